This is an optimization exercise on Yosys and OpenROAD, whose aim is small area, a short achievable clock period and few clock cycles per item, not a production implementation.
RTL that was checked went through simulation tests only; none was proved equivalent to the original.
Order is by start time. A run may have started before the one above it ended, and the first run may already hold edits.
The series may have gaps, and a smaller design here may also do less where the tests do not look.
Only the layout flow was run in run 1; the RTL was not checked for function there.

==> flow/config.mk <==
export PLATFORM = sky130hd
export DESIGN_NAME = pbkdf2_iter
export DESIGN_NICKNAME = pbkdf2_iter
export VERILOG_FILES = /design/flow/design.v
export SDC_FILE = /design/flow/constraint.sdc
export NUM_CORES = 4
export LEC_CHECK = 0
export CAP_MARGIN = 20
export CORE_MARGIN = 2
export CORE_UTILIZATION = 40
export PLACE_DENSITY = 0.6
export SLEW_MARGIN = 20
==> flow/constraint.sdc <==
create_clock -name core_clock -period 10.0 [get_ports {clk}]
set_input_delay 2.0000 -clock core_clock [delete_from_list [all_inputs] [get_ports {clk}]]
set_output_delay 2.0000 -clock core_clock [all_outputs]
set_load 0.01 [all_outputs]
==> flow/design.v <==
module pbkdf2_iter (
    input  wire         clk,
    input  wire         rst,           
    input  wire         in_valid,
    output wire         in_ready,
    input  wire [255:0] istate,
    input  wire [255:0] ostate,
    input  wire [255:0] u1,
    input  wire [16:0]  iterations,    
    output reg          out_valid,
    output wire [255:0] dk
);
    localparam [255:0] PAD = {32'h80000000, 32'h0, 32'h0, 32'h0,
                              32'h0, 32'h0, 32'h0, 32'h00000300};
    function [31:0] rotr;
        input [31:0] x;
        input integer n;
        rotr = (x >> n) | (x << (32 - n));
    endfunction
    function [31:0] big_sigma0;
        input [31:0] x;
        big_sigma0 = rotr(x, 2) ^ rotr(x, 13) ^ rotr(x, 22);
    endfunction
    function [31:0] big_sigma1;
        input [31:0] x;
        big_sigma1 = rotr(x, 6) ^ rotr(x, 11) ^ rotr(x, 25);
    endfunction
    function [31:0] small_sigma0;
        input [31:0] x;
        small_sigma0 = rotr(x, 7) ^ rotr(x, 18) ^ (x >> 3);
    endfunction
    function [31:0] small_sigma1;
        input [31:0] x;
        small_sigma1 = rotr(x, 17) ^ rotr(x, 19) ^ (x >> 10);
    endfunction
    reg  [255:0] ist;           
    reg  [255:0] ost;           
    reg  [255:0] tacc;          
    reg  [255:0] hs;            
    reg  [511:0] wwin;          
    reg  [5:0]   rnd;           
    reg          fin;           
    reg          outer;         
    reg  [16:0]  remaining;     
    reg          busy;
    assign in_ready = !busy;
    assign dk       = tacc;
    reg [31:0] k_t;
    always @(*) begin
        case (rnd)
            6'd0: k_t = 32'h428a2f98;
            6'd1: k_t = 32'h71374491;
            6'd2: k_t = 32'hb5c0fbcf;
            6'd3: k_t = 32'he9b5dba5;
            6'd4: k_t = 32'h3956c25b;
            6'd5: k_t = 32'h59f111f1;
            6'd6: k_t = 32'h923f82a4;
            6'd7: k_t = 32'hab1c5ed5;
            6'd8: k_t = 32'hd807aa98;
            6'd9: k_t = 32'h12835b01;
            6'd10: k_t = 32'h243185be;
            6'd11: k_t = 32'h550c7dc3;
            6'd12: k_t = 32'h72be5d74;
            6'd13: k_t = 32'h80deb1fe;
            6'd14: k_t = 32'h9bdc06a7;
            6'd15: k_t = 32'hc19bf174;
            6'd16: k_t = 32'he49b69c1;
            6'd17: k_t = 32'hefbe4786;
            6'd18: k_t = 32'h0fc19dc6;
            6'd19: k_t = 32'h240ca1cc;
            6'd20: k_t = 32'h2de92c6f;
            6'd21: k_t = 32'h4a7484aa;
            6'd22: k_t = 32'h5cb0a9dc;
            6'd23: k_t = 32'h76f988da;
            6'd24: k_t = 32'h983e5152;
            6'd25: k_t = 32'ha831c66d;
            6'd26: k_t = 32'hb00327c8;
            6'd27: k_t = 32'hbf597fc7;
            6'd28: k_t = 32'hc6e00bf3;
            6'd29: k_t = 32'hd5a79147;
            6'd30: k_t = 32'h06ca6351;
            6'd31: k_t = 32'h14292967;
            6'd32: k_t = 32'h27b70a85;
            6'd33: k_t = 32'h2e1b2138;
            6'd34: k_t = 32'h4d2c6dfc;
            6'd35: k_t = 32'h53380d13;
            6'd36: k_t = 32'h650a7354;
            6'd37: k_t = 32'h766a0abb;
            6'd38: k_t = 32'h81c2c92e;
            6'd39: k_t = 32'h92722c85;
            6'd40: k_t = 32'ha2bfe8a1;
            6'd41: k_t = 32'ha81a664b;
            6'd42: k_t = 32'hc24b8b70;
            6'd43: k_t = 32'hc76c51a3;
            6'd44: k_t = 32'hd192e819;
            6'd45: k_t = 32'hd6990624;
            6'd46: k_t = 32'hf40e3585;
            6'd47: k_t = 32'h106aa070;
            6'd48: k_t = 32'h19a4c116;
            6'd49: k_t = 32'h1e376c08;
            6'd50: k_t = 32'h2748774c;
            6'd51: k_t = 32'h34b0bcb5;
            6'd52: k_t = 32'h391c0cb3;
            6'd53: k_t = 32'h4ed8aa4a;
            6'd54: k_t = 32'h5b9cca4f;
            6'd55: k_t = 32'h682e6ff3;
            6'd56: k_t = 32'h748f82ee;
            6'd57: k_t = 32'h78a5636f;
            6'd58: k_t = 32'h84c87814;
            6'd59: k_t = 32'h8cc70208;
            6'd60: k_t = 32'h90befffa;
            6'd61: k_t = 32'ha4506ceb;
            6'd62: k_t = 32'hbef9a3f7;
            6'd63: k_t = 32'hc67178f2;
            default: k_t = 32'h0;
        endcase
    end
    wire [31:0] a = hs[255:224];
    wire [31:0] b = hs[223:192];
    wire [31:0] c = hs[191:160];
    wire [31:0] d = hs[159:128];
    wire [31:0] e = hs[127:96];
    wire [31:0] f = hs[95:64];
    wire [31:0] g = hs[63:32];
    wire [31:0] h = hs[31:0];
    wire [31:0] w_t  = wwin[511:480];
    wire [31:0] ch   = (e & f) ^ (~e & g);
    wire [31:0] maj  = (a & b) ^ (a & c) ^ (b & c);
    wire [31:0] t1   = h + big_sigma1(e) + ch + k_t + w_t;
    wire [31:0] t2   = big_sigma0(a) + maj;
    wire [255:0] hs_next = {t1 + t2, a, b, c, d + t1, e, f, g};
    wire [31:0] w_new = small_sigma1(wwin[63:32]) + wwin[223:192]
                      + small_sigma0(wwin[479:448]) + wwin[511:480];
    wire [255:0] base = outer ? ost : ist;
    wire [255:0] digest;
    genvar gi;
    generate
        for (gi = 0; gi < 8; gi = gi + 1) begin : g_add
            assign digest[255-32*gi -: 32] = base[255-32*gi -: 32] + hs[255-32*gi -: 32];
        end
    endgenerate
    always @(posedge clk) begin
        if (rst) begin
            busy      <= 1'b0;
            out_valid <= 1'b0;
            fin       <= 1'b0;
            outer     <= 1'b0;
            rnd       <= 6'd0;
        end else begin
            out_valid <= 1'b0;
            if (!busy) begin
                if (in_valid) begin
                    fin   <= 1'b0;
                    outer <= 1'b0;
                    rnd   <= 6'd0;
                    if (iterations == 17'd1)
                        out_valid <= 1'b1;
                    else
                        busy <= 1'b1;
                end
            end else if (!fin) begin
                rnd <= rnd + 6'd1;
                if (rnd == 6'd63)
                    fin <= 1'b1;
            end else begin
                fin <= 1'b0;
                rnd <= 6'd0;
                if (!outer) begin
                    outer <= 1'b1;
                end else begin
                    outer <= 1'b0;
                    if (remaining == 17'd1) begin
                        busy      <= 1'b0;
                        out_valid <= 1'b1;
                    end
                end
            end
        end
    end
    always @(posedge clk) begin
        if (!busy) begin
            if (in_valid) begin
                ist       <= istate;
                ost       <= ostate;
                tacc      <= u1;
                remaining <= iterations - 17'd1;
                hs        <= istate;
                wwin      <= {u1, PAD};
            end
        end else if (!fin) begin
            hs   <= hs_next;
            wwin <= {wwin[479:0], w_new};
        end else begin
            wwin <= {digest, PAD};
            if (!outer) begin
                hs <= ost;
            end else begin
                hs        <= ist;
                tacc      <= tacc ^ digest;
                remaining <= remaining - 17'd1;
            end
        end
    end
endmodule
==> flow/run.sh <==
#!/bin/bash
# synth_recipe.tcl (not shown) runs the flow's synth.tcl, then flattens the netlist and writes it again
# the make line also repeats each setting of config.mk as NAME=value (left out here)
make -C /OpenROAD-flow-scripts/flow DESIGN_CONFIG=/design/flow/config.mk WORK_HOME=/design/flow/orfs CLKGATE_MAP_FILE= SYNTH_SCRIPT=/design/flow/synth_recipe.tcl finish
==> out/summary.txt, run 1 <==
largest net degree at the start of global routing = 190
clock skew = 0.06723 ns
Hold Buf Count CTS = 0
final hold violation count = 0
register area share after synthesis = 48.50%
TritonCTS clock tree = built
dpl cells = 12700
Synth Instances = 8829
min Tclk post-route = 7.970 ns
vias in the first global route = 73090
CP arrival = 8.54 ns
CP Capture Type = flip-flop
share of post-route cells with drive strength above 1 = 7.531%
ys flop type = edfxtp_1
CTS Buf Count = 180
Post-CTS Setup Bufs = 0
Synthesis Warnings = 1
Critical-path top delay cell = o311ai_0
DRC = 0
layout filler cell count = 22090
Synth async-reset ratio = 0%
Slew Limit Fails = 0
Clock Sinks = 1595
initial detailed-routing violation count = 10000
final core utilization = 48.42%
final antenna-violating net count = 0
Starting Density = 40.25%
first-pass GRT wire length = 593100 µm
clock-pin slew on the worst setup and hold paths = 0.06 ns
slew margin rel. = 16.54%
DRT Wirelength = 439000 µm
clk root buf = clkbuf_16
CTS max path bufs = 3
nets = 11050
FP Rows = 181
die area = 248700 µm²
Layout Cells excl Fill = 13070
worst slew pin tran = 1.242 ns
antenna violations before repair = 69
vias per inst = 5.933
CP top delay family = compound AO/OA/AOI/OAI gates
Slowest Stage Delay on Critical Path = 0.62 ns
routability congestion estimate = 0.9646
# H-tree levels = 4
DRT Pass-1 Iters = 6
Die W = 498.7 µm
endpoints failing setup = 0
slack of the critical path = 2.030 ns
RSZ-0062 raised after global routing = no
worst-path fanout max = 5
core outline area = 243200 µm²
Max Fclk = 125.5 MHz
period utilization = 79.70%
Global Route Usage Sum = 34.14%
IO Port Bufs = 1045
Post-Synthesis Cell Area = 97890 µm²
routed length per placed instance = 33.60 µm
EDFF count, synth = 1553
placed instance area = 111700 µm²
DP HPWL = 343100 µm
cts repair resizes = 0
worst slack at placement = 2.136 ns
top-level port count = 1046
CP Launch Type = flip-flop
Max-cap violations = 0
syn avg cell area = 11.09 µm²
Hold WC Path Type = flip-flop to flip-flop
Critical Setup Path Class = flip-flop to flip-flop
post-synthesis register bit count = 1595
Post-Syn Nets = 10210
Final Instance Area = 117800 µm²
Clk Latency, worst-skew pair = 0.86 ns
CP required = 10.57 ns
vias = 77520
Die Y = 498.7 µm
P&R area growth vs syn = 20.31%
GR Overflow Total = 0
Worst Path Buf+Inv = 4
status = finished clean
post-synthesis cell type count = 94
[routing by layer]
metal	up-vias	share of wire [%]	global-route usage, %
met1	38850	42	47.62
met2	4192	44	51.91
met4	30	4.5	14.07
li1	33820	-	-
met5	-	0.044	0
met3	627	9.2	6.574
[registers in the layout, indices dropped and copies added, names as in the netlist]
signal,cells
busy,1
fin,1
hs,256
ist,256
k_t,32
ost,256
out_valid,1
outer,1
remaining,17
rnd,6
tacc,256
wwin,512
[worst paths after layout]
kind	cells after the start	start	to	slack [ns]
max	30	wwin[481]$_DFFE_PN_	hs[254]$_DFFE_PN_	2.03
min	1	wwin[163]$_SDFFCE_PN0N_	wwin[195]$_SDFFCE_PN0N_	0.51
max reg2reg	30	wwin[481]$_DFFE_PN_	hs[254]$_DFFE_PN_	2.03
min reg2reg	1	wwin[163]$_SDFFCE_PN0N_	wwin[195]$_SDFFCE_PN0N_	0.51
[cell families (layout without fill, tap and decap cells)]
group                      Yosys count  after routing  share of synthesized area [%]
AOI/OAI and AO/OA                 2352           2352                          15.09
and+or+nand+nor                   1782           1782                          8.253
DFF                               1595           1595                          48.50
buffers and inverters              920           1917                          3.534
xor gates and xnor gates           868            868                          7.788
muxes                              722            722                          7.800
adders and majority gates          590            590                          9.032
other                                0             37                              0
[layout by cell type (no fill, tap or decap), types with 37 or more instances in the layout]
cell type,netlist,routed
nand3_1,76,76
o211ai_1,50,50
mux2i_1,405,405
buf_4,0,71
and2_1,213,212
mux2_2,316,316
xor2_1,300,300
clkbuf_16,0,183
diode_2,0,37
xnor2_1,566,563
nor3_1,88,88
o21bai_1,55,55
a31oi_1,52,52
nand2_1,338,337
o21ai_0,359,357
a21o_1,381,380
nand2b_1,61,58
a211oi_1,256,256
nor2b_1,38,38
o21a_1,70,70
a21oi_1,868,867
edfxtp_1,1553,1553
fa_1,195,195
inv_1,446,441
nor2_1,834,829
ha_1,393,393
clkdlybuf4s50_1,0,1045
dfxtp_1,42,39
clkinv_1,2,53
[metrics by stage]
stage | TNS [ns] | hold slack [ns]
floorplan | -3194.52 | 0.4967
global placement | 0 | 0.4991
detailed placement | 0 | 0.5024
CTS | 0 | 0.4968
global route | 0 | 0.5250
finish | 0 | 0.5063
[cell type report]
type	instances	area (µm²)	area share, %
clock buffers	208	4673	3.968
inverters	449	1704	1.447
repair buffers	1137	11410	9.692
multi-input cells	6314	47050	39.95
well taps	3202	4006	3.402
diodes	37	92.59	0.07862
flip-flops and latches	1595	47490	40.32
clock inverters	123	1339	1.137
[Yosys cell counts (18+ instances only)]
cell / number / area, µm²
a211oi_1: 256 / 1922
a21o_1: 381 / 2860
a21oi_1: 868 / 4344
a31oi_1: 52 / 325.3
and2_1: 213 / 1333
and3_1: 31 / 193.9
buf_1: 52 / 195.2
clkbuf_1: 414 / 1554
dfxtp_1: 42 / 840.8
edfxtp_1: 1553 / 46630
fa_1: 195 / 3904
ha_1: 393 / 4917
inv_1: 446 / 1674
mux2_2: 316 / 3558
mux2i_1: 405 / 4054
nand2_1: 338 / 1269
nand2b_1: 61 / 381.6
nand3_1: 76 / 380.4
nor2_1: 834 / 3131
nor2b_1: 38 / 237.7
nor3_1: 88 / 440.4
o211ai_1: 50 / 375.4
o21a_1: 70 / 525.5
o21ai_0: 359 / 1797
o21bai_1: 55 / 412.9
o22ai_1: 36 / 225.2
o31ai_1: 20 / 150.1
or2_2: 18 / 112.6
or3_1: 22 / 137.6
xnor2_1: 566 / 4957
xor2_1: 300 / 2628
Power of run 1 is not shown: default switching activity piles up to over one toggle a cycle in this logic, so the estimate is an artifact.
==> run 2: changes to the inputs <==
==> flow/design.v (replaced) <==
module pbkdf2_iter (
    input  wire         clk,
    input  wire         rst,           
    input  wire         in_valid,
    output wire         in_ready,
    input  wire [255:0] istate,
    input  wire [255:0] ostate,
    input  wire [255:0] u1,
    input  wire [16:0]  iterations,    
    output reg          out_valid,
    output wire [255:0] dk
);
    function [31:0] rotr;
        input [31:0] x;
        input integer n;
        rotr = (x >> n) | (x << (32 - n));
    endfunction
    function [31:0] big_sigma0;
        input [31:0] x;
        big_sigma0 = rotr(x, 2) ^ rotr(x, 13) ^ rotr(x, 22);
    endfunction
    function [31:0] big_sigma1;
        input [31:0] x;
        big_sigma1 = rotr(x, 6) ^ rotr(x, 11) ^ rotr(x, 25);
    endfunction
    function [31:0] small_sigma0;
        input [31:0] x;
        small_sigma0 = rotr(x, 7) ^ rotr(x, 18) ^ (x >> 3);
    endfunction
    function [31:0] small_sigma1;
        input [31:0] x;
        small_sigma1 = rotr(x, 17) ^ rotr(x, 19) ^ (x >> 10);
    endfunction
    function [63:0] csa;
        input [31:0] x, y, z;
        reg [31:0] s, c;
        begin
            s = x ^ y ^ z;
            c = (x & y) | (x & z) | (y & z);
            csa = {c[30:0], 1'b0, s};
        end
    endfunction
    localparam [2047:0] KNEXT = {
        32'h428a2f98, 32'hc67178f2, 32'hbef9a3f7, 32'ha4506ceb,
        32'h90befffa, 32'h8cc70208, 32'h84c87814, 32'h78a5636f,
        32'h748f82ee, 32'h682e6ff3, 32'h5b9cca4f, 32'h4ed8aa4a,
        32'h391c0cb3, 32'h34b0bcb5, 32'h2748774c, 32'h1e376c08,
        32'h19a4c116, 32'h106aa070, 32'hf40e3585, 32'hd6990624,
        32'hd192e819, 32'hc76c51a3, 32'hc24b8b70, 32'ha81a664b,
        32'ha2bfe8a1, 32'h92722c85, 32'h81c2c92e, 32'h766a0abb,
        32'h650a7354, 32'h53380d13, 32'h4d2c6dfc, 32'h2e1b2138,
        32'h27b70a85, 32'h14292967, 32'h06ca6351, 32'hd5a79147,
        32'hc6e00bf3, 32'hbf597fc7, 32'hb00327c8, 32'ha831c66d,
        32'h983e5152, 32'h76f988da, 32'h5cb0a9dc, 32'h4a7484aa,
        32'h2de92c6f, 32'h240ca1cc, 32'h0fc19dc6, 32'hefbe4786,
        32'he49b69c1, 32'hc19bf174, 32'h9bdc06a7, 32'h80deb1fe,
        32'h72be5d74, 32'h550c7dc3, 32'h243185be, 32'h12835b01,
        32'hd807aa98, 32'hab1c5ed5, 32'h923f82a4, 32'h59f111f1,
        32'h3956c25b, 32'he9b5dba5, 32'hb5c0fbcf, 32'h71374491
    };
    reg  [255:0] ri;              
    reg  [255:0] ro;              
    reg  [255:0] rt;              
    reg  [31:0] a, b, c, d, e, f, g, h;
    reg  [31:0] hk;             
    reg  [511:0] win;              
    reg  [5:0]  rnd;            
    reg         outer;          
    reg         first;          
    reg         drain;          
    reg  [16:0] cnt;            
    reg         busy;
    assign in_ready = !busy;
    assign dk = {rt[31:0], rt[63:32], rt[95:64], rt[127:96], rt[159:128], rt[191:160], rt[223:192], rt[255:224]};
    wire        busy_n  = rst ? 1'b0 : (busy ? !done_n : in_valid);
    wire        done_n;
    wire [5:0]  rnd_n   = busy ? rnd + 6'd1 : 6'd63;
    wire        r63     = (rnd == 6'd63);
    wire        outer_n = !busy ? 1'b1 : (r63 ? !outer : outer);
    wire        first_n = !busy ? 1'b1 : ((r63 && !outer) ? 1'b0 : first);
    wire        n63   = (rnd_n == 6'd63);
    wire        n7    = (rnd_n == 6'd7);
    wire        n14   = (rnd_n == 6'd14);
    wire        n15   = (rnd_n == 6'd15);
    wire        nd    = (rnd_n[5:3] == 3'd0);                    
    wire        nc    = ((rnd_n[5:3] == 3'd1) && !n15) || n7;    
    wire        nn    = !nd && !nc && !n15 && !n63;              
    wire        nfst  = first_n && !(n63 && !outer_n);
    wire        npbi  = outer_n ^ n63;
    reg q_r63, q_nrm, q_o3, q_w0, q_w8, q_pbt, q_pbi, q_pbo, q_nbo, q_nbi;
    reg q_wa, q_ws, q_p7, q_p14, q_xen, q_fst;
    always @(posedge clk) begin
        q_r63 <= n63;
        q_nrm <= nn;
        q_o3  <= nn || n15;
        q_w0  <= nn || (!nfst && !n7);
        q_w8  <= n7 && !nfst;
        q_pbt <= !nn && nfst;
        q_pbi <= !nn && !nfst && npbi;
        q_pbo <= !nn && !nfst && !npbi;
        q_nbo <= n63 && !outer_n;           
        q_nbi <= n63 && outer_n;
        q_wa  <= n63 && !nfst;
        q_ws  <= !n63 && !nc;
        q_p7  <= n7;
        q_p14 <= n14;
        q_xen <= !outer_n && nd && !nfst;
        q_fst <= nfst;
    end
    wire [31:0] w_t  = win[32*(15) +: 32];
    wire [31:0] ch   = (e & f) ^ (~e & g);
    wire [31:0] maj  = (a & b) ^ (a & c) ^ (b & c);
    wire [31:0] s1e  = big_sigma1(e);
    wire [31:0] s0a  = big_sigma0(a);
    wire [63:0] l1  = csa(hk, w_t, ch);
    wire [63:0] l1b = csa(s1e, s0a, maj);
    wire [63:0] la2 = csa(l1[31:0], l1[63:32], l1b[31:0]);
    wire [63:0] la3 = csa(la2[31:0], la2[63:32], l1b[63:32]);
    wire [31:0] a_new = la3[31:0] + la3[63:32];
    wire [63:0] le2 = csa(l1[31:0], l1[63:32], s1e);
    wire [63:0] le3 = csa(le2[31:0], le2[63:32], d);
    wire [31:0] e_new = le3[31:0] + le3[63:32];
    wire [31:0] pb  = ({32{q_pbt}} & rt[32*(1) +: 32]) | ({32{q_pbi}} & ri[32*(1) +: 32])
                    | ({32{q_pbo}} & ro[32*(1) +: 32]);
    wire [31:0] o1  = {32{q_nrm}} & small_sigma1(win[32*(14) +: 32]);
    wire [31:0] o3  = {32{q_o3}} & small_sigma0(win[32*(1) +: 32]);
    wire [31:0] o2  = ({32{q_nrm}} & win[32*(9) +: 32]) | pb;
    wire [31:0] o4  = ({32{q_w0}} & win[32*(0) +: 32]) | ({32{q_w8}} & win[32*(8) +: 32]);
    wire [63:0] ls1 = csa(o1, o2, o3);
    wire [63:0] ls2 = csa(ls1[31:0], ls1[63:32], o4);
    wire [31:0] sched = ls2[31:0] + ls2[63:32];
    wire        q_rn  = !q_r63;
    wire [31:0] hk_h  = ({32{q_nbo}} & ro[32*(0) +: 32]) | ({32{q_nbi}} & ri[32*(0) +: 32])
                      | ({32{q_rn}} & g);
    wire [31:0] hk_b  = {32{q_r63}} & pb;
    wire [63:0] lk    = csa(hk_h, KNEXT[32*rnd +: 32], hk_b);
    wire [31:0] hk_new = lk[31:0] + lk[63:32];
    assign done_n = drain ? (rnd == 6'd7) : (r63 && outer && first && cnt == 17'd1);
    always @(posedge clk) begin
        busy      <= busy_n;
        out_valid <= !rst && busy && done_n;
        if (rst || !busy)
            drain <= 1'b0;
        else if (r63 && outer && !first && cnt == 17'd2)
            drain <= 1'b1;
        else if (done_n)
            drain <= 1'b0;
    end
    always @(posedge clk) begin
        rnd   <= rnd_n;
        outer <= outer_n;
        first <= first_n;
        if (!busy)
            cnt <= iterations;
        else if (r63 && outer && !first)
            cnt <= cnt - 17'd1;
    end
    integer i;
    always @(posedge clk) begin
        for (i = 0; i < 8; i = i + 1) begin
            if (!busy) begin
                ri[32*(i) +: 32] <= istate[255 - 32 * ((i + 7) % 8) -: 32];
                ro[32*(i) +: 32] <= ostate[255 - 32 * ((i + 7) % 8) -: 32];
                rt[32*(i) +: 32] <= u1[255 - 32 * ((i + 7) % 8) -: 32];
            end else begin
                ri[32*(i) +: 32] <= ri[32*((i + 1) % 8) +: 32];
                ro[32*(i) +: 32] <= ro[32*((i + 1) % 8) +: 32];
                if (i == 0)
                    rt[32*(i) +: 32] <= rt[32*(1) +: 32] ^ ({32{q_xen}} & sched);
                else
                    rt[32*(i) +: 32] <= rt[32*((i + 1) % 8) +: 32];
            end
        end
    end
    always @(posedge clk) begin
        hk <= hk_new;
        if (q_r63) begin
            a <= q_nbo ? ro[32*(1) +: 32] : ri[32*(1) +: 32];
            b <= q_nbo ? ro[32*(2) +: 32] : ri[32*(2) +: 32];
            c <= q_nbo ? ro[32*(3) +: 32] : ri[32*(3) +: 32];
            d <= q_nbo ? ro[32*(4) +: 32] : ri[32*(4) +: 32];
            e <= q_nbo ? ro[32*(5) +: 32] : ri[32*(5) +: 32];
            f <= q_nbo ? ro[32*(6) +: 32] : ri[32*(6) +: 32];
            g <= q_nbo ? ro[32*(7) +: 32] : ri[32*(7) +: 32];
            h <= q_nbo ? ro[32*(0) +: 32] : ri[32*(0) +: 32];
        end else begin
            a <= a_new;
            b <= a;
            c <= b;
            d <= c;
            e <= e_new;
            f <= e;
            g <= f;
            h <= g;
        end
    end
    integer k;
    always @(posedge clk) begin
        for (k = 0; k < 15; k = k + 1)
            win[32*(k) +: 32] <= win[32*(k + 1) +: 32];
        if (q_r63) begin
            win[32*(0) +: 32]  <= a;
            win[32*(1) +: 32]  <= b;
            win[32*(2) +: 32]  <= c;
            win[32*(3) +: 32]  <= e_new;
            win[32*(4) +: 32]  <= e;
            win[32*(5) +: 32]  <= f;
            win[32*(6) +: 32]  <= g;
        end
        win[32*(15) +: 32] <= ({32{q_wa}} & a_new) | ({32{q_ws}} & sched)
                            | {q_p7, 21'h0, q_p14, q_p14, 8'h0};
    end
endmodule
--- a/flow/config.mk
+++ b/flow/config.mk
@@ -9,4 +9,6 @@
 export CORE_MARGIN = 2
-export CORE_UTILIZATION = 40
+export CORE_UTILIZATION = 50
 export PLACE_DENSITY = 0.6
+export SETUP_SLACK_MARGIN = 5
 export SLEW_MARGIN = 20
+export TNS_END_PERCENT = 100
==> out/summary.txt, run 2 <==
period utilization = 50.40% (was 79.70%)
DRC = 0 (unchanged)
routed length per placed instance = 34.81 µm (was 33.60 µm)
Critical Setup Path Class = flip-flop to flip-flop (unchanged)
Clk Latency, worst-skew pair = 0.82 ns (was 0.86 ns)
endpoints failing setup = 0 (unchanged)
P&R area growth vs syn = 28.53% (was 20.31%)
RSZ-0062 raised after global routing = yes (was no)
XOR/XNOR Fraction of Synth Area = 4.699% (was 7.788%)
CP required = 10.67 ns (was 10.57 ns)
vias per inst = 6.017 (was 5.933)
Simple-Gate Fraction of Synth Area = 6.682% (was 8.253%)
vias in the first global route = 56160 (was 73090)
DRT Pass-1 Iters = 8 (was 6)
hold path startpoint = win[397]$_DFF_P_ (was wwin[163]$_SDFFCE_PN0N_)
adder-cell share of the synthesized area = 10.62% (was 9.032%)
Die Y = 380.2 µm (was 498.7 µm)
register area share after synthesis = 44.90% (was 48.50%)
FP Rows = 138 (was 181)
synth cell count leaders = dfxtp_1 (1562), mux2_2 (995), a21oi_1 (404), inv_1 (389), nand2_1 (375) (was edfxtp_1 (1553), a21oi_1 (868), nor2_1 (834), xnor2_1 (566), inv_1 (446))
post-synth top area share = 44.18% (was 47.64%)
CP Launch Type = flip-flop (unchanged)
IO Port Bufs = 1045 (unchanged)
most frequent cells in the layout = dfxtp_1 (1471), clkdlybuf4s50_1 (1045), mux2_2 (995), a21oi_1 (388), inv_1 (383) (was edfxtp_1 (1553), clkdlybuf4s50_1 (1045), a21oi_1 (867), nor2_1 (829), xnor2_1 (563))
Hold Buf Count CTS = 0 (unchanged)
placed instance area = 82600 µm² (was 111700 µm²)
routability congestion estimate = 1.049 (was 0.9646)
core outline area = 141100 µm² (was 243200 µm²)
final hold violation count = 0 (unchanged)
layout filler cell count = 11340 (was 22090)
largest net degree at the start of global routing = 166 (was 190)
most frequent cell after synthesis = dfxtp_1 (was edfxtp_1)
Starting Density = 50.17% (was 40.25%)
ys flop type = dfxtp_1 (was edfxtp_1)
Setup crit start = e[21]$_DFF_P_ (was wwin[481]$_DFFE_PN_)
EDFF count, synth = 17 (was 1553)
min Tclk post-route = 5.040 ns (was 7.970 ns)
Clock Sinks = 1579 (was 1595)
crit path cell chain = xnor2_4 > xnor2_4 > inv_1 > fa_1 > inv_1 > fa_1 > fa_1 > ha_1 > a21oi_1 > o21ai_0 > a32oi_2 > nor4b_4 > a21oi_4 > a31oi_1 > xor2_1 > o22ai_1
GR Overflow Total = 0 (unchanged)
die area = 144600 µm² (was 248700 µm²)
Final Instance Area = 90970 µm² (was 117800 µm²)
Critical-path top delay cell = fa_1 (was o311ai_0)
Slowest Stage Delay on Critical Path = 0.58 ns (was 0.62 ns)
post-synthesis register bit count = 1579 (was 1595)
Max Fclk = 198.4 MHz (was 125.5 MHz)
final core utilization = 64.49% (was 48.42%)
multiplexer share of the synthesized area = 18.98% (was 7.800%)
initial detailed-routing violation count = 7034 (was 10000)
clock skew = 0.05555 ns (was 0.06723 ns)
CP Capture Type = flip-flop (unchanged)
Compound-Gate Fraction of Synth Area = 9.855% (was 15.09%)
Global Route Usage Sum = 44.59% (was 34.14%)
CTS Buf Count = 164 (was 180)
DRT Wirelength = 333400 µm (was 439000 µm)
TritonCTS clock tree = built (unchanged)
antenna violations before repair = 104 (was 69)
DP HPWL = 266800 µm (was 343100 µm)
largest family of logic cells by synthesized area = multiplexers (was compound AO/OA/AOI/OAI gates)
clk root buf = clkbuf_16 (unchanged)
Synth async-reset ratio = 0% (unchanged)
nets = 8718 (was 11050)
Post-Synthesis Cell Area = 70780 µm² (was 97890 µm²)
Critical Path Most Common Cell = fa_1
Post-Syn Nets = 7758 (was 10210)
Max-cap violations = 0 (unchanged)
Synthesis Warnings = 1 (unchanged)
Synth area leaders = dfxtp_1 (44%), mux2_2 (16%), fa_1 (7.9%), xnor2_1 (3.2%), mux2i_1 (2.9%) (was edfxtp_1 (48%), xnor2_1 (5.1%), ha_1 (5.0%), a21oi_1 (4.4%), mux2i_1 (4.1%))
Synth Instances = 6537 (was 8829)
status = finished clean (unchanged)
syn avg cell area = 10.83 µm² (was 11.09 µm²)
worst-path fanout max = 6 (was 5)
reg2reg start = e[21]$_DFF_P_ (was wwin[481]$_DFFE_PN_)
final antenna-violating net count = 0 (unchanged)
Slew Limit Fails = 0 (unchanged)
CTS max path bufs = 3 (unchanged)
Hold WC Path Type = flip-flop to flip-flop (unchanged)
setup total negative slack = 0 ns (unchanged)
largest area contributor in the netlist = dfxtp_1 (was edfxtp_1)
top-level port count = 1046 (unchanged)
slew margin rel. = 16.80% (was 16.54%)
vias = 57610 (was 77520)
max FFs per register = 512 (unchanged)
worst slew pin tran = 1.240 ns (was 1.242 ns)
share of post-route cells with drive strength above 1 = 22.87% (was 7.531%)
first-pass GRT wire length = 448100 µm (was 593100 µm)
Worst Hold Margin = 0.2934 ns (was 0.5063 ns)
Die W = 380.2 µm (was 498.7 µm)
CP arrival = 5.71 ns (was 8.54 ns)
# H-tree levels = 4 (unchanged)
most common cell after layout, fill and taps aside = dfxtp_1 (was edfxtp_1)
register bank with the most flops = win (was wwin)
post-synthesis cell type count = 101 (was 94)
clock-pin slew on the worst setup and hold paths = 0.07 ns (was 0.06 ns)
## run 2: cell families (layout without fill, tap and decap cells)
kind of cell | after synthesis | after routing
AO/OA/AOI/OAI | 1092 | 1092
XOR/XNOR | 378 | 378
adder cells (fa/ha/maj) | 434 | 434
buffers and inverters | 785 | 1879
flip-flops | 1579 | 1579
multiplexers | 1210 | 1210
other | 0 | 54
AND/OR/NAND/NOR | 1059 | 1059
## run 2: final timing paths
path                            to  slack (ns)  cells after the start
hold / removal    win[365]$_DFF_P_        0.29                      0
setup reg to reg  win[508]$_DFF_P_        4.96                     16
hold reg to reg   win[365]$_DFF_P_        0.29                      0
setup / recovery  win[508]$_DFF_P_        4.96                     16
## run 2: layer usage
layer  vias to the layer above  global-route usage, %  share of wire [%]
met5                         -                 0.6944               0.10
met4                        36                  26.91                7.1
met3                       892                  14.50                 12
met2                      3681                  67.82                 44
met1                     28490                  54.99                 38
li1                      24510                      -                  -
## run 2: layout make-up
class | count | area (µm²) | area share, %
multi-input combinational | 4173 | 37360 | 41.07
clock inverter | 76 | 1008 | 1.109
timing repair buffer | 1183 | 11830 | 13.00
tap | 1890 | 2365 | 2.599
clock buffer | 224 | 4733 | 5.203
sequential | 1579 | 32020 | 35.20
antenna | 54 | 135.1 | 0.1485
inverter | 396 | 1523 | 1.674
## run 2: what timing repair did
item / CTS / global route
setup endpoints to repair: 133 / 94
hold endpoints to repair: 0 / 0
setup buffers: 29 / 41
pin swaps: 24 / 46
cloned: 2 / 1
resized for setup: 251 / 197
## run 2: metrics by stage
| stage | std cells | setup slack, ns |
|---|---|---|
| 4_1_cts | 9478 | 4.975 |
| 3_5_place_dp | 9147 | 3.333 |
| 3_3_place_gp | 9143 | 3.356 |
| 2_1_floorplan | 6537 | 5.006 |
| 6_report | 9575 | 4.960 |
| 5_1_grt | 9547 | 4.896 |
## run 2: worst max-delay path, delay by kind of cell, from the launching register on
kind                       cells  cell delay, ns
AOI/OAI and AO/OA              6            1.27
DFF                            1            0.52
xor gates and xnor gates       3            0.70
buffers and inverters          2            0.14
adders and majority gates      4            1.93
and+or+nand+nor                1            0.34
Testbench counts for the RTL of run 2, summed over its fixed seeds: cycles 230,632, iterations 1,846.
Power of run 2 is left out for the same reason.
==> run 3: changes to the inputs <==
--- a/flow/config.mk
+++ b/flow/config.mk
@@ -11,4 +11,2 @@
 export PLACE_DENSITY = 0.6
-export SETUP_SLACK_MARGIN = 5
 export SLEW_MARGIN = 20
-export TNS_END_PERCENT = 100
==> out/summary.txt, run 3 <==
status = finished clean (unchanged)
crit path to = hk[31]$_DFF_P_ (was win[508]$_DFF_P_)
Synth async-reset ratio = 0% (unchanged)
top-level port count = 1046 (unchanged)
Post-Syn Nets = 7758 (unchanged)
syn avg cell area = 10.83 µm² (unchanged)
Synth area leaders = dfxtp_1 (44%), mux2_2 (16%), fa_1 (7.9%), xnor2_1 (3.2%), mux2i_1 (2.9%) (unchanged)
routability congestion estimate = 1.063 (was 1.049)
# H-tree levels = 4 (unchanged)
Slew Limit Fails = 0 (unchanged)
post-synth top area share = 44.18% (unchanged)
largest net degree at the start of global routing = 189 (was 166)
layout filler cell count = 11620 (was 11340)
EDFF count, synth = 17 (unchanged)
Setup crit start = rnd[1]$_DFF_P_ (was e[21]$_DFF_P_)
Global Route Usage Sum = 44.32% (was 44.59%)
crit path cell chain = inv_1 > ha_1 > inv_1 > nand2_1 > and3_1 > a21oi_1 > o22ai_1 > o21ai_0 > fa_1 > inv_1 > ha_1 > inv_1 > fa_1 > nand2b_1 > a211oi_1 > o21bai_1 > a21oi_1 > nor3_1 > o31ai_1 > or4_1 > nand4_1 (was xnor2_4 > xnor2_4 > inv_1 > fa_1 > inv_1 > fa_1 > fa_1 > ha_1 > a21oi_1 > o21ai_0 > a32oi_2 > nor4b_4 > a21oi_4 > a31oi_1 > xor2_1 > o22ai_1)
Critical-path top delay cell = o31ai_1 (was fa_1)
worst slew pin tran = 1.361 ns (was 1.240 ns)
nets = 8652 (was 8718)
initial detailed-routing violation count = 6892 (was 7034)
Clk Latency, worst-skew pair = 0.81 ns (was 0.82 ns)
endpoints failing setup = 0 (unchanged)
Hold WC Path Type = flip-flop to flip-flop (unchanged)
post-synthesis cell type count = 101 (unchanged)
clock-pin slew on the worst setup and hold paths = 0.07 ns (about the same)
P&R area growth vs syn = 25.14% (was 28.53%)
largest area contributor in the netlist = dfxtp_1 (unchanged)
Worst Path Buf+Inv = 4 (was 2)
setup total negative slack = 0 ns (unchanged)
register area share after synthesis = 44.90% (unchanged)
Post-CTS Setup Bufs = 0 (was 29)
FP Rows = 138 (unchanged)
dpl cells = 9156 (was 9147)
R2R setup slack = 2.51 ns (was 4.96 ns)
worst-path fanout max = 15 (was 6)
GR Overflow Total = 0 (unchanged)
core outline area = 141100 µm² (unchanged)
die area = 144600 µm² (unchanged)
Critical Path Most Common Cell = inv_1 (was fa_1)
ys flop type = dfxtp_1 (unchanged)
vias per inst = 5.977 (was 6.017)
CP required = 10.66 ns (was 10.67 ns)
clock skew = 0.06741 ns (was 0.05555 ns)
CTS max path bufs = 3 (unchanged)
DRT Wirelength = 330500 µm (was 333400 µm)
DRT Pass-1 Iters = 8 (unchanged)
first-pass GRT wire length = 443500 µm (was 448100 µm)
final antenna-violating net count = 0 (unchanged)
Die Y = 380.2 µm (unchanged)
CP Launch Type = flip-flop (unchanged)
Critical Setup Path Class = flip-flop to flip-flop (unchanged)
capture point of the worst reg-to-reg path = hk[31]$_DFF_P_ (was win[508]$_DFF_P_)
TritonCTS clock tree = built (unchanged)
CTS Buf Count = 163 (was 164)
min Tclk post-route = 7.494 ns (was 5.040 ns)
Layout Cells excl Fill = 9523 (was 9575)
Worst R2R Path Depth = 21 (was 16)
post-synthesis register bit count = 1579 (unchanged)
DRC = 0 (unchanged)
worst slack at placement = 2.717 ns (was 3.333 ns)
Die W = 380.2 µm (unchanged)
cts repair resizes = 0 (was 251)
clk root buf = clkbuf_16 (unchanged)
IO Port Bufs = 1045 (unchanged)
slack of the critical path = 2.506 ns (was 4.960 ns)
most common cell after layout, fill and taps aside = dfxtp_1 (unchanged)
most frequent cell after synthesis = dfxtp_1 (unchanged)
Post-Synthesis Cell Area = 70780 µm² (unchanged)
reg2reg start = rnd[1]$_DFF_P_ (was e[21]$_DFF_P_)
Synthesis Warnings = 1 (unchanged)
CP arrival = 8.15 ns (was 5.71 ns)
vias = 56920 (was 57610)
Worst Hold Margin = 0.2840 ns (was 0.2934 ns)
DP HPWL = 267300 µm (was 266800 µm)
vias in the first global route = 54940 (was 56160)
RSZ-0062 raised after global routing = no (was yes)
period utilization = 74.94% (was 50.40%)
Crit path depth = 21 (was 16)
Clock Sinks = 1579 (unchanged)
slew margin rel. = 9.250% (was 16.80%)
most frequent cells in the layout = dfxtp_1 (1551), clkdlybuf4s50_1 (1045), mux2_2 (995), a21oi_1 (404), inv_1 (388) (was dfxtp_1 (1471), clkdlybuf4s50_1 (1045), mux2_2 (995), a21oi_1 (388), inv_1 (383))
synth cell count leaders = dfxtp_1 (1562), mux2_2 (995), a21oi_1 (404), inv_1 (389), nand2_1 (375) (unchanged)
Starting Density = 50.17% (unchanged)
share of post-route cells with drive strength above 1 = 18.45% (was 22.87%)
register bank with the most flops = win (unchanged)
Synth Instances = 6537 (unchanged)
Hold Buf Count CTS = 0 (unchanged)
Slowest Stage Delay on Critical Path = 0.79 ns (was 0.58 ns)
Max-cap violations = 0 (unchanged)
final hold violation count = 0 (unchanged)
routed length per placed instance = 34.70 µm (was 34.81 µm)
antenna violations before repair = 116 (was 104)
max FFs per register = 512 (unchanged)
CP Capture Type = flip-flop (unchanged)
Max Fclk = 133.4 MHz (was 198.4 MHz)
CP top delay family = compound AO/OA/AOI/OAI gates (was adder cells)
run 3: cell counts after synthesis:
Identical to the previous run, type by type.
run 3: worst min-delay path by stage:
| stage | startpoint | end | slack, ns | cells after the start |
|---|---|---|---|---|
| final | win[329]$_DFF_P_ | win[297]$_DFF_P_ | 0.28 | 0 |
| after floorplan | win[320]$_DFF_P_ | win[288]$_DFF_P_ | 0.31 | 0 |
| after global placement | win[345]$_DFF_P_ | win[313]$_DFF_P_ | 0.31 | 0 |
| after global routing | win[328]$_DFF_P_ | win[296]$_DFF_P_ | 0.29 | 0 |
| after detailed placement | win[334]$_DFF_P_ | win[302]$_DFF_P_ | 0.31 | 0 |
| after CTS | win[436]$_DFF_P_ | win[404]$_DFF_P_ | 0.29 | 0 |
run 3: routing by layer:
layer / vias to the layer above / GRT usage [%] / wire length (µm) / part of all wire [%]
met3: 819 / 14.21 / 37370 / 11
met4: 50 / 26.27 / 23420 / 7.1
met1: 28100 / 55.12 / 125600 / 38
li1: 24400 / - / - / -
met5: - / 0 / 329 / 0.10
met2: 3549 / 67.29 / 143800 / 44
run 3: kinds of logic (layout without fill, tap and decap cells):
kind of cell,Yosys count,in the layout,share of synthesized area [%]
flops,1579,1579,44.90
mux,1210,1210,18.98
compound gates,1092,1092,9.855
simple gates,1059,1059,6.682
buf+inv,785,1815,4.262
fa+ha+maj,434,434,10.62
xor+xnor,378,378,4.699
other cells,0,66,0
run 3: per-stage QoR:
stage               instance area (µm²)  utilization, %
finish                            88580           62.79
global route                      88500           62.74
CTS                               88410           62.67
detailed placement                82670           58.60
global placement                  82630           58.58
floorplan                         70780               -
run 3: layout make-up:
type | instances | area (µm²) | area share [%]
Timing Repair Buffer | 1118 | 11030 | 12.45
Clock buffer | 234 | 4758 | 5.372
Tap cell | 1890 | 2365 | 2.670
Inverter | 396 | 1488 | 1.680
Clock inverter | 67 | 982.2 | 1.109
Antenna cell | 66 | 165.2 | 0.1865
Multi-Input combinational cell | 4173 | 35990 | 40.63
Sequential cell | 1579 | 31800 | 35.91
run 3: worst reg2reg max path, stage by stage, from the launching register on:
cell      delay [ns]
dfxtp_1         0.75
inv_1           0.40
ha_1            0.48
inv_1           0.22
nand2_1         0.41
and3_1          0.35
a21oi_1         0.12
o22ai_1         0.08
o21ai_0         0.71
fa_1            0.56
inv_1           0.07
ha_1            0.20
inv_1           0.08
fa_1            0.45
nand2b_1        0.18
a211oi_1        0.50
o21bai_1        0.22
a21oi_1         0.27
nor3_1          0.21
o31ai_1         0.79
or4_1           0.22
nand4_1         0.09
Power of run 3 is left out for the same reason.
==> run 4: changes to the inputs <==
--- a/flow/design.v
+++ b/flow/design.v
@@ -89,6 +89,11 @@
     wire        npbi  = outer_n ^ n63;
+    reg [31:0] kq;
+    always @(posedge clk)
+        kq <= KNEXT[{rnd_n, 5'b00000} +: 32];
     reg q_r63, q_nrm, q_o3, q_w0, q_w8, q_pbt, q_pbi, q_pbo, q_nbo, q_nbi;
-    reg q_wa, q_ws, q_p7, q_p14, q_xen, q_fst;
-    always @(posedge clk) begin
+    reg q_wa, q_ws, q_p7, q_p14, q_xen, q_fst, q_rn, q_ld;
+    always @(posedge clk) begin
+        q_ld  <= !busy_n;                   
         q_r63 <= n63;
+        q_rn  <= !n63;
         q_nrm <= nn;
@@ -119,4 +124,5 @@
     wire [31:0] a_new = la3[31:0] + la3[63:32];
-    wire [63:0] le2 = csa(l1[31:0], l1[63:32], s1e);
-    wire [63:0] le3 = csa(le2[31:0], le2[63:32], d);
+    wire [63:0] le1 = csa(d, hk, w_t);
+    wire [63:0] le2 = csa(le1[31:0], le1[63:32], ch);
+    wire [63:0] le3 = csa(le2[31:0], le2[63:32], s1e);
     wire [31:0] e_new = le3[31:0] + le3[63:32];
@@ -131,3 +137,2 @@
     wire [31:0] sched = ls2[31:0] + ls2[63:32];
-    wire        q_rn  = !q_r63;
     wire [31:0] hk_h  = ({32{q_nbo}} & ro[32*(0) +: 32]) | ({32{q_nbi}} & ri[32*(0) +: 32])
@@ -135,3 +140,3 @@
     wire [31:0] hk_b  = {32{q_r63}} & pb;
-    wire [63:0] lk    = csa(hk_h, KNEXT[32*rnd +: 32], hk_b);
+    wire [63:0] lk    = csa(hk_h, kq, hk_b);
     wire [31:0] hk_new = lk[31:0] + lk[63:32];
@@ -160,37 +165,25 @@
         for (i = 0; i < 8; i = i + 1) begin
-            if (!busy) begin
-                ri[32*(i) +: 32] <= istate[255 - 32 * ((i + 7) % 8) -: 32];
-                ro[32*(i) +: 32] <= ostate[255 - 32 * ((i + 7) % 8) -: 32];
-                rt[32*(i) +: 32] <= u1[255 - 32 * ((i + 7) % 8) -: 32];
-            end else begin
-                ri[32*(i) +: 32] <= ri[32*((i + 1) % 8) +: 32];
-                ro[32*(i) +: 32] <= ro[32*((i + 1) % 8) +: 32];
-                if (i == 0)
-                    rt[32*(i) +: 32] <= rt[32*(1) +: 32] ^ ({32{q_xen}} & sched);
-                else
-                    rt[32*(i) +: 32] <= rt[32*((i + 1) % 8) +: 32];
-            end
+            ri[32*(i) +: 32] <= ({32{q_ld}} & istate[255 - 32 * ((i + 7) % 8) -: 32])
+                              | ({32{busy}} & ri[32*((i + 1) % 8) +: 32]);
+            ro[32*(i) +: 32] <= ({32{q_ld}} & ostate[255 - 32 * ((i + 7) % 8) -: 32])
+                              | ({32{busy}} & ro[32*((i + 1) % 8) +: 32]);
+            if (i == 0)
+                rt[32*(i) +: 32] <= ({32{q_ld}} & u1[255 - 32 * 7 -: 32])
+                                  | ({32{busy}} & (rt[32*(1) +: 32] ^ ({32{q_xen}} & sched)));
+            else
+                rt[32*(i) +: 32] <= ({32{q_ld}} & u1[255 - 32 * ((i + 7) % 8) -: 32])
+                                  | ({32{busy}} & rt[32*((i + 1) % 8) +: 32]);
         end
     end
+    wire [31:0] q_rn32 = {32{q_rn}}, q_bo32 = {32{q_nbo}}, q_bi32 = {32{q_nbi}};
     always @(posedge clk) begin
         hk <= hk_new;
-        if (q_r63) begin
-            a <= q_nbo ? ro[32*(1) +: 32] : ri[32*(1) +: 32];
-            b <= q_nbo ? ro[32*(2) +: 32] : ri[32*(2) +: 32];
-            c <= q_nbo ? ro[32*(3) +: 32] : ri[32*(3) +: 32];
-            d <= q_nbo ? ro[32*(4) +: 32] : ri[32*(4) +: 32];
-            e <= q_nbo ? ro[32*(5) +: 32] : ri[32*(5) +: 32];
-            f <= q_nbo ? ro[32*(6) +: 32] : ri[32*(6) +: 32];
-            g <= q_nbo ? ro[32*(7) +: 32] : ri[32*(7) +: 32];
-            h <= q_nbo ? ro[32*(0) +: 32] : ri[32*(0) +: 32];
-        end else begin
-            a <= a_new;
-            b <= a;
-            c <= b;
-            d <= c;
-            e <= e_new;
-            f <= e;
-            g <= f;
-            h <= g;
-        end
+        a <= (q_rn32 & a_new) | (q_bo32 & ro[32*(1) +: 32]) | (q_bi32 & ri[32*(1) +: 32]);
+        b <= (q_rn32 & a)     | (q_bo32 & ro[32*(2) +: 32]) | (q_bi32 & ri[32*(2) +: 32]);
+        c <= (q_rn32 & b)     | (q_bo32 & ro[32*(3) +: 32]) | (q_bi32 & ri[32*(3) +: 32]);
+        d <= (q_rn32 & c)     | (q_bo32 & ro[32*(4) +: 32]) | (q_bi32 & ri[32*(4) +: 32]);
+        e <= (q_rn32 & e_new) | (q_bo32 & ro[32*(5) +: 32]) | (q_bi32 & ri[32*(5) +: 32]);
+        f <= (q_rn32 & e)     | (q_bo32 & ro[32*(6) +: 32]) | (q_bi32 & ri[32*(6) +: 32]);
+        g <= (q_rn32 & f)     | (q_bo32 & ro[32*(7) +: 32]) | (q_bi32 & ri[32*(7) +: 32]);
+        h <= (q_rn32 & g)     | (q_bo32 & ro[32*(0) +: 32]) | (q_bi32 & ri[32*(0) +: 32]);
     end
@@ -198,13 +191,11 @@
     always @(posedge clk) begin
-        for (k = 0; k < 15; k = k + 1)
+        for (k = 7; k < 15; k = k + 1)
             win[32*(k) +: 32] <= win[32*(k + 1) +: 32];
-        if (q_r63) begin
-            win[32*(0) +: 32]  <= a;
-            win[32*(1) +: 32]  <= b;
-            win[32*(2) +: 32]  <= c;
-            win[32*(3) +: 32]  <= e_new;
-            win[32*(4) +: 32]  <= e;
-            win[32*(5) +: 32]  <= f;
-            win[32*(6) +: 32]  <= g;
-        end
+        win[32*(0) +: 32] <= (q_rn32 & win[32*(1) +: 32]) | ({32{q_r63}} & a);
+        win[32*(1) +: 32] <= (q_rn32 & win[32*(2) +: 32]) | ({32{q_r63}} & b);
+        win[32*(2) +: 32] <= (q_rn32 & win[32*(3) +: 32]) | ({32{q_r63}} & c);
+        win[32*(3) +: 32] <= (q_rn32 & win[32*(4) +: 32]) | ({32{q_r63}} & e_new);
+        win[32*(4) +: 32] <= (q_rn32 & win[32*(5) +: 32]) | ({32{q_r63}} & e);
+        win[32*(5) +: 32] <= (q_rn32 & win[32*(6) +: 32]) | ({32{q_r63}} & f);
+        win[32*(6) +: 32] <= (q_rn32 & win[32*(7) +: 32]) | ({32{q_r63}} & g);
         win[32*(15) +: 32] <= ({32{q_wa}} & a_new) | ({32{q_ws}} & sched)
--- a/flow/config.mk
+++ b/flow/config.mk
@@ -11,2 +11,4 @@
 export PLACE_DENSITY = 0.6
+export SETUP_SLACK_MARGIN = 5
 export SLEW_MARGIN = 20
+export TNS_END_PERCENT = 100
==> out/summary.txt, run 4 <==
FP Rows = 136 (was 138)
met2 Usage GRT = 63.93% (was 67.29%)
Synth async-reset ratio = 0% (unchanged)
period utilization = 52.00% (was 74.94%)
ys flop type = dfxtp_1 (unchanged)
Max Fclk = 192.3 MHz (was 133.4 MHz)
# H-tree levels = 4 (unchanged)
Post-Synthesis Cell Area = 68710 µm² (was 70780 µm²)
CTS Buf Count = 164 (was 163)
clk root buf = clkbuf_16 (unchanged)
GR peak layer = met2 (unchanged)
largest area contributor in the netlist = dfxtp_1 (unchanged)
P&R area growth vs syn = 29.93% (was 25.14%)
most common cell after layout, fill and taps aside = dfxtp_1 (unchanged)
EDFF count, synth = 17 (unchanged)
CTS max path bufs = 3 (unchanged)
routed length per placed instance = 33.72 µm (was 34.70 µm)
Global Route Usage Sum = 43.14% (was 44.32%)
vias per inst = 6.345 (was 5.977)
Die Y = 374.7 µm (was 380.2 µm)
routability congestion estimate = 1.059 (was 1.063)
Die W = 374.7 µm (was 380.2 µm)
DP HPWL = 240600 µm (was 267300 µm)
Slew Limit Fails = 0 (unchanged)
Hold Buf Count CTS = 0 (unchanged)
Synth area leaders = dfxtp_1 (47%), a22o_1 (13%), fa_1 (9.0%), inv_1 (3.8%), xnor2_1 (3.5%) (was dfxtp_1 (44%), mux2_2 (16%), fa_1 (7.9%), xnor2_1 (3.2%), mux2i_1 (2.9%))
TritonCTS clock tree = built (unchanged)
core outline area = 137000 µm² (was 141100 µm²)
setup total negative slack = 0 ns (unchanged)
Clock Sinks = 1613 (was 1579)
slack of the critical path = 4.800 ns (was 2.506 ns)
worst-path fanout max = 4 (was 15)
status = finished clean (unchanged)
Post-Syn Nets = 7763 (was 7758)
GR Util met1 = 57.11% (was 55.12%)
first-pass GRT wire length = 430600 µm (was 443500 µm)
Critical Setup Path Class = flip-flop to flip-flop (unchanged)
DRC = 0 (unchanged)
nets = 8672 (was 8652)
post-synth top area share = 46.50% (was 44.18%)
DRT Wirelength = 315900 µm (was 330500 µm)
vias in the first global route = 56770 (was 54940)
Max-cap violations = 0 (unchanged)
GR Overflow Total = 0 (unchanged)
initial detailed-routing violation count = 8512 (was 6892)
RSZ-0062 raised after global routing = yes (was no)
post-synthesis cell type count = 83 (was 101)
min Tclk post-route = 5.200 ns (was 7.494 ns)
DRT Pass-1 Iters = 12 (was 8)
antenna violations before repair = 33 (was 116)
synth cell count leaders = dfxtp_1 (1596), a22o_1 (1024), inv_1 (699), clkbuf_1 (438), nand2_1 (381) (was dfxtp_1 (1562), mux2_2 (995), a21oi_1 (404), inv_1 (389), nand2_1 (375))
Layout Cells excl Fill = 9370 (was 9523)
die area = 140400 µm² (was 144600 µm²)
CP required = 10.69 ns (was 10.66 ns)
most frequent cell after synthesis = dfxtp_1 (unchanged)
IO Port Bufs = 1045 (unchanged)
CP Capture Type = flip-flop (unchanged)
max FFs per register = 512 (unchanged)
CP Launch Type = flip-flop (unchanged)
met3 Use GR = 12.82% (was 14.21%)
final hold violation count = 0 (unchanged)
dpl cells = 8973 (was 9156)
Clk Latency, worst-skew pair = 0.82 ns (was 0.81 ns)
share of post-route cells with drive strength above 1 = 10.85% (was 18.45%)
register area share after synthesis = 47.24% (was 44.90%)
worst slew pin tran = 1.220 ns (was 1.361 ns)
final antenna-violating net count = 0 (unchanged)
slew margin rel. = 18.07% (was 9.250%)
Hold WC Path Type = flip-flop to flip-flop (unchanged)
clock-pin slew on the worst setup and hold paths = 0.07 ns (about the same)
endpoints failing setup = 0 (unchanged)
syn avg cell area = 10.53 µm² (was 10.83 µm²)
register bank with the most flops = win (unchanged)
clock skew = 0.03233 ns (was 0.06741 ns)
Synthesis Warnings = 1 (unchanged)
Synth Instances = 6523 (was 6537)
placed instance area = 80490 µm² (was 82670 µm²)
vias = 59450 (was 56920)
Final Instance Area = 89270 µm² (was 88580 µm²)
Starting Density = 50.16% (was 50.17%)
CP arrival = 5.89 ns (was 8.15 ns)
most frequent cells in the layout = dfxtp_1 (1498), clkdlybuf4s50_1 (1045), a22o_1 (1023), inv_1 (694), nand2_1 (369) (was dfxtp_1 (1551), clkdlybuf4s50_1 (1045), mux2_2 (995), a21oi_1 (404), inv_1 (388))
top-level port count = 1046 (unchanged)
post-synthesis register bit count = 1613 (was 1579)
largest net degree at the start of global routing = 197 (was 189)
worst slack at placement = 3.607 ns (was 2.717 ns)
-- run 4: worst max-delay path, stage by stage, from the launching register on --
cell	delay (ns)
dfxtp_1	0.65
xnor2_1	0.16
xnor2_1	0.26
nand2_1	0.18
fa_1	0.52
inv_1	0.05
fa_1	0.46
ha_1	0.41
a21oi_1	0.12
o211ai_1	0.39
nand3_1	0.34
o211ai_1	0.41
nand2_2	0.15
buf_4	0.17
o21bai_4	0.17
xor2_4	0.23
a21oi_1	0.11
a211o_1	0.30
-- run 4: cell families (layout without fill, tap and decap cells) --
logic type                 Yosys count  after routing  share of synthesized area, %
AOI/OAI and AO/OA                 2049           2049                         23.89
DFF                               1613           1613                         47.24
buffers and inverters             1190           2232                         6.514
and+or+nand+nor                    766            766                         4.884
adders and majority gates          453            453                         11.62
xor gates and xnor gates           412            412                         5.252
muxes                               40             40                        0.5918
other                                0             11                             0
-- run 4: stage by stage --
stage | hold slack [ns] | util (%)
CTS | 0.3090 | 64.34
global route | 0.3243 | 65.16
global placement | 0.3099 | 58.74
floorplan | 0.3096 | -
detailed placement | 0.3121 | 58.76
finish | 0.3178 | 65.17
-- run 4: layout make-up --
class / count / area, µm²
repair buffers: 1231 / 12270
multi-input cells: 3720 / 33600
fillers: 10810 / 47710
diodes: 11 / 27.53
well taps: 1794 / 2245
inverters: 702 / 2635
flip-flops and latches: 1613 / 32710
clock inverters: 75 / 1074
clock buffers: 224 / 4712
-- run 4: final timing paths --
path	start	to	slack (ns)	cells past startpoint
max	win[478]$_DFF_P_	rt[25]$_DFF_P_	4.80	17
min	win[333]$_DFF_P_	win[301]$_DFF_P_	0.32	0
max reg2reg	win[478]$_DFF_P_	rt[25]$_DFF_P_	4.80	17
min reg2reg	win[333]$_DFF_P_	win[301]$_DFF_P_	0.32	0
-- run 4: routing by layer --
metal  vias to the layer above  routed length [µm]
li1                      25010                   -
met1                     29680              122900
met2                      3957              134900
met3                       791               37970
met4                        18               20060
met5                         -                 104
-- run 4: what timing repair did --
item	in CTS	in global routing
setup buffers	50	31
cloned	2	3
pin swaps	87	84
gates resized for setup	320	153
endpoints found under the hold margin	0	0
endpoints found under the setup margin	96	57
Testbench counts for the RTL of run 4, summed over its fixed seeds: cycles 230,632, iterations 1,846.
Power of run 4 is left out for the same reason.
==> run 5: changes to the inputs <==
==> flow/flow/run.sh (new file) <==
#!/bin/bash
# Standard ORFS layout (standard.sh, unchanged synthesis, floorplan,
# power grid and tap cells), with two changes:
#  * ports are buffered with sky130_fd_sc_hd__buf_1 instead of the default
#    choice (every input and output port still gets its own buffer);
#  * clock tree: no dummy loads, smaller clock buffers.
set -euo pipefail
export BUFFER_PORTS_ARGS="-buffer_cell sky130_fd_sc_hd__buf_1"
export CTS_ARGS="-sink_clustering_enable -repair_clock_nets -dont_use_dummy_load -buf_list {sky130_fd_sc_hd__clkbuf_8 sky130_fd_sc_hd__clkbuf_16} -sink_clustering_size 20 -sink_clustering_max_diameter 60"
bash standard.sh finish > standard_flow.log 2>&1
==> flow/standard.sh (new file) <==
#!/bin/bash
# synth_recipe.tcl (not shown) runs the flow's synth.tcl, then flattens the netlist and writes it again
# the make line also repeats each setting of config.mk as NAME=value (left out here)
make -C /OpenROAD-flow-scripts/flow DESIGN_CONFIG=/design/flow/config.mk WORK_HOME=/design/flow/orfs CLKGATE_MAP_FILE= SYNTH_SCRIPT=/design/flow/synth_recipe.tcl "${@:-finish}"
removed: flow/run.sh
==> out/summary.txt, run 5 <==
IO Port Bufs = 1045 (unchanged)
Critical Path Most Common Cell = fa_1
Global Route Usage Sum = 42.86% (was 43.14%)
first-pass GRT wire length = 425500 µm (was 430600 µm)
final hold violation count = 0 (unchanged)
min Tclk post-route = 5.241 ns (was 5.200 ns)
register bank with the most flops = win (unchanged)
Slew Limit Fails = 0 (unchanged)
DRC = 0 (unchanged)
most frequent cell after synthesis = dfxtp_1 (unchanged)
most frequent cells in the layout = dfxtp_1 (1485), buf_1 (1045), a22o_1 (1023), inv_1 (694), nand2_1 (373) (was dfxtp_1 (1498), clkdlybuf4s50_1 (1045), a22o_1 (1023), inv_1 (694), nand2_1 (369))
Starting Density = 50.16% (unchanged)
RSZ-0062 raised after global routing = yes (unchanged)
Crit path depth = 20 (was 17)
DP HPWL = 240700 µm (was 240600 µm)
slew margin rel. = 25.18% (was 18.07%)
crit path cell chain = xor2_2 > xnor2_2 > fa_1 > fa_1 > inv_1 > fa_1 > ha_2 > inv_2 > fa_2 > nand2b_4 > a211oi_4 > o311ai_4 > a22o_4 > a22oi_2 > a31oi_2 > buf_4 > a21oi_4 > xor2_2 > a222oi_1 > inv_1 (was xnor2_1 > xnor2_1 > nand2_1 > fa_1 > inv_1 > fa_1 > ha_1 > a21oi_1 > o211ai_1 > nand3_1 > o211ai_1 > nand2_2 > buf_4 > o21bai_4 > xor2_4 > a21oi_1 > a211o_1)
highest routed metal layer = met5 (unchanged)
multi-input logic area = 33660 µm² (was 33600 µm²)
EDFF count, synth = 17 (unchanged)
Worst R2R Path Depth = 20 (was 17)
Critical-path top delay cell = fa_1 (was dfxtp_1)
routability congestion estimate = 1.050 (was 1.059)
P&R area growth vs syn = 17.17% (was 29.93%)
Max-cap violations = 0 (unchanged)
period utilization = 52.41% (was 52.00%)
CP top delay family = adder cells (was compound AO/OA/AOI/OAI gates)
# H-tree levels = 4 (unchanged)
worst-path fanout max = 7 (was 4)
endpoints failing setup = 0 (unchanged)
Post-Syn Nets = 7763 (unchanged)
post-synthesis register bit count = 1613 (unchanged)
DRT Pass-1 Iters = 13 (was 12)
CP arrival = 5.87 ns (was 5.89 ns)
post-synth top area share = 46.50% (unchanged)
Hold Buf Count CTS = 0 (unchanged)
CP Capture Type = flip-flop (unchanged)
TritonCTS clock tree = built (unchanged)
ys flop type = dfxtp_1 (unchanged)
CP Launch Type = flip-flop (unchanged)
top-level port count = 1046 (unchanged)
final antenna-violating net count = 0 (unchanged)
FP Rows = 136 (unchanged)
Clock Sinks = 1613 (unchanged)
most common cell after layout, fill and taps aside = dfxtp_1 (unchanged)
Reg area = 32720 µm² (was 32710 µm²)
clock skew = 0.08389 ns (was 0.03233 ns)
antenna violations before repair = 54 (was 33)
share of post-route cells with drive strength above 1 = 9.373% (was 10.85%)
Die W = 374.7 µm (unchanged)
setup total negative slack = 0 ns (unchanged)
Synth async-reset ratio = 0% (unchanged)
Synth area leaders = dfxtp_1 (47%), a22o_1 (13%), fa_1 (9.0%), inv_1 (3.8%), xnor2_1 (3.5%) (unchanged)
Synth Instances = 6523 (unchanged)
Die Y = 374.7 µm (unchanged)
layout filler cell count = 11870 (was 10810)
clk root buf = clkbuf_16 (unchanged)
largest area contributor in the netlist = dfxtp_1 (unchanged)
Setup crit start = a[24]$_DFF_P_ (was win[478]$_DFF_P_)
Worst Path Buf+Inv = 4 (was 2)
CP required = 10.63 ns (was 10.69 ns)
CTS Buf Count = 133 (was 164)
CTS max path bufs = 3 (unchanged)
Max Fclk = 190.8 MHz (was 192.3 MHz)
DRT Wirelength = 314600 µm (was 315900 µm)
register area share after synthesis = 47.24% (unchanged)
post-synthesis cell type count = 83 (unchanged)
max FFs per register = 512 (unchanged)
initial detailed-routing violation count = 8789 (was 8512)
synth cell count leaders = dfxtp_1 (1596), a22o_1 (1024), inv_1 (699), clkbuf_1 (438), nand2_1 (381) (unchanged)
met2 WL = 133900 µm (was 134900 µm)
hold depth = 0 (unchanged)
core outline area = 137000 µm² (unchanged)
reg2reg start = a[24]$_DFF_P_ (was win[478]$_DFF_P_)
syn avg cell area = 10.53 µm² (unchanged)
Slowest Stage Delay on Critical Path = 0.49 ns (was 0.65 ns)
worst slew pin tran = 1.122 ns (was 1.220 ns)
nets = 8646 (was 8672)
vias in the first global route = 55000 (was 56770)
routed length per placed instance = 34.12 µm (was 33.72 µm)
vias per inst = 6.412 (was 6.345)
vias = 59100 (was 59450)
Critical Setup Path Class = flip-flop to flip-flop (unchanged)
met3 WL = 36060 µm (was 37970 µm)
largest net degree at the start of global routing = 198 (was 197)
Synthesis Warnings = 1 (unchanged)
Clk Latency, worst-skew pair = 0.79 ns (was 0.82 ns)
status = finished clean (unchanged)
clock-pin slew on the worst setup and hold paths = 0.06 ns (was 0.07 ns)
hold path startpoint = win[419]$_DFF_P_ (was win[333]$_DFF_P_)
Post-Synthesis Cell Area = 68710 µm² (unchanged)
Hold WC Path Type = flip-flop to flip-flop (unchanged)
WL met1 = 124900 µm (was 122900 µm)
GR Overflow Total = 0 (unchanged)
die area = 140400 µm² (unchanged)
run 5: cell counts after synthesis:
No cell type changed its count.
run 5: metal layers:
| layer | up-vias | GRT usage [%] |
|---|---|---|
| met1 | 29650 | 58.62 |
| met3 | 748 | 10.96 |
| met5 | - | 0.3431 |
| li1 | 24850 | - |
| met4 | 26 | 21.66 |
| met2 | 3827 | 62.66 |
run 5: timing repair:
| item | in CTS | in global routing |
|---|---|---|
| endpoints found under the setup margin | 194 | 144 |
| cloned | 5 | 1 |
| pin swaps | 76 | 97 |
| setup buffers | 58 | 35 |
| resized for setup | 284 | 203 |
run 5: final timing paths:
kind | to | slack [ns]
worst max-delay path | a[28]$_DFF_P_ | 4.76
worst max register to register | a[28]$_DFF_P_ | 4.76
worst min register to register | win[387]$_DFF_P_ | 0.27
worst min-delay path | win[387]$_DFF_P_ | 0.27
run 5: metrics by stage:
stage,instance area [µm²],hold WS (ns),std cells,utilization (%),setup WS (ns)
6_report,80510,0.2676,9218,58.77,4.759
5_1_grt,80490,0.2713,9211,58.76,4.669
4_1_cts,79090,0.2706,9161,57.74,4.804
3_5_place_dp,73900,0.3121,8965,53.95,3.815
3_3_place_gp,73880,0.3100,8963,53.94,3.789
2_1_floorplan,68710,0.3096,6523,-,5.010
run 5: logic make-up (layout without fill, tap and decap cells):
logic type / count (synthesis) / after routing / synth area share, %
compound gates: 2049 / 2049 / 23.89
flops: 1613 / 1613 / 47.24
mux: 40 / 40 / 0.5918
other cells: 0 / 20 / 0
xor+xnor: 412 / 412 / 5.252
simple gates: 766 / 766 / 4.884
buf+inv: 1190 / 2071 / 6.514
fa+ha+maj: 453 / 453 / 11.62
run 5: final cells by class:
class / instances / share of cell area, %
Antenna cell: 20 / 0.06216
Timing Repair Buffer: 1236 / 7.283
Clock buffer: 133 / 4.134
Multi-Input combinational cell: 3720 / 41.82
Sequential cell: 1613 / 40.64
Tap cell: 1794 / 2.788
Inverter: 702 / 3.273
run 5: worst reg2reg max path, delay by kind of cell, from the launching register on:
| kind | cells | cell delay, ns |
|---|---|---|
| AND/OR/NAND/NOR | 1 | 0.16 |
| adder cells (fa/ha/maj) | 5 | 1.97 |
| AO/OA/AOI/OAI | 7 | 1.67 |
| XOR/XNOR | 3 | 0.47 |
| buffers and inverters | 4 | 0.38 |
| flip-flops | 1 | 0.48 |
Power of run 5 is left out for the same reason.
==> run 6: changes to the inputs <==
==> flow/flow/run.sh (replaced) <==
#!/bin/bash
# Standard ORFS layout (standard.sh, unchanged synthesis, floorplan,
# power grid and tap cells), with two changes:
#  * ports are buffered with sky130_fd_sc_hd__buf_1 instead of the default
#    choice (every input and output port still gets its own buffer);
#  * clock tree: no dummy loads, smaller clock buffers;
#  * timing repair aims 7 ns below the clock period (it repairs harder).
set -euo pipefail
export BUFFER_PORTS_ARGS="-buffer_cell sky130_fd_sc_hd__buf_1"
export CTS_ARGS="-sink_clustering_enable -repair_clock_nets -dont_use_dummy_load -buf_list {sky130_fd_sc_hd__clkbuf_8 sky130_fd_sc_hd__clkbuf_16} -sink_clustering_size 30 -sink_clustering_max_diameter 80"
bash standard.sh SETUP_SLACK_MARGIN=7 finish > standard_flow.log 2>&1
--- a/flow/config.mk
+++ b/flow/config.mk
@@ -9,4 +9,4 @@
 export CORE_MARGIN = 2
-export CORE_UTILIZATION = 50
-export PLACE_DENSITY = 0.6
+export CORE_UTILIZATION = 60
+export PLACE_DENSITY = 0.7
 export SETUP_SLACK_MARGIN = 5
==> out/summary.txt, run 6 <==
status = aborted with a tool error (was finished clean)
last stage reached = global routing
first error = [ERROR GRT-0232] Routing congestion too high. Check the congestion heatmap in the GUI.
XOR/XNOR Fraction of Synth Area = 5.252% (unchanged)
IO Port Bufs = 1045 (unchanged)
Worst EP Category = register input
largest area contributor in the netlist = dfxtp_1 (unchanged)
placed instance area = 74090 µm² (was 73900 µm²)
worst slack at placement = 4.060 ns (was 3.815 ns)
GR Overflow Total = 120
Post-Syn Nets = 7763 (unchanged)
CTS Buf Count = 76 (was 133)
Synth async-reset ratio = 0% (unchanged)
multiplexer share of the synthesized area = 0.5918% (unchanged)
Synthesis Warnings = 1 (unchanged)
register area share after synthesis = 47.24% (unchanged)
synth cell count leaders = dfxtp_1 (1596), a22o_1 (1024), inv_1 (699), clkbuf_1 (438), nand2_1 (381) (unchanged)
routability congestion estimate = 1.247 (was 1.050)
syn avg cell area = 10.53 µm² (unchanged)
clk root buf = clkbuf_16 (unchanged)
most frequent cell after synthesis = dfxtp_1 (unchanged)
post-synthesis cell type count = 83 (unchanged)
Hold Buf Count CTS = 0 (unchanged)
Simple-Gate Fraction of Synth Area = 4.884% (unchanged)
# H-tree levels = 3 (was 4)
Starting Density = 60.25% (was 50.16%)
post-synth top area share = 46.50% (unchanged)
adder-cell share of the synthesized area = 11.62% (unchanged)
largest family of logic cells by synthesized area = compound AO/OA/AOI/OAI gates (unchanged)
post-synthesis register bit count = 1613 (unchanged)
top-level port count = 1046 (unchanged)
Post-Synthesis Cell Area = 68710 µm² (unchanged)
CTS max path bufs = 3 (unchanged)
Die W = 342.4 µm (was 374.7 µm)
Global Route Usage Sum = 69.88%
Compound-Gate Fraction of Synth Area = 23.89% (unchanged)
DP HPWL = 255900 µm (was 240700 µm)
post-GRT worst EP = e[26]$_DFF_P_/D
EDFF count, synth = 17 (unchanged)
ys flop type = dfxtp_1 (unchanged)
FP Rows = 124 (was 136)
largest net degree at the start of global routing = 210
Die Y = 342.4 µm (was 374.7 µm)
Synth area leaders = dfxtp_1 (47%), a22o_1 (13%), fa_1 (9.0%), inv_1 (3.8%), xnor2_1 (3.5%) (unchanged)
Clock Sinks = 1613 (unchanged)
Synth Instances = 6523 (unchanged)
run 6: cell counts after synthesis:
Identical to the previous run, type by type.
run 6: cells by family after synthesis:
family	count (synthesis)
buffers and inverters	1190
adder cells (fa/ha/maj)	453
XOR/XNOR	412
multiplexers	40
AO/OA/AOI/OAI	2049
AND/OR/NAND/NOR	766
flip-flops	1613
run 6: repair_timing:
item / in CTS
setup endpoints to repair: 778
hold endpoints to repair: 0
pin swaps: 261
gates cloned: 14
gates resized for setup: 1695
setup buffers: 293
run 6: through the flow:
| step | util [%] | std cells |
|---|---|---|
| floorplan | - | 6523 |
| global placement | 64.97 | 8663 |
| detailed placement | 64.97 | 8663 |
| CTS | 74.30 | 9046 |
run 6: metal layers:
layer  GRT overflow  global-route usage (%)
met1              0                   73.27
met2             66                   83.39
met3              2                   57.92
met4             52                   60.17
met5              0                   32.27
run 6: how the worst max path moves through the flow:
stage / start / endpoint / slack [ns] / cells after the start
detailed placement: q_pbi$_DFF_P_ / rt[14]$_DFF_P_ / 4.06 / 18
floorplan: e[27]$_DFF_P_ / a[30]$_DFF_P_ / 5.29 / 20
global placement: q_pbi$_DFF_P_ / rt[14]$_DFF_P_ / 4.04 / 18
CTS: e[20]$_DFF_P_ / a[28]$_DFF_P_ / 4.97 / 18
==> run 7: changes to the inputs <==
==> flow/flow/run.sh (replaced) <==
#!/bin/bash
# Standard ORFS layout (standard.sh, unchanged synthesis, floorplan,
# power grid and tap cells), with two changes:
#  * ports are buffered with sky130_fd_sc_hd__buf_1 instead of the default
#    choice (every input and output port still gets its own buffer);
#  * clock tree: no dummy loads, smaller clock buffers.
set -euo pipefail
export BUFFER_PORTS_ARGS="-buffer_cell sky130_fd_sc_hd__buf_1"
export CTS_ARGS="-sink_clustering_enable -repair_clock_nets -dont_use_dummy_load -buf_list {sky130_fd_sc_hd__clkbuf_8 sky130_fd_sc_hd__clkbuf_16} -sink_clustering_size 20 -sink_clustering_max_diameter 60"
bash standard.sh finish > standard_flow.log 2>&1
==> out/summary.txt, run 7 <==
final antenna-violating net count = 0
die area = 117200 µm²
CTS max path bufs = 3 (unchanged)
min Tclk post-route = 5.169 ns
hold path startpoint = win[389]$_DFF_P_
routed length per placed instance = 35.66 µm
Synth Instances = 6523 (unchanged)
vias in the first global route = 57010
Synth area leaders = dfxtp_1 (47%), a22o_1 (13%), fa_1 (9.0%), inv_1 (3.8%), xnor2_1 (3.5%) (unchanged)
worst slew pin tran = 1.352 ns
Hold WC Path Type = flip-flop to flip-flop
Die Y = 342.4 µm (unchanged)
XOR/XNOR Fraction of Synth Area = 5.252% (unchanged)
met3 Use GR = 21.69%
CTS Buf Count = 117 (was 76)
GR peak layer = met2
final hold violation count = 0
register area share after synthesis = 47.24% (unchanged)
TritonCTS clock tree = built
vias per inst = 6.926
post-synthesis register bit count = 1613 (unchanged)
R2R setup slack = 4.83 ns
Synth async-reset ratio = 0% (unchanged)
Max Fclk = 193.5 MHz
status = finished clean (was aborted with a tool error)
Clock Sinks = 1613 (unchanged)
largest family of logic cells by synthesized area = compound AO/OA/AOI/OAI gates (unchanged)
RSZ-0062 raised after global routing = yes
Compound-Gate Fraction of Synth Area = 23.89% (unchanged)
Final Instance Area = 79300 µm²
Clk Latency, worst-skew pair = 0.77 ns
syn avg cell area = 10.53 µm² (unchanged)
adder-cell share of the synthesized area = 11.62% (unchanged)
nets = 8603
most frequent cells in the layout = dfxtp_1 (1488), buf_1 (1045), a22o_1 (1023), inv_1 (694), nand2_1 (372)
Simple-Gate Fraction of Synth Area = 4.884% (unchanged)
CP arrival = 5.80 ns
# H-tree levels = 3 (unchanged)
DRT Pass-1 Iters = 14
ys flop type = dfxtp_1 (unchanged)
DP HPWL = 238700 µm (was 255900 µm)
Critical Setup Path Class = flip-flop to flip-flop
antenna violations before repair = 51
Slew Limit Fails = 0
Max-cap violations = 0
FP Rows = 124 (unchanged)
endpoints failing setup = 0
clock-pin slew on the worst setup and hold paths = 0.07 ns
Worst R2R Path Depth = 16
most common cell after layout, fill and taps aside = dfxtp_1
post-synth top area share = 46.50% (unchanged)
DRC = 0
Die W = 342.4 µm (unchanged)
CP required = 10.63 ns
P&R area growth vs syn = 15.41%
IO Port Bufs = 1045 (unchanged)
GR Util met1 = 63.95%
period utilization = 51.69%
multiplexer share of the synthesized area = 0.5918% (unchanged)
core outline area = 114000 µm²
Global Route Usage Sum = 51.23%
top-level port count = 1046 (unchanged)
register bank with the most flops = win
DRT Wirelength = 317400 µm
clock skew = 0.1041 ns
largest area contributor in the netlist = dfxtp_1 (unchanged)
met2 Usage GRT = 70.19%
routability congestion estimate = 1.139 (was 1.247)
worst-path fanout max = 4
placed instance area = 73420 µm² (was 74090 µm²)
Reg area = 32720 µm²
setup total negative slack = 0 ns
hold depth = 0
Synthesis Warnings = 1 (unchanged)
Post-Synthesis Cell Area = 68710 µm² (unchanged)
share of post-route cells with drive strength above 1 = 8.627%
most frequent cell after synthesis = dfxtp_1 (unchanged)
clk root buf = clkbuf_16 (unchanged)
synth cell count leaders = dfxtp_1 (1596), a22o_1 (1024), inv_1 (699), clkbuf_1 (438), nand2_1 (381) (unchanged)
first-pass GRT wire length = 422600 µm
Starting Density = 60.25% (unchanged)
layout filler cell count = 8381
CP Capture Type = flip-flop
CP Launch Type = flip-flop
vias = 61660
reg2reg start = win[491]$_DFF_P_
Hold Buf Count CTS = 0 (unchanged)
multi-input logic area = 33470 µm²
largest net degree at the start of global routing = 233
capture point of the worst reg-to-reg path = e[30]$_DFF_P_
initial detailed-routing violation count = 10930
Worst Hold Margin = 0.2704 ns
Hold EP = win[357]$_DFF_P_
EDFF count, synth = 17 (unchanged)
slew margin rel. = 9.860%
Post-Syn Nets = 7763 (unchanged)
post-synthesis cell type count = 83 (unchanged)
max FFs per register = 512
GR Overflow Total = 0
-- run 7: cell counts after synthesis --
Identical to the previous run, type by type.
-- run 7: cells by family after synthesis --
family                   after synthesis
AO/OA/AOI/OAI                       2049
flip-flops                          1613
buffers and inverters               1190
AND/OR/NAND/NOR                      766
adder cells (fa/ha/maj)              453
XOR/XNOR                             412
multiplexers                          40
-- run 7: final cells by class --
| class | instances | share of cell area [%] |
|---|---|---|
| Antenna cell | 30 | 0.09467 |
| Inverter | 702 | 3.323 |
| Tap cell | 1512 | 2.386 |
| Multi-Input combinational cell | 3720 | 42.21 |
| Sequential cell | 1613 | 41.26 |
| Clock buffer | 117 | 3.692 |
| Timing Repair Buffer | 1209 | 7.034 |
-- run 7: worst max-delay path by stage --
stage | start | to | slack (ns) | cells past startpoint
after global routing | win[491]$_DFF_P_ | e[30]$_DFF_P_ | 4.76 | 16
after detailed placement | q_pbi$_DFF_P_ | rt[14]$_DFF_P_ | 3.85 | 18
final | win[491]$_DFF_P_ | e[30]$_DFF_P_ | 4.83 | 16
after floorplan | e[27]$_DFF_P_ | a[30]$_DFF_P_ | 5.01 | 20
after global placement | q_pbi$_DFF_P_ | rt[14]$_DFF_P_ | 3.79 | 18
after CTS | e[27]$_DFF_P_ | a[30]$_DFF_P_ | 4.79 | 19
-- run 7: through the flow --
step	util [%]	setup slack (ns)	instances
after floorplan	-	5.010	6523
after global placement	64.36	3.786	8661
after detailed placement	64.39	3.845	8666
after CTS	67.88	4.785	8803
after global routing	69.49	4.760	8881
final	69.54	4.831	8903
-- run 7: metal layers --
| metal | part of all wire (%) | routed length, µm |
|---|---|---|
| met1 | 35 | 109600 |
| met2 | 39 | 124100 |
| met3 | 16 | 51560 |
| met4 | 9.9 | 31500 |
| met5 | 0.19 | 613 |
-- run 7: critical path, cell delays in order (launching register included) --
cell and delay, ns:
dfxtp_2 0.54, fa_1 0.51, fa_1 0.53, inv_1 0.06
fa_1 0.51, inv_1 0.07, ha_4 0.26, a21oi_2 0.19
o21ai_2 0.11, a221oi_4 0.35, o31ai_4 0.18, o31a_4 0.43
a41oi_4 0.28, a311oi_4 0.17, a221oi_2 0.33, xnor2_1 0.19
a21o_2 0.34
-- run 7: timing repair --
item	4_1_cts	5_1_grt
pin swaps	40	88
cloned	1	4
endpoints found under the setup margin	80	64
gates resized for setup	212	250
setup buffers	19	64
Power of run 7 is left out for the same reason.
==> run 8: changes to the inputs <==
--- a/flow/design.v
+++ b/flow/design.v
@@ -124,5 +124,4 @@
     wire [31:0] a_new = la3[31:0] + la3[63:32];
-    wire [63:0] le1 = csa(d, hk, w_t);
-    wire [63:0] le2 = csa(le1[31:0], le1[63:32], ch);
-    wire [63:0] le3 = csa(le2[31:0], le2[63:32], s1e);
+    wire [63:0] le2 = csa(l1[31:0], l1[63:32], s1e);
+    wire [63:0] le3 = csa(le2[31:0], le2[63:32], d);
     wire [31:0] e_new = le3[31:0] + le3[63:32];
@@ -178,5 +177,8 @@
     wire [31:0] q_rn32 = {32{q_rn}}, q_bo32 = {32{q_nbo}}, q_bi32 = {32{q_nbi}};
+    wire [31:0] nb0 = q_nbo ? ro[32*(1) +: 32] : ri[32*(1) +: 32];
+    wire [31:0] nb4 = q_nbo ? ro[32*(5) +: 32] : ri[32*(5) +: 32];
+    wire [31:0] q_rb32 = {32{q_r63}};
     always @(posedge clk) begin
         hk <= hk_new;
-        a <= (q_rn32 & a_new) | (q_bo32 & ro[32*(1) +: 32]) | (q_bi32 & ri[32*(1) +: 32]);
+        a <= (q_rn32 & a_new) | (q_rb32 & nb0);
         b <= (q_rn32 & a)     | (q_bo32 & ro[32*(2) +: 32]) | (q_bi32 & ri[32*(2) +: 32]);
@@ -184,3 +186,3 @@
         d <= (q_rn32 & c)     | (q_bo32 & ro[32*(4) +: 32]) | (q_bi32 & ri[32*(4) +: 32]);
-        e <= (q_rn32 & e_new) | (q_bo32 & ro[32*(5) +: 32]) | (q_bi32 & ri[32*(5) +: 32]);
+        e <= (q_rn32 & e_new) | (q_rb32 & nb4);
         f <= (q_rn32 & e)     | (q_bo32 & ro[32*(6) +: 32]) | (q_bi32 & ri[32*(6) +: 32]);
--- a/flow/flow/run.sh
+++ b/flow/flow/run.sh
@@ -8,3 +8,3 @@
 export BUFFER_PORTS_ARGS="-buffer_cell sky130_fd_sc_hd__buf_1"
-export CTS_ARGS="-sink_clustering_enable -repair_clock_nets -dont_use_dummy_load -buf_list {sky130_fd_sc_hd__clkbuf_8 sky130_fd_sc_hd__clkbuf_16} -sink_clustering_size 20 -sink_clustering_max_diameter 60"
+export CTS_ARGS="-sink_clustering_enable -repair_clock_nets -dont_use_dummy_load -buf_list {sky130_fd_sc_hd__clkbuf_8 sky130_fd_sc_hd__clkbuf_16} -sink_clustering_size 30 -sink_clustering_max_diameter 80"
 bash standard.sh finish > standard_flow.log 2>&1
--- a/flow/config.mk
+++ b/flow/config.mk
@@ -9,4 +9,4 @@
 export CORE_MARGIN = 2
-export CORE_UTILIZATION = 60
-export PLACE_DENSITY = 0.7
+export CORE_UTILIZATION = 58
+export PLACE_DENSITY = 0.68
 export SETUP_SLACK_MARGIN = 5
==> out/summary.txt, run 8 <==
Critical Path Most Common Cell = fa_1 (unchanged)
clock-pin slew on the worst setup and hold paths = 0.11 ns (was 0.07 ns)
RSZ-0062 raised after global routing = yes (unchanged)
Hold WC Path Type = flip-flop to flip-flop (unchanged)
Synth async-reset ratio = 0% (unchanged)
layout filler cell count = 9228 (was 8381)
clock skew = 0.09535 ns (was 0.1041 ns)
most frequent cells in the layout = dfxtp_1 (1514), buf_1 (1045), a22o_1 (1006), inv_1 (570), nand2_1 (423) (was dfxtp_1 (1488), buf_1 (1045), a22o_1 (1023), inv_1 (694), nand2_1 (372))
met2 WL = 128800 µm (was 124100 µm)
CTS Buf Count = 72 (was 117)
CP Capture Type = flip-flop (unchanged)
IO Port Bufs = 1045 (unchanged)
setup total negative slack = 0 ns (unchanged)
final core utilization = 66.18% (was 69.54%)
DRC = 0 (unchanged)
Max Fclk = 192.9 MHz (was 193.5 MHz)
Starting Density = 58.25% (was 60.25%)
post-synthesis register bit count = 1613 (unchanged)
GR Overflow Total = 0 (unchanged)
nets = 8537 (was 8603)
die area = 120700 µm² (was 117200 µm²)
min Tclk post-route = 5.183 ns (was 5.169 ns)
Post-Synthesis Cell Area = 68410 µm² (was 68710 µm²)
CTS max path bufs = 3 (unchanged)
ys flop type = dfxtp_1 (unchanged)
share of post-route cells with drive strength above 1 = 7.917% (was 8.627%)
DP HPWL = 233700 µm (was 238700 µm)
register bank with the most flops = win (unchanged)
largest area contributor in the netlist = dfxtp_1 (unchanged)
syn avg cell area = 10.49 µm² (was 10.53 µm²)
routability congestion estimate = 1.107 (was 1.139)
Max-cap violations = 0 (unchanged)
worst-path fanout max = 4 (unchanged)
Slowest Stage Delay on Critical Path = 0.51 ns (was 0.54 ns)
Post-Syn Nets = 7732 (was 7763)
period utilization = 51.83% (was 51.69%)
Synthesis Warnings = 1 (unchanged)
core outline area = 117500 µm² (was 114000 µm²)
WL met1 = 108100 µm (was 109600 µm)
clk root buf = clkbuf_16 (unchanged)
Hold Buf Count CTS = 0 (unchanged)
synth cell count leaders = dfxtp_1 (1596), a22o_1 (1006), inv_1 (575), clkbuf_1 (451), nand2_1 (425) (was dfxtp_1 (1596), a22o_1 (1024), inv_1 (699), clkbuf_1 (438), nand2_1 (381))
Synth area leaders = dfxtp_1 (47%), a22o_1 (13%), fa_1 (8.1%), xnor2_1 (3.4%), inv_1 (3.2%) (was dfxtp_1 (47%), a22o_1 (13%), fa_1 (9.0%), inv_1 (3.8%), xnor2_1 (3.5%))
final hold violation count = 0 (unchanged)
FP Rows = 126 (was 124)
top-level port count = 1046 (unchanged)
highest routed metal layer = met5 (unchanged)
antenna violations before repair = 50 (was 51)
Die W = 347.4 µm (was 342.4 µm)
register area share after synthesis = 47.45% (was 47.24%)
status = finished clean (unchanged)
met3 WL = 42970 µm (was 51560 µm)
first-pass GRT wire length = 419900 µm (was 422600 µm)
CP arrival = 5.77 ns (was 5.80 ns)
CP required = 10.59 ns (was 10.63 ns)
Synth Instances = 6523 (unchanged)
DRT Wirelength = 309100 µm (was 317400 µm)
Slew Limit Fails = 0 (unchanged)
Global Route Usage Sum = 48.94% (was 51.23%)
post-synth top area share = 46.70% (was 46.50%)
most frequent cell after synthesis = dfxtp_1 (unchanged)
most common cell after layout, fill and taps aside = dfxtp_1 (unchanged)
Die Y = 347.4 µm (was 342.4 µm)
vias per inst = 6.740 (was 6.926)
worst slew pin tran = 1.123 ns (was 1.352 ns)
EDFF count, synth = 17 (unchanged)
final antenna-violating net count = 0 (unchanged)
vias = 59950 (was 61660)
largest net degree at the start of global routing = 218 (was 233)
post-synthesis cell type count = 87 (was 83)
routed length per placed instance = 34.75 µm (was 35.66 µm)
endpoints failing setup = 0 (unchanged)
Clk Latency, worst-skew pair = 0.72 ns (was 0.77 ns)
Clock Sinks = 1613 (unchanged)
Critical-path top delay cell = fa_1 (was dfxtp_2)
TritonCTS clock tree = built (unchanged)
# H-tree levels = 3 (unchanged)
Critical Setup Path Class = flip-flop to flip-flop (unchanged)
CP Launch Type = flip-flop (unchanged)
crit path cell chain = xor2_4 > xnor2_4 > fa_1 > inv_2 > fa_1 > fa_1 > ha_4 > fa_2 > a21o_1 > a221oi_4 > o21ai_1 > buf_4 > a211oi_4 > o21ai_2 > a211oi_2 > o31ai_2 > xor2_1 > a32o_1 (was fa_1 > fa_1 > inv_1 > fa_1 > inv_1 > ha_4 > a21oi_2 > o21ai_2 > a221oi_4 > o31ai_4 > o31a_4 > a41oi_4 > a311oi_4 > a221oi_2 > xnor2_1 > a21o_2)
P&R area growth vs syn = 13.62% (was 15.41%)
DRT Pass-1 Iters = 12 (was 14)
max FFs per register = 512 (unchanged)
vias in the first global route = 56420 (was 57010)
slew margin rel. = 24.61% (was 9.860%)
initial detailed-routing violation count = 10390 (was 10930)
-- run 8: cell types whose count changed in the layout (fill, tap and decap cells not counted), sizes merged, moves of 18 or more --
cell	previous run	this run
mux2i	35	70
a22o	1024	1006
o21ai	205	237
clkbuf	123	75
nand2	381	425
buf	1202	1226
fa	309	278
mux2	5	29
inv	701	577
a222oi	236	192
-- run 8: metal layers --
metal | global-route usage (%) | vias up
met5 | 0 | -
met4 | 36.65 | 20
met3 | 17.94 | 1142
met2 | 71.18 | 4738
met1 | 59.26 | 29190
li1 | - | 24860
-- run 8: worst max-delay path: cells and delay by family (launching register included) --
family,cells,cell delay [ns]
buffers and inverters,2,0.22
AOI/OAI and AO/OA,8,1.74
adders and majority gates,5,2.03
xor gates and xnor gates,3,0.59
DFF,1,0.46
-- run 8: kinds of logic after synthesis --
logic type               count (synthesis)  synth area share [%]
AND/OR/NAND/NOR                        835                 5.328
adder cells (fa/ha/maj)                422                 10.76
flip-flops                            1613                 47.45
multiplexers                            99                 1.502
AO/OA/AOI/OAI                         2087                 24.04
buffers and inverters                 1077                 5.924
XOR/XNOR                               390                 4.993
-- run 8: worst paths after layout --
check | start | endpoint | slack [ns] | depth (start not counted)
worst max register to register | e[27]$_DFF_P_ | win[510]$_DFF_P_ | 4.82 | 18
worst min-delay path | win[312]$_DFF_P_ | win[280]$_DFF_P_ | 0.28 | 0
worst max-delay path | e[27]$_DFF_P_ | win[510]$_DFF_P_ | 4.82 | 18
worst min register to register | win[312]$_DFF_P_ | win[280]$_DFF_P_ | 0.28 | 0
-- run 8: metrics by stage --
step | instances | instance area [µm²] | setup WS, ns | hold slack [ns]
after floorplan | 6523 | 68420 | 5.103 | 0.3096
after global placement | 8675 | 73090 | 3.737 | 0.3103
after detailed placement | 8675 | 73090 | 3.807 | 0.3121
after CTS | 8815 | 76410 | 4.840 | 0.2866
after global routing | 8875 | 77680 | 4.721 | 0.2843
final | 8894 | 77730 | 4.817 | 0.2761
-- run 8: final cells by class --
cell class	instances	area [µm²]	share of cell area (%)
timing repair buffer	1230	5724	7.364
antenna	32	80.08	0.1030
multi-input combinational	3833	33340	42.90
clock buffer	72	1802	2.318
sequential	1613	32690	42.05
tap	1536	1922	2.473
inverter	578	2170	2.791
-- run 8: repair_timing --
item,4_1_cts,5_1_grt
resized for setup,228,160
pin swaps,55,98
gates cloned,1,3
setup buffers,67,44
setup endpoints to repair,109,84
Testbench counts for the RTL of run 8, summed over its fixed seeds: cycles 230,632, iterations 1,846.
Power of run 8 is left out for the same reason.
==> run 9: changes to the inputs <==
--- a/flow/config.mk
+++ b/flow/config.mk
@@ -13,2 +13,2 @@
 export SLEW_MARGIN = 20
-export TNS_END_PERCENT = 100
+export TNS_END_PERCENT = 5
==> out/summary.txt, run 9 <==
vias in the first global route = 56120 (was 56420)
clk root buf = clkbuf_16 (unchanged)
period utilization = 51.94% (was 51.83%)
CP Capture Type = flip-flop (unchanged)
endpoints failing setup = 0 (unchanged)
P&R area growth vs syn = 11.82% (was 13.62%)
Synthesis Warnings = 1 (unchanged)
largest area contributor in the netlist = dfxtp_1 (unchanged)
Max Fclk = 192.5 MHz (was 192.9 MHz)
post-synth top area share = 46.70% (unchanged)
min Tclk post-route = 5.194 ns (was 5.183 ns)
CTS Buf Count = 72 (unchanged)
nets = 8473 (was 8537)
slew margin rel. = 23.60% (was 24.61%)
DRT Pass-1 Iters = 10 (was 12)
antenna violations before repair = 47 (was 50)
Global Route Usage Sum = 48.59% (was 48.94%)
largest net degree at the start of global routing = 218 (unchanged)
routed length per placed instance = 34.59 µm (was 34.75 µm)
layout filler cell count = 9380 (was 9228)
Post-Synthesis Cell Area = 68410 µm² (unchanged)
R2R setup slack = 4.81 ns (was 4.82 ns)
top-level port count = 1046 (unchanged)
share of post-route cells with drive strength above 1 = 5.990% (was 7.917%)
Slew Limit Fails = 0 (unchanged)
post-synthesis register bit count = 1613 (unchanged)
Synth area leaders = dfxtp_1 (47%), a22o_1 (13%), fa_1 (8.1%), xnor2_1 (3.4%), inv_1 (3.2%) (unchanged)
CP arrival = 5.84 ns (was 5.77 ns)
first-pass GRT wire length = 417000 µm (was 419900 µm)
ys flop type = dfxtp_1 (unchanged)
initial detailed-routing violation count = 10070 (was 10390)
RSZ-0062 raised after global routing = yes (unchanged)
DP HPWL = 233700 µm (unchanged)
CTS max path bufs = 3 (unchanged)
IO Port Bufs = 1045 (unchanged)
clock skew = 0.09786 ns (was 0.09535 ns)
GR Overflow Total = 0 (unchanged)
Synth Instances = 6523 (unchanged)
TritonCTS clock tree = built (unchanged)
final antenna-violating net count = 0 (unchanged)
Die W = 347.4 µm (unchanged)
capture point of the worst reg-to-reg path = win[127]$_DFF_P_ (was win[510]$_DFF_P_)
Max-cap violations = 0 (unchanged)
CP Launch Type = flip-flop (unchanged)
DRT Wirelength = 305200 µm (was 309100 µm)
Hold WC Path Type = flip-flop to flip-flop (unchanged)
Starting Density = 58.25% (unchanged)
Worst R2R Path Depth = 20 (was 18)
core outline area = 117500 µm² (unchanged)
final hold violation count = 0 (unchanged)
hold path startpoint = win[312]$_DFF_P_ (unchanged)
worst slew pin tran = 1.146 ns (was 1.123 ns)
clock-pin slew on the worst setup and hold paths = 0.12 ns (was 0.11 ns)
synth cell count leaders = dfxtp_1 (1596), a22o_1 (1006), inv_1 (575), clkbuf_1 (451), nand2_1 (425) (unchanged)
status = finished clean (unchanged)
register bank with the most flops = win (unchanged)
vias per inst = 6.706 (was 6.740)
# H-tree levels = 3 (unchanged)
CP required = 10.65 ns (was 10.59 ns)
FP Rows = 126 (unchanged)
most frequent cell after synthesis = dfxtp_1 (unchanged)
hold depth = 0 (unchanged)
Synth async-reset ratio = 0% (unchanged)
worst-path fanout max = 4 (unchanged)
die area = 120700 µm² (unchanged)
max FFs per register = 512 (unchanged)
vias = 59170 (was 59950)
EDFF count, synth = 17 (unchanged)
Hold Buf Count CTS = 0 (unchanged)
most common cell after layout, fill and taps aside = dfxtp_1 (unchanged)
Die Y = 347.4 µm (unchanged)
Hold EP = win[280]$_DFF_P_ (unchanged)
post-synthesis cell type count = 87 (unchanged)
Critical Setup Path Class = flip-flop to flip-flop (unchanged)
Clk Latency, worst-skew pair = 0.72 ns (about the same)
reg2reg start = e[1]$_DFF_P_ (was e[27]$_DFF_P_)
routability congestion estimate = 1.107 (unchanged)
Post-Syn Nets = 7732 (unchanged)
syn avg cell area = 10.49 µm² (unchanged)
DRC = 0 (unchanged)
register area share after synthesis = 47.45% (unchanged)
most frequent cells in the layout = dfxtp_1 (1522), buf_1 (1045), a22o_1 (1006), inv_1 (574), nand2_1 (424) (was dfxtp_1 (1514), buf_1 (1045), a22o_1 (1006), inv_1 (570), nand2_1 (423))
Clock Sinks = 1613 (unchanged)
setup total negative slack = 0 ns (unchanged)
Worst Hold Margin = 0.2746 ns (was 0.2761 ns)
[run 9: cell counts after synthesis]
Identical to the previous run, type by type.
[run 9: cell type report]
class,count,area [µm²],share of cell area [%]
Sequential cell,1613,32660,42.69
Multi-Input combinational cell,3833,32790,42.86
Antenna cell,26,65.06,0.08505
Inverter,578,2170,2.836
Timing Repair Buffer,1166,5094,6.658
Tap cell,1536,1922,2.512
Clock buffer,72,1802,2.355
[run 9: worst max-delay path by stage]
stage | from | end | slack [ns] | cells after the start
2_1_floorplan | e[27]$_DFF_P_ | win[510]$_DFF_P_ | 5.10 | 18
3_5_place_dp | e[26]$_DFF_P_ | win[510]$_DFF_P_ | 3.81 | 18
5_1_grt | e[19]$_DFF_P_ | win[123]$_DFF_P_ | 4.74 | 17
3_3_place_gp | a[4]$_DFF_P_ | win[510]$_DFF_P_ | 3.74 | 18
4_1_cts | q_rn$_DFF_P_ | hk[27]$_DFF_P_ | 4.82 | 12
6_report | e[1]$_DFF_P_ | win[127]$_DFF_P_ | 4.81 | 20
[run 9: per-stage QoR]
step	std cells	util, %	setup WS [ns]	instance area, µm²
floorplan	6523	-	5.103	68420
global placement	8675	62.23	3.737	73090
detailed placement	8675	62.23	3.807	73090
CTS	8776	64.51	4.822	75770
global route	8812	65.11	4.739	76470
finish	8824	65.13	4.806	76500
[run 9: routing by layer]
metal / global-route usage [%] / part of all wire [%] / vias to the layer above
met5: 0 / 0.049 / -
met4: 35.47 / 9.3 / 26
met3: 17.41 / 14 / 1111
met2: 70.77 / 42 / 4572
met1: 59.37 / 35 / 28700
li1: - / - / 24760
[run 9: logic make-up after synthesis]
logic type	synth area share, %
buf+inv	5.924
xor+xnor	4.993
flops	47.45
simple gates	5.328
fa+ha+maj	10.76
mux	1.502
compound gates	24.04
[run 9: critical path, cell delays in order, from the launching register on]
cell and delay [ns]:
dfxtp_4 0.37, mux2_2 0.36, fa_1 0.53, inv_1 0.06
fa_1 0.51, fa_1 0.41, inv_1 0.07, ha_2 0.21
inv_1 0.07, fa_1 0.47, nor2b_1 0.17, o31a_1 0.25
o31ai_4 0.10, a31oi_1 0.18, buf_4 0.22, a31oi_4 0.14
o211a_4 0.31, buf_4 0.15, nor3_4 0.23, o2111ai_1 0.16
nand4_1 0.18
[run 9: repair_timing]
| action | CTS | global route |
|---|---|---|
| setup buffers | 29 | 19 |
| resized for setup | 159 | 91 |
| cloned | 0 | 3 |
| pin swaps | 29 | 32 |
| endpoints found under the setup margin | 109 | 92 |
Power of run 9 is left out for the same reason.
==> run 10: changes to the inputs <==
--- a/flow/flow/run.sh
+++ b/flow/flow/run.sh
@@ -8,3 +8,3 @@
 export BUFFER_PORTS_ARGS="-buffer_cell sky130_fd_sc_hd__buf_1"
-export CTS_ARGS="-sink_clustering_enable -repair_clock_nets -dont_use_dummy_load -buf_list {sky130_fd_sc_hd__clkbuf_8 sky130_fd_sc_hd__clkbuf_16} -sink_clustering_size 30 -sink_clustering_max_diameter 80"
+export CTS_ARGS="-sink_clustering_enable -repair_clock_nets -dont_use_dummy_load -buf_list {sky130_fd_sc_hd__clkbuf_8 sky130_fd_sc_hd__clkbuf_16} -sink_clustering_size 25 -sink_clustering_max_diameter 80"
 bash standard.sh finish > standard_flow.log 2>&1
--- a/flow/config.mk
+++ b/flow/config.mk
@@ -7,2 +7,3 @@
 export LEC_CHECK = 0
+export ABC_AREA = 1
 export CAP_MARGIN = 20
@@ -13,2 +14,2 @@
 export SLEW_MARGIN = 20
-export TNS_END_PERCENT = 5
+export TNS_END_PERCENT = 100
==> out/summary.txt, run 10 <==
Post-Synthesis Cell Area = 70890 µm² (was 68410 µm²)
CP arrival = 5.65 ns (was 5.84 ns)
Slew Limit Fails = 0 (unchanged)
Crit path depth = 18 (was 20)
top-level port count = 1046 (unchanged)
# H-tree levels = 3 (unchanged)
Synth async-reset ratio = 0% (unchanged)
antenna violations before repair = 68 (was 47)
vias per inst = 6.869 (was 6.706)
Starting Density = 58.32% (was 58.25%)
CP Capture Type = flip-flop (unchanged)
EDFF count, synth = 17 (unchanged)
Clk Latency, worst-skew pair = 0.77 ns (was 0.72 ns)
RSZ-0062 raised after global routing = no (was yes)
CTS Buf Count = 80 (was 72)
core outline area = 121600 µm² (was 117500 µm²)
post-synth top area share = 45.07% (was 46.70%)
Die Y = 353.6 µm (was 347.4 µm)
Max-cap violations = 0 (unchanged)
worst slew pin tran = 1.368 ns (was 1.146 ns)
die area = 125000 µm² (was 120700 µm²)
most frequent cells in the layout = nand2_1 (1674), dfxtp_1 (1580), inv_1 (1088), buf_1 (1045), o21ai_0 (718) (was dfxtp_1 (1522), buf_1 (1045), a22o_1 (1006), inv_1 (574), nand2_1 (424))
FP Rows = 128 (was 126)
register area share after synthesis = 45.79% (was 47.45%)
DP HPWL = 327500 µm (was 233700 µm)
crit path cell chain = inv_1 > o21ai_0 > fa_1 > inv_1 > fa_1 > inv_1 > fa_1 > ha_1 > a21oi_1 > nand2_1 > a21oi_1 > nand2_1 > a21oi_1 > nand2_1 > inv_1 > nand2_1 > nand3_1 > nand2_1 (was mux2_2 > fa_1 > inv_1 > fa_1 > fa_1 > inv_1 > ha_2 > inv_1 > fa_1 > nor2b_1 > o31a_1 > o31ai_4 > a31oi_1 > buf_4 > a31oi_4 > o211a_4 > buf_4 > nor3_4 > o2111ai_1 > nand4_1)
initial detailed-routing violation count = 16280 (was 10070)
DRT Pass-1 Iters = 14 (was 10)
CP required = 10.59 ns (was 10.65 ns)
Synthesis Warnings = 1 (unchanged)
DRC = 0 (unchanged)
Worst R2R Path Depth = 18 (was 20)
Slowest Stage Delay on Critical Path = 0.84 ns (was 0.53 ns)
post-synthesis cell type count = 49 (was 87)
Synth area leaders = dfxtp_1 (45%), nand2_1 (8.9%), fa_1 (7.9%), a22o_1 (7.5%), inv_1 (5.8%) (was dfxtp_1 (47%), a22o_1 (13%), fa_1 (8.1%), xnor2_1 (3.4%), inv_1 (3.2%))
CTS max path bufs = 3 (unchanged)
status = finished clean (unchanged)
ys flop type = dfxtp_1 (unchanged)
Die W = 353.6 µm (was 347.4 µm)
syn avg cell area = 8.641 µm² (was 10.49 µm²)
most frequent cell after synthesis = nand2_1 (was dfxtp_1)
max FFs per register = 512 (unchanged)
DRT Wirelength = 407800 µm (was 305200 µm)
slew margin rel. = 7.834% (was 23.60%)
largest area contributor in the netlist = dfxtp_1 (unchanged)
R2R setup slack = 4.94 ns (was 4.81 ns)
clk root buf = clkbuf_16 (unchanged)
most common cell after layout, fill and taps aside = nand2_1 (was dfxtp_1)
post-synthesis register bit count = 1613 (unchanged)
routed length per placed instance = 38.20 µm (was 34.59 µm)
clock skew = 0.07133 ns (was 0.09786 ns)
capture point of the worst reg-to-reg path = e[31]$_DFF_P_ (was win[127]$_DFF_P_)
TritonCTS clock tree = built (unchanged)
Critical-path top delay cell = o21ai_0 (was fa_1)
synth cell count leaders = nand2_1 (1675), dfxtp_1 (1596), inv_1 (1093), o21ai_0 (728), a22o_1 (607) (was dfxtp_1 (1596), a22o_1 (1006), inv_1 (575), clkbuf_1 (451), nand2_1 (425))
P&R area growth vs syn = 10.02% (was 11.82%)
share of post-route cells with drive strength above 1 = 2.855% (was 5.990%)
period utilization = 50.60% (was 51.94%)
largest net degree at the start of global routing = 173 (was 218)
IO Port Bufs = 1045 (unchanged)
min Tclk post-route = 5.060 ns (was 5.194 ns)
Worst Path Buf+Inv = 4 (was 5)
Critical Setup Path Class = flip-flop to flip-flop (unchanged)
Hold WC Path Type = flip-flop to flip-flop (unchanged)
Max Fclk = 197.6 MHz (was 192.5 MHz)
nets = 10180 (was 8473)
final hold violation count = 0 (unchanged)
reg2reg start = g[26]$_DFF_P_ (was e[1]$_DFF_P_)
crit path to = e[31]$_DFF_P_ (was win[127]$_DFF_P_)
first-pass GRT wire length = 532400 µm (was 417000 µm)
register bank with the most flops = win (unchanged)
CP Launch Type = flip-flop (unchanged)
final antenna-violating net count = 0 (unchanged)
Setup crit start = g[26]$_DFF_P_ (was e[1]$_DFF_P_)
vias = 73350 (was 59170)
Clock Sinks = 1613 (unchanged)
worst-path fanout max = 5 (was 4)
clock-pin slew on the worst setup and hold paths = 0.10 ns (was 0.12 ns)
vias in the first global route = 65630 (was 56120)
Global Route Usage Sum = 62.64% (was 48.59%)
Post-Syn Nets = 9413 (was 7732)
GR Overflow Total = 0 (unchanged)
Synth Instances = 8204 (was 6523)
setup total negative slack = 0 ns (unchanged)
CP top delay family = adder cells (unchanged)
Critical Path Most Common Cell = nand2_1 (was fa_1)
endpoints failing setup = 0 (unchanged)
routability congestion estimate = 1.295 (was 1.107)
-- run 10: cell types whose count changed after synthesis, moves of 70 or more --
cell | previous run | this run
nand2_1 | 425 | 1675
inv_1 | 575 | 1093
o21ai_0 | 230 | 728
a22o_1 | 1006 | 607
nand3_1 | 66 | 339
a222oi_1 | 192 | 0
xnor2_1 | 265 | 148
clkbuf_1 | 451 | 343
o221ai_1 | 7 | 108
a21oi_1 | 221 | 294
mux2i_1 | 70 | 0
-- run 10: cells by family (layout without fill, tap and decap cells) --
logic type	Yosys count	count (layout)	synth area share, %
DFF	1613	1613	45.79
buffers and inverters	1516	2279	8.109
adders and majority gates	421	421	10.37
other	0	86	0
xor gates and xnor gates	270	270	3.336
AOI/OAI and AO/OA	1974	1974	18.44
and+or+nand+nor	2410	2410	13.94
-- run 10: routing by layer --
layer  share of wire, %  vias to the layer above  track usage [%]  wire length, µm
li1                   -                    28500                -                -
met1                 33                    34870            73.10           135700
met2                 34                     7867            74.95           140600
met3                 21                     2017            43.86            83780
met4                 11                       91            49.26            43750
met5                1.0                        -            23.21             4097
-- run 10: what timing repair did --
action                     CTS  global route
hold buffers                 0             0
setup buffers                0             2
setup endpoints to repair    1            44
resized for setup            1            24
-- run 10: worst min-delay path by stage --
stage / slack [ns] / from / depth (start not counted) / end
after detailed placement: 0.31 / win[336]$_DFF_P_ / 0 / win[304]$_DFF_P_
after global placement: 0.31 / win[367]$_DFF_P_ / 0 / win[335]$_DFF_P_
after global routing: 0.34 / win[446]$_DFF_P_ / 0 / win[414]$_DFF_P_
after floorplan: 0.31 / win[320]$_DFF_P_ / 0 / win[288]$_DFF_P_
after CTS: 0.33 / win[361]$_DFF_P_ / 0 / win[329]$_DFF_P_
final: 0.32 / win[361]$_DFF_P_ / 0 / win[329]$_DFF_P_
-- run 10: final cells by class --
| cell class | instances | area, µm² |
|---|---|---|
| fillers | 10600 | 43570 |
| flip-flops and latches | 1613 | 32500 |
| multi-input cells | 5075 | 32720 |
| repair buffers | 1095 | 4350 |
| diodes | 86 | 215.2 |
| well taps | 1625 | 2033 |
| clock buffers | 80 | 2002 |
| inverters | 1104 | 4178 |
-- run 10: stage by stage --
step / setup WS [ns] / area (µm²) / hold WS, ns / utilization [%] / std cells
6_report: 4.940 / 77990 / 0.3248 / 64.16 / 10680
5_1_grt: 4.927 / 77820 / 0.3371 / 64.02 / 10610
4_1_cts: 5.006 / 77700 / 0.3271 / 63.92 / 10590
3_5_place_dp: 5.004 / 75690 / 0.3121 / 62.27 / 10510
3_3_place_gp: 4.992 / 75680 / 0.3097 / 62.26 / 10510
2_1_floorplan: 5.951 / 70890 / 0.3096 / - / 8204
Power of run 10 is left out for the same reason.

[static timing again, ports no longer ideal]
In the flow no input, the clock included, has a driving cell. The finished layouts below were timed again as built, in two steps. Step 1 sets driving cells, clkbuf_16 on the clock port and buf_2 on the other inputs (assumed; they add their load-dependent delay and slew). Step 2 times the ports against the registers' clock, not the clock port: input delays grow and output delays shrink by t, the midpoint of the rising clock arrivals with the driver on. Three values: no drivers, after step 1, after step 2; two values: the first two.
run | shift t [ns] | setup WS [ns] | worst hold slack (ns) | worst data-port slew with drivers (ns)
run 1 | 0.921 | 2.030 / 2.030 / 2.030 | 0.506 / 0.506 / 0.506 | 0.34
run 2 | 0.895 | 4.960 / 4.960 / 4.960 | 0.293 / 0.293 / 0.293 | 0.44
run 3 | 0.876 | 2.506 / 2.506 / 2.506 | 0.284 / 0.284 / 0.284 | 0.43
run 4 | 0.870 | 4.800 / 4.800 / 4.800 | 0.318 / 0.318 / 0.318 | 0.29
run 5 | 0.819 | 4.759 / 4.759 / 4.759 | 0.268 / 0.268 / 0.268 | 0.31
run 7 | 0.791 | 4.831 / 4.831 / 4.831 | 0.270 / 0.270 / 0.270 | 0.22
run 8 | 0.756 | 4.817 / 4.817 / 4.817 | 0.276 / 0.276 / 0.276 | 0.26
run 9 | 0.755 | 4.806 / 4.806 / 4.806 | 0.275 / 0.275 / 0.275 | 0.23
run 10 | 0.839 | 4.940 / 4.940 / 4.940 | 0.325 / 0.325 / 0.325 | 0.36
After both steps every run listed still meets setup and hold.
